Source: an optimization exercise on an open RTL-to-GDS flow (aim: small area). Production flows keep margins and buffers that such runs may drop.
Where RTL was checked, it was by simulation tests only, not by an equivalence proof against the original.
Order is by start time. A run may have started before the one above it ended, and the first run may already hold edits.
Not every run is shown, and edits may drop behaviour that the tests do not exercise.
For run 1, only the layout was checked, not whether the RTL still works.

--- design/flow/design.v ---
module canicas_core (
    input  wire        clk,
    input  wire        rst,           
    input  wire        init_ok,       
    input  wire        tick,          
    input  wire        rx_valid,      
    input  wire [7:0]  rx_data,
    input  wire        estop_in,      
    output reg         rx_arm,        
    output reg  [3:0]  coil_h,
    output reg  [3:0]  coil_vl,
    output reg  [3:0]  coil_vr,
    output reg  [11:0] servo_pulse
);
    localparam integer C           = 16;
    localparam integer SAFE_ANGLE  = 90;
    localparam [11:0]  SAFE_PULSE  = 12'd500 + (SAFE_ANGLE * 2000) / 270;
    reg        [7:0]  frame_buf [0:C-1];
    reg        [3:0]  idx;
    reg               cmd_ready;
    reg               halted;
    reg               estop_prev;
    reg signed [31:0] rem_h, rem_vl, rem_vr;
    reg        [2:0]  ph_h, ph_vl, ph_vr;
    function [3:0] pattern;
        input [2:0] p;
        begin
            case (p)
                3'd0: pattern = 4'b1000;
                3'd1: pattern = 4'b1100;
                3'd2: pattern = 4'b0100;
                3'd3: pattern = 4'b0110;
                3'd4: pattern = 4'b0010;
                3'd5: pattern = 4'b0011;
                3'd6: pattern = 4'b0001;
                default: pattern = 4'b1001;
            endcase
        end
    endfunction
    function [11:0] angle_to_pulse;
        input [31:0] angle;
        reg   [8:0]  a;
        reg   [19:0] prod;
        begin
            a = (angle > 32'd270) ? 9'd270 : angle[8:0];
            prod = a * 20'd2000;
            angle_to_pulse = 12'd500 + prod / 20'd270;
        end
    endfunction
    localparam [1:0] P_WS = 2'd0, P_NUM = 2'd1, P_END = 2'd2;
    reg        [4:0]  frame_len;       
    reg               found_zero;
    reg        [7:0]  code;
    reg        [1:0]  pstate;
    reg               neg;
    reg        [31:0] acc;             
    reg        [35:0] acc_next;
    reg        [7:0]  b;
    reg signed [31:0] arg_val;
    integer           i;
    always @* begin
        frame_len  = C;
        found_zero = 1'b0;
        for (i = 0; i < C; i = i + 1) begin
            if (!found_zero && frame_buf[i] == 8'h00) begin
                frame_len  = i;
                found_zero = 1'b1;
            end
        end
        code = (frame_len == 0) ? 8'h00 : (frame_buf[0] & 8'hDF);
        pstate   = P_WS;
        neg      = 1'b0;
        acc      = 32'd0;
        acc_next = 36'd0;
        b        = 8'h00;
        for (i = 1; i < C; i = i + 1) begin
            if (i < frame_len) begin
                b = frame_buf[i];
                case (pstate)
                    P_WS: begin
                        if (b == 8'h09 || b == 8'h0A || b == 8'h0B || b == 8'h0C ||
                            b == 8'h0D || b == 8'h20) begin
                            pstate = P_WS;
                        end else if (b == 8'h2D) begin
                            neg    = 1'b1;
                            pstate = P_NUM;
                        end else if (b == 8'h2B) begin
                            pstate = P_NUM;
                        end else if (b >= 8'h30 && b <= 8'h39) begin
                            acc    = {28'd0, b[3:0]};
                            pstate = P_NUM;
                        end else begin
                            pstate = P_END;
                        end
                    end
                    P_NUM: begin
                        if (b >= 8'h30 && b <= 8'h39) begin
                            acc_next = acc * 36'd10 + b[3:0];
                            if (acc_next > 36'h0_8000_0000)
                                acc = 32'h8000_0001;
                            else
                                acc = acc_next[31:0];
                        end else begin
                            pstate = P_END;
                        end
                    end
                    default: pstate = P_END;
                endcase
            end
        end
        if (neg)
            arg_val = (acc >= 32'h8000_0000) ? 32'sh8000_0000 : -$signed(acc);
        else
            arg_val = (acc >= 32'h8000_0000) ? 32'sh7FFF_FFFF : $signed(acc);
    end
    function [34:0] step_axis;             
        input signed [31:0] r;
        input        [2:0]  p;
        input               mirror;
        reg                 fwd;
        begin
            if (r == 32'sd0) begin
                step_axis = {r, p};
            end else begin
                fwd = (r[31] == 1'b0) ^ mirror;
                step_axis = {(r[31] ? r + 32'sd1 : r - 32'sd1),
                             (fwd ? p + 3'd1 : p - 3'd1)};
            end
        end
    endfunction
    wire estop_edge = estop_in & ~estop_prev;
    reg signed [31:0] rem_h_n, rem_vl_n, rem_vr_n;
    reg        [2:0]  ph_h_n, ph_vl_n, ph_vr_n;
    reg        [11:0] servo_n;
    reg               step_h, step_vl, step_vr;
    always @* begin
        rem_h_n  = rem_h;
        rem_vl_n = rem_vl;
        rem_vr_n = rem_vr;
        ph_h_n   = ph_h;
        ph_vl_n  = ph_vl;
        ph_vr_n  = ph_vr;
        servo_n  = servo_pulse;
        step_h   = 1'b0;
        step_vl  = 1'b0;
        step_vr  = 1'b0;
        if (estop_edge) begin
            rem_h_n  = 32'sd0;
            rem_vl_n = 32'sd0;
            rem_vr_n = 32'sd0;
            servo_n  = SAFE_PULSE;
        end
        if (tick) begin
            step_h  = (rem_h_n  != 32'sd0);
            step_vl = (rem_vl_n != 32'sd0);
            step_vr = (rem_vr_n != 32'sd0);
            {rem_h_n,  ph_h_n}  = step_axis(rem_h_n,  ph_h,  1'b0);
            {rem_vl_n, ph_vl_n} = step_axis(rem_vl_n, ph_vl, 1'b0);
            {rem_vr_n, ph_vr_n} = step_axis(rem_vr_n, ph_vr, 1'b1);
        end
        if (cmd_ready) begin
            case (code)
                8'h48: rem_h_n = arg_val;                            
                8'h56: begin rem_vl_n = arg_val; rem_vr_n = arg_val; end   
                8'h53: servo_n = angle_to_pulse(arg_val);            
                default: ;                                           
            endcase
        end
    end
    always @(posedge clk) begin
        if (rst) begin
            halted      <= ~init_ok;
            estop_prev  <= estop_in;
            idx         <= 4'd0;
            cmd_ready   <= 1'b0;
            rx_arm      <= 1'b0;
            rem_h       <= 32'sd0;
            rem_vl      <= 32'sd0;
            rem_vr      <= 32'sd0;
            ph_h        <= 3'd0;
            ph_vl       <= 3'd0;
            ph_vr       <= 3'd0;
            coil_h      <= 4'b0000;
            coil_vl     <= 4'b0000;
            coil_vr     <= 4'b0000;
            servo_pulse <= SAFE_PULSE;
        end else if (!halted) begin
            estop_prev  <= estop_in;
            rem_h       <= rem_h_n;
            rem_vl      <= rem_vl_n;
            rem_vr      <= rem_vr_n;
            ph_h        <= ph_h_n;
            ph_vl       <= ph_vl_n;
            ph_vr       <= ph_vr_n;
            servo_pulse <= servo_n;
            if (step_h)  coil_h  <= pattern(ph_h_n);
            if (step_vl) coil_vl <= pattern(ph_vl_n);
            if (step_vr) coil_vr <= pattern(ph_vr_n);
            cmd_ready <= 1'b0;
            rx_arm    <= rx_valid;
            if (rx_valid) begin
                if (rx_data == 8'h0A) begin
                    idx       <= 4'd0;
                    cmd_ready <= 1'b1;
                end else if (rx_data != 8'h0D) begin
                    idx <= (idx == C - 1) ? 4'd0 : idx + 4'd1;
                end
            end
        end
    end
    always @(posedge clk) begin
        if (!rst && !halted && rx_valid && rx_data != 8'h0D)
            frame_buf[idx] <= (rx_data == 8'h0A) ? 8'h00 : rx_data;
    end
endmodule
--- design/flow/constraint.sdc ---
create_clock -name core_clock -period 120.0 [get_ports {clk}]
set_input_delay 24.0000 -clock core_clock [delete_from_list [all_inputs] [get_ports {clk}]]
set_output_delay 24.0000 -clock core_clock [all_outputs]
set_load 0.01 [all_outputs]
--- design/flow/config.mk ---
export PLATFORM = sky130hd
export DESIGN_NAME = canicas_core
export DESIGN_NICKNAME = canicas_core
export VERILOG_FILES = /design/flow/design.v
export SDC_FILE = /design/flow/constraint.sdc
export NUM_CORES = 4
export LEC_CHECK = 0
export CAP_MARGIN = 20
export CORE_MARGIN = 2
export CORE_UTILIZATION = 40
export SLEW_MARGIN = 20
--- design/flow/run.sh ---
#!/bin/bash
# synth_recipe.tcl (not shown) runs the flow's synth.tcl, then flattens the netlist and writes it again
# the make line also repeats each setting of config.mk as NAME=value (left out here)
make -C /OpenROAD-flow-scripts/flow DESIGN_CONFIG=/design/flow/config.mk WORK_HOME=/design/flow/orfs CLKGATE_MAP_FILE= SYNTH_SCRIPT=/design/flow/synth_recipe.tcl finish
==> impl_metrics.yaml, run 1 <==
run_status:
  status: "no timing/DRC/antenna violations"
drt:
  wl_per_cell_um: 21.9
  vias: 71700
  ant_nets: 0
  finalWirelength_um: 243000
  drcViolationCount: 0
  dr.pass1.iters: 8
  vias_per_cell: 6.43
  drtIter0Drc: 7382
die:
  io_pins: 39
  fp.coreArea_um2: 165000
  die-area_um2: 169000
  die_h_um: 411
  num_rows: 149
  dieWidth_um: 411
  initial_utilization_pct: 40.2
place:
  pre_cts_ws_ns: 29.32
  gp_congestion: 0.970
  hpwl_um: 196000
  io_buffers: 38
  placed_area_um2: 68900
critical_path:
  r2r-start: "frame_buf[1][5]"
  crit_slowest_cell: "nor4b_1"
  cp_common_cell: "ha_1"
  reg2reg_depth: 302
  reg2reg_slack_ns: 27.25
  required_ns: 120.46
  critPathBufInv: 15
  cp.depth: 302
  worstSetupPathType: "reg2reg"
  slowest_delay_ns: 0.93
  cp-start-kind: "register"
  reg2reg_to: "servo_pulse[8]"
  end_kind: "register"
  crit_family: "compound AO/OA/AOI/OAI gates"
  cp_max_fo: 23
  worstPathArrival_ns: 93.21
hold_path:
  hold_path_class: "reg2reg"
  hold_end: "rem_vl[21]"
  worstHoldStart: "rem_vl[21]"
  whs_path_depth: 2
synthesis:
  yosys_warnings: 1
  ys_ff_latch: 265
  seq_area_frac_synth_pct: 9.97
  ys_top_cells_by_area: "ha_1 (16%), xnor2_1 (5.9%), edfxtp_1 (5.9%)"
  synthTopCellsByCount: "ha_1 (839), nand2_1 (822), nor2_1 (785), a21oi_1 (644), xnor2_1 (448)"
  postSynthCellCount: 9076
  syn_area_per_cell_um2: 7.30
  yosys.area.top_type_share_pct: 15.8
  synth.distinct_cells: 137
  syn_area_um2: 66300
  synth_most_common_cell: "ha_1"
  synth_enable_flop_cells: 130
  async_flop_share_pct: 0
  synth_top_flop_cell: "dfxtp_1"
  yosysTopAreaCell: "ha_1"
grt:
  grt-ovfl-total: 0
  grt_max_degree: 74
  grt_pass1_wl_um: 380000
  grt_usage_pct: 27.4
  antenna_found_initial: 6
  grt_pass1_vias: 67000
timing:
  hold_viol_final: 0
  setup_viol: 0
  fmax_mhz: 10.8
  finClkSkew_ns: 0.0142
  fin_setup_tns_ns: 0
  fin_ws_ns: 27.25
  finalCriticalPeriod_ns: 92.75
  period_share_pct: 77.3
  final_max_slew_viol_count: 0
  slew_headroom_pct: 16.1
  tightest_slew_ns: 1.25
  rsz0062_at_grt: "false"
final_layout:
  fin_nets: 9837
  fin_area_um2: 70100
  final_core_util_pct: 42.5
  area_growth_pct: 5.73
  antennaDiodeCount: 0
  fillCellCount: 17200
  drive_gt1_share_pct: 4.73
clock_tree:
  clock-sinks: 265
  cts_made_buffers: 30
  cts_resized: 0
  root_buffer: "clkbuf_16"
  cts_setup_buffers: 0
  holdBufCountCts: 0
  clock_latency_ns: 0.59
  cts_tree: "done"
  clkTransAtPathRegs_ns: 0.06
  htreeDepth: 1
  clock_path_buffers: 3
flow_run:
  cap_violations: 0
==> state kept, by name, indices dropped and copies added, names as in the netlist <==
name         flops
frame_buf      128
rem_h           32
rem_vl          32
rem_vr          32
servo_pulse     12
coil_h           4
coil_vl          4
coil_vr          4
idx              4
ph_h             3
ph_vl            3
ph_vr            3
cmd_ready        1
estop_prev       1
halted           1
rx_arm           1
==> how the worst max path moves through the flow <==
stage	slack, ns	to	from
2_1_floorplan	43.32	servo_pulse[0]	frame_buf[1][7]
3_3_place_gp	30.84	servo_pulse[8]	frame_buf[2][2]
3_5_place_dp	29.32	servo_pulse[8]	frame_buf[1][5]
4_1_cts	28.94	servo_pulse[8]	frame_buf[1][5]
5_1_grt	20.17	servo_pulse[8]	frame_buf[1][5]
6_report	27.25	servo_pulse[8]	frame_buf[1][5]
==> layout by cell type, fill, tap and decap left out, types with 181 or more instances in the layout <==
| cell | instances |
|---|---|
| and2_1 | 213 |
| nor3_1 | 305 |
| o21ai_0 | 429 |
| xnor2_1 | 448 |
| ha_1 | 839 |
| nand3_1 | 305 |
| a21oi_1 | 644 |
| nand2_1 | 822 |
| xor2_1 | 259 |
| nor4_1 | 181 |
| nor2_1 | 785 |
| inv_1 | 378 |
==> final cells by class <==
| cell class | count | area (um^2) | area share [%] |
|---|---|---|---|
| inverter | 386 | 1450 | 2.07 |
| sequential | 265 | 6610 | 9.43 |
| tap | 2189 | 2740 | 3.91 |
| clock buffer | 35 | 811 | 1.16 |
| clock inverter | 21 | 284 | 0.405 |
| timing repair buffer | 138 | 1140 | 1.63 |
| multi-input combinational | 8103 | 57000 | 81.4 |
==> logic make-up after synthesis <==
group / share of synthesized area (%)
xor+xnor: 9.34
mux: 1.27
flops: 9.97
buf+inv: 4.14
other cells: 0.00566
compound gates: 30.3
simple gates: 27.2
fa+ha+maj: 17.7
==> tightest hold or removal path, delay by kind of cell, from the launching register on <==
kind | cells | cell delay [ns]
simple gates | 1 | 0.04
compound gates | 1 | 0.05
flops | 1 | 0.32
==> metrics by stage <==
step	hold WS (ns)	std cells
final	0.444	11100
after global routing	0.459	11100
after CTS	0.447	11100
after detailed placement	0.434	11100
after global placement	0.426	11100
after floorplan	0.417	9079
==> routing by layer <==
metal | up-vias | share of wire [%] | global-route usage [%]
li1 | 34200 | - | -
met1 | 34200 | 46 | 39.0
met2 | 2866 | 43 | 43.6
met3 | 395 | 7.9 | 3.25
met4 | 12 | 2.7 | 6.88
met5 | - | 0.031 | 0
Power of run 1 is not shown: the default activity estimate is doubtful for this run.
==> run 2, diff against run 1 <==
==> design/flow/design.v (replaced) <==
module canicas_core (
    input  wire        clk,
    input  wire        rst,           
    input  wire        init_ok,       
    input  wire        tick,          
    input  wire        rx_valid,      
    input  wire [7:0]  rx_data,
    input  wire        estop_in,      
    output reg         rx_arm,        
    output reg  [3:0]  coil_h,
    output reg  [3:0]  coil_vl,
    output wire [3:0]  coil_vr,
    output wire [11:0] servo_pulse
);
    localparam [8:0] SAFE_ANGLE = 9'd90;
    localparam [1:0] C_NONE = 2'd0, C_H = 2'd1, C_V = 2'd2, C_S = 2'd3;
    reg        [3:0]  idx;
    reg               cmd_ready;
    reg        [1:0]  cls;             
    reg               halted;
    reg               estop_prev;
    reg               p_num;           
    reg               p_end;           
    reg               neg;
    reg        [31:0] acc;             
    reg               val_h, val_v;    
    reg               sgn_h, sgn_v;
    reg        [31:0] nmag_h, nmag_v;
    reg        [8:0]  ang;
    wire run     = ~halted;
    wire rxv     = rx_valid & run;
    wire tck     = tick & run;
    wire estop   = estop_in & ~estop_prev & run;
    wire is_lf   = (rx_data == 8'h0A);
    wire is_cr   = (rx_data == 8'h0D);
    wire store   = rxv & ~is_lf & ~is_cr;
    wire first   = (idx == 4'd0);
    wire code_b  = store & first;
    wire arg_b   = store & ~first & ~p_end;
    wire is_ws   = (rx_data == 8'h09) | (rx_data == 8'h0B) | (rx_data == 8'h0C) |
                   (rx_data == 8'h20);    
    wire is_sign = (rx_data == 8'h2D) | (rx_data == 8'h2B);
    wire is_dig  = (rx_data[7:4] == 4'h3) & (~rx_data[3] | (rx_data[2:1] == 2'b00));
    wire [7:0] code  = rx_data & 8'hDF;
    wire [1:0] cls_n = (code == 8'h48) ? C_H :
                       (code == 8'h56) ? C_V :
                       (code == 8'h53) ? C_S : C_NONE;
    wire dig_upd = arg_b & is_dig;
    wire [35:0] x8 = {acc, 3'b000};
    wire [35:0] x2 = {3'b000, acc, 1'b0};
    wire [35:0] xd = {32'd0, rx_data[3:0]};
    wire [35:0] sum10;
    wire [36:0] cy10;
    assign cy10[0] = 1'b0;
    genvar gi;
    generate
        for (gi = 0; gi < 36; gi = gi + 1) begin : g_x10
            if (gi < 3) begin : g_lo
                assign sum10[gi]  = x2[gi] ^ xd[gi] ^ cy10[gi];
                assign cy10[gi+1] = (x2[gi] & xd[gi]) | (x2[gi] & cy10[gi]) | (xd[gi] & cy10[gi]);
            end else if (gi == 3) begin : g_3
                assign sum10[gi]  = x8[gi] ^ x2[gi] ^ (xd[gi] | cy10[gi]);
                assign cy10[gi+1] = (x8[gi] & x2[gi]) | ((x8[gi] | x2[gi]) & (xd[gi] | cy10[gi]));
            end else begin : g_2
                assign sum10[gi]  = x8[gi] ^ x2[gi] ^ cy10[gi];
                assign cy10[gi+1] = (x8[gi] & x2[gi]) | (x8[gi] & cy10[gi]) | (x2[gi] & cy10[gi]);
            end
        end
    endgenerate
    wire [31:0] acc_n = {|sum10[35:31], sum10[30:0]};
    wire [31:0] arg_mag = acc[31] ? {neg, {31{~neg}}} : acc;
    wire        big     = (|acc[31:9]) | (acc[8:0] > 9'd270);
    wire [8:0]  arg_ang = (big | (neg & (|acc[8:0]))) ? 9'd270 : acc[8:0];
    wire d_h = cmd_ready & (cls == C_H);
    wire d_v = cmd_ready & (cls == C_V);
    wire d_s = cmd_ready & (cls == C_S);
    wire nz_h   = val_h & ~(&nmag_h);
    wire nz_v   = val_v & ~(&nmag_v);
    wire step_h = tck & ~estop & nz_h;
    wire step_v = tck & ~estop & nz_v;
    wire [32:0] ch, cv;
    assign ch[0] = step_h;
    assign cv[0] = step_v;
    generate
        for (gi = 0; gi < 32; gi = gi + 1) begin : g_dec
            assign ch[gi+1] = ch[gi] & nmag_h[gi];
            assign cv[gi+1] = cv[gi] & nmag_v[gi];
        end
    endgenerate
    wire [31:0] inc_h = nmag_h ^ ch[31:0];
    wire [31:0] inc_v = nmag_v ^ cv[31:0];
    function [3:0] step_coil;
        input [3:0] c;
        input       fwd;
        reg   [2:0] p;
        begin
            case (c)
                4'b1100: p = 3'd1;
                4'b0100: p = 3'd2;
                4'b0110: p = 3'd3;
                4'b0010: p = 3'd4;
                4'b0011: p = 3'd5;
                4'b0001: p = 3'd6;
                4'b1001: p = 3'd7;
                default: p = 3'd0;
            endcase
            p = fwd ? p + 3'd1 : p - 3'd1;
            case (p)
                3'd0: step_coil = 4'b1000;
                3'd1: step_coil = 4'b1100;
                3'd2: step_coil = 4'b0100;
                3'd3: step_coil = 4'b0110;
                3'd4: step_coil = 4'b0010;
                3'd5: step_coil = 4'b0011;
                3'd6: step_coil = 4'b0001;
                default: step_coil = 4'b1001;
            endcase
        end
    endfunction
    assign coil_vr = {coil_vl[3], coil_vl[0], coil_vl[1], coil_vl[2]};
    wire [15:0] servo_ta =
        ({16{ang[8:4] == 5'd0}} & 16'd8000) |
        ({16{ang[8:4] == 5'd1}} & 16'd9898) |
        ({16{ang[8:4] == 5'd2}} & 16'd11792) |
        ({16{ang[8:4] == 5'd3}} & 16'd13691) |
        ({16{ang[8:4] == 5'd4}} & 16'd15584) |
        ({16{ang[8:4] == 5'd5}} & 16'd17484) |
        ({16{ang[8:4] == 5'd6}} & 16'd19377) |
        ({16{ang[8:4] == 5'd7}} & 16'd21276) |
        ({16{ang[8:4] == 5'd8}} & 16'd23170) |
        ({16{ang[8:4] == 5'd9}} & 16'd25068) |
        ({16{ang[8:4] == 5'd10}} & 16'd26963) |
        ({16{ang[8:4] == 5'd11}} & 16'd28861) |
        ({16{ang[8:4] == 5'd12}} & 16'd30755) |
        ({16{ang[8:4] == 5'd13}} & 16'd32654) |
        ({16{ang[8:4] == 5'd14}} & 16'd34547) |
        ({16{ang[8:4] == 5'd15}} & 16'd36447) |
        ({16{ang[8:4] == 5'd16}} & 16'd38340);
    wire [15:0] servo_tb =
        ({16{ang[3:0] == 4'd0}} & 16'd0) |
        ({16{ang[3:0] == 4'd1}} & 16'd116) |
        ({16{ang[3:0] == 4'd2}} & 16'd237) |
        ({16{ang[3:0] == 4'd3}} & 16'd353) |
        ({16{ang[3:0] == 4'd4}} & 16'd470) |
        ({16{ang[3:0] == 4'd5}} & 16'd592) |
        ({16{ang[3:0] == 4'd6}} & 16'd709) |
        ({16{ang[3:0] == 4'd7}} & 16'd830) |
        ({16{ang[3:0] == 4'd8}} & 16'd946) |
        ({16{ang[3:0] == 4'd9}} & 16'd1062) |
        ({16{ang[3:0] == 4'd10}} & 16'd1184) |
        ({16{ang[3:0] == 4'd11}} & 16'd1302) |
        ({16{ang[3:0] == 4'd12}} & 16'd1423) |
        ({16{ang[3:0] == 4'd13}} & 16'd1539) |
        ({16{ang[3:0] == 4'd14}} & 16'd1660) |
        ({16{ang[3:0] == 4'd15}} & 16'd1776);
    wire [15:0] sv_sum;
    wire [16:0]   sv_cy;
    assign sv_cy[0] = 1'b0;
    generate
        for (gi = 0; gi < 16; gi = gi + 1) begin : g_sv
            assign sv_sum[gi]  = servo_ta[gi] ^ servo_tb[gi] ^ sv_cy[gi];
            assign sv_cy[gi+1] = (servo_ta[gi] & servo_tb[gi]) | (servo_ta[gi] & sv_cy[gi]) |
                                 (servo_tb[gi] & sv_cy[gi]);
        end
    endgenerate
    assign servo_pulse = sv_sum[15:4];
    always @(posedge clk) begin
        if (rst) begin
            halted     <= ~init_ok;
            estop_prev <= estop_in;
            idx        <= 4'd0;
            cmd_ready  <= 1'b0;
            rx_arm     <= 1'b0;
            val_h      <= 1'b0;
            val_v      <= 1'b0;
            coil_h     <= 4'b0000;
            coil_vl    <= 4'b0000;
            ang        <= SAFE_ANGLE;
        end else begin
            estop_prev <= estop_in;
            rx_arm     <= rxv;
            if (estop) begin
                val_h <= 1'b0;
                val_v <= 1'b0;
                ang   <= SAFE_ANGLE;
            end
            if (step_h) coil_h  <= step_coil(coil_h, ~sgn_h);
            if (step_v) coil_vl <= step_coil(coil_vl, ~sgn_v);
            if (d_h) begin val_h <= 1'b1; sgn_h <= neg; end
            if (d_v) begin val_v <= 1'b1; sgn_v <= neg; end
            if (d_s) ang <= arg_ang;
            cmd_ready <= rxv & is_lf & ~first & (cls != C_NONE);
            if (rxv & is_lf)
                idx <= 4'd0;
            else if (store)
                idx <= idx + 4'd1;
            if (code_b) begin
                cls   <= cls_n;
                p_num <= 1'b0;
                p_end <= 1'b0;
                neg   <= 1'b0;
            end
            if (arg_b) begin
                if (is_dig) begin
                    p_num <= 1'b1;
                end else if (~p_num & is_sign) begin
                    neg   <= rx_data[1] == 1'b0;     
                    p_num <= 1'b1;
                end else if (p_num | ~is_ws) begin
                    p_end <= 1'b1;
                end
            end
        end
    end
    always @(posedge clk) begin
        if (d_h) nmag_h <= ~arg_mag; else nmag_h <= inc_h;
        if (d_v) nmag_v <= ~arg_mag; else nmag_v <= inc_v;
        if (code_b)
            acc <= 32'd0;
        else if (dig_upd)
            acc <= acc_n;
    end
endmodule
==> impl_metrics.yaml, run 2 <==
run_status:
  status: "no timing/DRC/antenna violations"
critical_path:
  reg2reg_depth: 37
  reg2reg_slack_ns: 106.14
  cp-start-kind: "input pin"
  slowest_delay_ns: 0.56
  cp_max_fo: 9
  worstPathArrival_ns: 37.89
  r2r-start: "acc[0]"
  required_ns: 120.25
  crit_slowest_cell: "clkdlybuf4s50_1"
  worstSetupPathType: "in2reg"
  reg2reg_to: "acc[31]"
  cp_common_cell: "fa_1"
  end_kind: "register"
synthesis:
  synthTopCellsByCount: "dfxtp_1 (122), nand2_1 (95), o21ai_0 (81), nor2_1 (76), ha_1 (73)"
  yosysTopAreaCell: "dfxtp_1"
  synth_most_common_cell: "dfxtp_1"
  postSynthCellCount: 834
  yosys_warnings: 1
  synth_top_flop_cell: "dfxtp_1"
  syn_area_um2: 7680
  async_flop_share_pct: 0
  ys_ff_latch: 130
  synth.distinct_cells: 54
  synth_enable_flop_cells: 8
  ys_top_cells_by_area: "dfxtp_1 (32%), ha_1 (12%), fa_1 (9.9%)"
  seq_area_frac_synth_pct: 34.9
  syn_area_per_cell_um2: 9.21
  yosys.area.top_type_share_pct: 31.8
clock_tree:
  htreeDepth: 4
  holdBufCountCts: 0
  clock-sinks: 130
  root_buffer: "clkbuf_16"
  clock_latency_ns: 0.42
  clkTransAtPathRegs_ns: 0.06
  cts_tree: "done"
  cts_resized: 0
  cts_setup_buffers: 0
  clock_path_buffers: 2
  cts_made_buffers: 17
die:
  fp.coreArea_um2: 18800
  die_h_um: 143
  io_pins: 39
  initial_utilization_pct: 40.9
  num_rows: 50
  dieWidth_um: 143
  die-area_um2: 20300
drt:
  vias_per_cell: 5.16
  finalWirelength_um: 15400
  drtIter0Drc: 272
  drcViolationCount: 0
  vias: 5632
  dr.pass1.iters: 4
  ant_nets: 0
  wl_per_cell_um: 14.1
final_layout:
  layout_common_cells: "dfxtp_1 (121), nand2_1 (95), o21ai_0 (81), nor2_1 (76), ha_1 (73)"
  drive_gt1_share_pct: 5.60
  area_growth_pct: 13.7
  antennaDiodeCount: 0
  final_core_util_pct: 46.6
  fin_nets: 970
  largestRegisters: "acc: 32 flops, nmag_h: 32 flops, nmag_v: 32 flops"
  layout_commonest_cell: "dfxtp_1"
timing:
  period_share_pct: 31.4
  final_max_slew_viol_count: 0
  tightest_slew_ns: 0.972
  hold_viol_final: 0
  setup_viol: 0
  fin_setup_tns_ns: 0
  fmax_mhz: 26.6
  finClkSkew_ns: 0.0149
  rsz0062_at_grt: "false"
  finalCriticalPeriod_ns: 37.65
  fin_ws_ns: 82.35
  slew_headroom_pct: 35.2
hold_path:
  worstHoldStart: "val_v"
  hold_path_class: "reg2reg"
  hold_end: "val_v"
  whs_path_depth: 2
grt:
  grt_usage_pct: 16.5
  grt_max_degree: 67
  grt-ovfl-total: 0
  antenna_found_initial: 0
  grt_pass1_wl_um: 26700
  grt_pass1_vias: 5409
flow_run:
  cap_violations: 0
place:
  io_buffers: 38
  pre_cts_ws_ns: 81.94
  gp_congestion: 0.784
  hpwl_um: 11300
[run 2: cell types whose count changed after synthesis, moves of 211 or more]
cell      before  now
inv_1        378   21
o21ai_0      431   81
a21oi_1      644   33
nand3_1      306   12
nor3_1       305   13
nand2_1      822   95
ha_1         839   73
and2_1       213    2
nor2_1       785   76
xor2_1       259    7
clkbuf_1     264   30
xnor2_1      448   15
[run 2: cell families (layout without fill, tap and decap cells)]
family	Yosys count	after routing	share of synthesized area (%)
mux	35	35	4.56
simple gates	283	283	17.5
xor+xnor	24	24	3.09
fa+ha+maj	113	113	22.1
buf+inv	74	97	4.41
compound gates	175	175	13.4
flops	130	130	34.9
[run 2: routing by layer]
layer	vias to the layer above	track usage [%]	routed length (um)	share of wire, %
li1	2934	-	-	-
met3	20	3.30	362	2.4
met4	0	5.68	272	1.8
met1	2618	22.0	7380	48
met2	60	26.7	7350	48
met5	-	0	0	0
[run 2: how the worst max path moves through the flow]
stage	startpoint	endpoint	slack, ns	depth (start not counted)
after global placement	rx_data[1]	acc[31]	82.08	38
after detailed placement	rx_data[1]	acc[31]	81.94	38
after CTS	rx_data[1]	acc[31]	82.37	38
after global routing	rx_data[1]	acc[31]	81.88	38
final	rx_data[1]	acc[31]	82.35	38
after floorplan	rx_data[1]	acc[31]	83.04	37
[run 2: through the flow]
stage / hold WS, ns / instances / instance area, um^2
final: 0.454 / 1091 / 8740
after global routing: 0.468 / 1091 / 8740
after CTS: 0.455 / 1090 / 8720
after detailed placement: 0.447 / 1059 / 8140
after global placement: 0.442 / 1059 / 8140
after floorplan: 0.437 / 834 / 7680
[run 2: critical path: cells and delay by family]
kind,cells,cell delay [ns]
fa+ha+maj,34,12.77
buf+inv,1,0.56
simple gates,2,0.44
compound gates,1,0.10
[run 2: cell type report]
cell class	instances	area, um^2
Inverter	23	88.8
Multi-Input combinational cell	630	4660
Fill cell	1821	10000
Clock inverter	12	118
Sequential cell	130	2680
Timing Repair Buffer	43	425
Tap cell	234	293
Clock buffer	19	464
Power of run 2 is not shown: the default activity estimate is doubtful for this run.
==> run 3, diff against run 2 <==
==> design/flow/flow/run.sh (new file) <==
#!/bin/bash
# Standard synthesis and layout, with small cells for the port buffers and the
# clock tree (and no dummy clock loads).  Each step's output goes to its own log.
set -euo pipefail
bash standard.sh synth > std_synth.log 2>&1
export BUFFER_PORTS_ARGS="-buffer_cell sky130_fd_sc_hd__buf_1"
export CTS_ARGS="-sink_clustering_enable -repair_clock_nets -dont_use_dummy_load -buf_list {sky130_fd_sc_hd__clkbuf_4 sky130_fd_sc_hd__clkbuf_8} -root_buf sky130_fd_sc_hd__clkbuf_8 -sink_clustering_size 24"
bash standard.sh finish > std_layout.log 2>&1
==> design/flow/standard.sh (new file) <==
#!/bin/bash
# synth_recipe.tcl (not shown) runs the flow's synth.tcl, then flattens the netlist and writes it again
# the make line also repeats each setting of config.mk as NAME=value (left out here)
make -C /OpenROAD-flow-scripts/flow DESIGN_CONFIG=/design/flow/config.mk WORK_HOME=/design/flow/orfs CLKGATE_MAP_FILE= SYNTH_SCRIPT=/design/flow/synth_recipe.tcl "${@:-finish}"
removed: design/flow/run.sh
==> impl_metrics.yaml, run 3 <==
clock_tree:
  holdBufCountCts: 0
  root_buffer: "clkbuf_8"
  clock_path_buffers: 2
  htreeDepth: 4
  cts_made_buffers: 17
  cts_tree: "done"
  clkTransAtPathRegs_ns: 0.05
  clock-sinks: 130
  cts_setup_buffers: 0
  clock_latency_ns: 0.46
  cts_resized: 0
critical_path:
  cp_common_cell: "fa_1"
  cp_max_fo: 9
  worstSetupPathType: "in2reg"
  end_kind: "register"
  critPathLaunch: "rx_data[1]"
  cp-start-kind: "input pin"
  required_ns: 120.25
  crit_slowest_cell: "fa_1"
  r2r-start: "acc[0]"
  worstPathArrival_ns: 37.54
  slowest_delay_ns: 0.41
drt:
  finalWirelength_um: 15400
  drcViolationCount: 0
  vias_per_cell: 5.16
  drtIter0Drc: 221
  ant_nets: 0
  wl_per_cell_um: 14.3
  vias: 5560
  dr.pass1.iters: 4
place:
  io_buffers: 38
  hpwl_um: 11400
  placed_area_um2: 7910
  pre_cts_ws_ns: 82.23
  gp_congestion: 0.799
timing:
  rsz0062_at_grt: "false"
  hold_viol_final: 0
  finClkSkew_ns: 0.0362
  holdWs_ns: 0.455
  period_share_pct: 31.1
  slew_headroom_pct: 35.3
  fmax_mhz: 26.8
  final_max_slew_viol_count: 0
  fin_ws_ns: 82.71
  tightest_slew_ns: 0.971
  setup_viol: 0
  finalCriticalPeriod_ns: 37.29
  fin_setup_tns_ns: 0
die:
  io_pins: 39
  die_h_um: 143
  initial_utilization_pct: 40.9
  fp.coreArea_um2: 18800
  die-area_um2: 20300
  num_rows: 50
  dieWidth_um: 143
grt:
  antenna_found_initial: 0
  grt_max_degree: 67
  grt_usage_pct: 16.2
  grt-ovfl-total: 0
  grt_pass1_vias: 5292
  grt_pass1_wl_um: 26300
hold_path:
  hold_path_class: "reg2reg"
  worstHoldStart: "val_v"
synthesis:
  syn_area_per_cell_um2: 9.21
  synth_top_flop_cell: "dfxtp_1"
  syn_area_um2: 7680
  synth.distinct_cells: 54
  synth_enable_flop_cells: 8
  seq_area_frac_synth_pct: 34.9
  synthTopCellsByCount: "dfxtp_1 (122), nand2_1 (95), o21ai_0 (81), nor2_1 (76), ha_1 (73)"
  synth_most_common_cell: "dfxtp_1"
  yosysTopAreaCell: "dfxtp_1"
  ys_ff_latch: 130
  ys_top_cells_by_area: "dfxtp_1 (32%), ha_1 (12%), fa_1 (9.9%)"
  async_flop_share_pct: 0
  yosys_warnings: 1
  postSynthCellCount: 834
  yosys.area.top_type_share_pct: 31.8
final_layout:
  fin_nets: 970
  antennaDiodeCount: 0
  drive_gt1_share_pct: 4.03
  fin_area_um2: 8150
  fillCellCount: 1867
  area_growth_pct: 5.99
  seqCellArea_um2: 2680
  layout_commonest_cell: "dfxtp_1"
  multi_input_area_um2: 4670
  largestRegisters: "acc: 32 flops, nmag_h: 32 flops, nmag_v: 32 flops"
  layout_common_cells: "dfxtp_1 (122), nand2_1 (94), o21ai_0 (81), nor2_1 (76), ha_1 (73)"
run_status:
  status: "no timing/DRC/antenna violations"
flow_run:
  cap_violations: 0
## run 3: cell counts after synthesis
No cell type changed its count.
## run 3: routing by layer
layer / track usage, % / up-vias / part of all wire (%)
met1: 21.3 / 2582 / 49
met5: 0 / - / 0
met3: 3.30 / 11 / 2.7
li1: - / 2908 / -
met4: 4.95 / 0 / 0.72
met2: 27.0 / 59 / 48
## run 3: worst max-delay path: cells and delay by family
kind	cells	cell delay, ns
adder cells (fa/ha/maj)	34	12.80
buffers and inverters	1	0.17
AO/OA/AOI/OAI	1	0.12
AND/OR/NAND/NOR	2	0.43
## run 3: layout make-up
type	count	area share, %
multi-input combinational	630	57.3
inverter	23	1.09
sequential	130	32.9
tap	234	3.59
clock buffer	17	2.87
timing repair buffer	43	2.21
## run 3: stage by stage
step                std cells  utilization (%)
global placement         1060             42.1
CTS                      1077             43.4
finish                   1077             43.4
floorplan                 834                -
global route             1077             43.4
detailed placement       1060             42.1
## run 3: kinds of logic after synthesis
logic type      Yosys count  share of synthesized area, %
buf+inv                  74                          4.41
xor+xnor                 24                          3.09
compound gates          175                          13.4
mux                      35                          4.56
simple gates            283                          17.5
fa+ha+maj               113                          22.1
flops                   130                          34.9
## run 3: worst paths after layout
kind                                end  slack (ns)  cells after the start
worst max-delay path            acc[31]       82.71                     38
worst min-delay path              val_v        0.45                      2
worst max register to register  acc[31]      106.06                     37
worst min register to register    val_v        0.45                      2
Power of run 3 is not shown: the default activity estimate is doubtful for this run.
==> run 4, diff against run 3 <==
--- a/design/flow/design.v
+++ b/design/flow/design.v
@@ -8,6 +8,6 @@
     input  wire        estop_in,      
     output reg         rx_arm,        
-    output reg  [3:0]  coil_h,
-    output reg  [3:0]  coil_vl,
+    output wire [3:0]  coil_h,
+    output wire [3:0]  coil_vl,
     output wire [3:0]  coil_vr,
     output wire [11:0] servo_pulse
@@ -90,32 +90,23 @@
     wire [31:0] inc_h = nmag_h ^ ch[31:0];
     wire [31:0] inc_v = nmag_v ^ cv[31:0];
-    function [3:0] step_coil;
-        input [3:0] c;
-        input       fwd;
-        reg   [2:0] p;
+    function [3:0] pattern;
+        input [2:0] p;
         begin
-            case (c)
-                4'b1100: p = 3'd1;
-                4'b0100: p = 3'd2;
-                4'b0110: p = 3'd3;
-                4'b0010: p = 3'd4;
-                4'b0011: p = 3'd5;
-                4'b0001: p = 3'd6;
-                4'b1001: p = 3'd7;
-                default: p = 3'd0;
+            case (p)
+                3'd0: pattern = 4'b1000;
+                3'd1: pattern = 4'b1100;
+                3'd2: pattern = 4'b0100;
+                3'd3: pattern = 4'b0110;
+                3'd4: pattern = 4'b0010;
+                3'd5: pattern = 4'b0011;
+                3'd6: pattern = 4'b0001;
+                default: pattern = 4'b1001;
             endcase
-            p = fwd ? p + 3'd1 : p - 3'd1;
-            case (p)
-                3'd0: step_coil = 4'b1000;
-                3'd1: step_coil = 4'b1100;
-                3'd2: step_coil = 4'b0100;
-                3'd3: step_coil = 4'b0110;
-                3'd4: step_coil = 4'b0010;
-                3'd5: step_coil = 4'b0011;
-                3'd6: step_coil = 4'b0001;
-                default: step_coil = 4'b1001;
-            endcase
         end
     endfunction
+    reg [2:0] ph_h, ph_v;
+    reg       mv_h, mv_v;
+    assign coil_h  = mv_h ? pattern(ph_h) : 4'b0000;
+    assign coil_vl = mv_v ? pattern(ph_v) : 4'b0000;
     assign coil_vr = {coil_vl[3], coil_vl[0], coil_vl[1], coil_vl[2]};
     wire [15:0] servo_ta =
@@ -174,6 +165,8 @@
             val_h      <= 1'b0;
             val_v      <= 1'b0;
-            coil_h     <= 4'b0000;
-            coil_vl    <= 4'b0000;
+            mv_h       <= 1'b0;
+            mv_v       <= 1'b0;
+            ph_h       <= 3'd0;
+            ph_v       <= 3'd0;
             ang        <= SAFE_ANGLE;
         end else begin
@@ -185,6 +178,12 @@
                 ang   <= SAFE_ANGLE;
             end
-            if (step_h) coil_h  <= step_coil(coil_h, ~sgn_h);
-            if (step_v) coil_vl <= step_coil(coil_vl, ~sgn_v);
+            if (step_h) begin
+                mv_h <= 1'b1;
+                ph_h <= sgn_h ? ph_h - 3'd1 : ph_h + 3'd1;
+            end
+            if (step_v) begin
+                mv_v <= 1'b1;
+                ph_v <= sgn_v ? ph_v - 3'd1 : ph_v + 3'd1;
+            end
             if (d_h) begin val_h <= 1'b1; sgn_h <= neg; end
             if (d_v) begin val_v <= 1'b1; sgn_v <= neg; end
==> design/flow/flow/run.sh (replaced) <==
#!/bin/bash
# Standard synthesis, then the standard layout with: synthesis buffers removed
# at floorplan, small cells for the port buffers and the clock tree (no dummy
# clock loads), and cells downsized where timing allows.  Each step's output
# goes to its own log in this folder.
set -euo pipefail
bash standard.sh synth > std_synth.log 2>&1
export REMOVE_ABC_BUFFERS=1
export RECOVER_POWER=100
export BUFFER_PORTS_ARGS="-buffer_cell sky130_fd_sc_hd__buf_1"
export CTS_ARGS="-sink_clustering_enable -repair_clock_nets -dont_use_dummy_load -buf_list sky130_fd_sc_hd__clkbuf_4 -root_buf sky130_fd_sc_hd__clkbuf_4 -sink_clustering_size 16"
bash standard.sh finish > std_layout.log 2>&1
--- a/design/flow/config.mk
+++ b/design/flow/config.mk
@@ -8,4 +8,4 @@
 export CAP_MARGIN = 20
 export CORE_MARGIN = 2
-export CORE_UTILIZATION = 40
+export CORE_UTILIZATION = 70
 export SLEW_MARGIN = 20
==> impl_metrics.yaml, run 4 <==
run_status:
  status: "no timing/DRC/antenna violations"
timing:
  rsz0062_at_grt: "false"
  period_share_pct: 31.4
  setup_viol: 0
  fmax_mhz: 26.6
  slew_headroom_pct: 18.5
  tightest_slew_ns: 1.22
  final_max_slew_viol_count: 0
  fin_ws_ns: 82.36
  fin_setup_tns_ns: 0
  finalCriticalPeriod_ns: 37.64
  hold_viol_final: 0
  finClkSkew_ns: 0.0553
drt:
  wl_per_cell_um: 16.0
  ant_nets: 0
  drcViolationCount: 0
  finalWirelength_um: 15800
  routed-wl-met2_um: 7220
  vias_per_cell: 5.99
  drtIter0Drc: 593
  vias: 5896
  maxUsedRoutingLayer: "met4"
  wirelength_met1_um: 7570
  dr.pass1.iters: 8
  met3_length_um: 701
grt:
  grt_usage_pct: 28.6
  grt_pass1_vias: 5619
  grt_pass1_wl_um: 26600
  antenna_found_initial: 0
  grt-ovfl-total: 0
  grt_max_degree: 66
clock_tree:
  htreeDepth: 4
  clkTransAtPathRegs_ns: 0.13
  cts_tree: "done"
  holdBufCountCts: 0
  clock_path_buffers: 2
  cts_made_buffers: 17
  root_buffer: "clkbuf_4"
  cts_resized: 0
  clock-sinks: 130
  clock_latency_ns: 0.55
  cts_setup_buffers: 0
die:
  io_pins: 39
  fp.coreArea_um2: 10900
  dieWidth_um: 110
  initial_utilization_pct: 72.2
  die_h_um: 110
  die-area_um2: 12100
  num_rows: 38
final_layout:
  fin_area_um2: 8010
  multi_input_area_um2: 4760
  area_growth_pct: 1.80
  antennaDiodeCount: 0
  layout_commonest_cell: "dfxtp_1"
  fin_nets: 982
  drive_gt1_share_pct: 3.31
  layout_common_cells: "dfxtp_1 (122), nand2_1 (87), ha_1 (83), nor2_1 (81), o21ai_0 (79)"
  fillCellCount: 837
  seqCellArea_um2: 2680
  largestRegisters: "acc: 32 flops, nmag_h: 32 flops, nmag_v: 32 flops"
critical_path:
  worstSetupPathType: "in2reg"
  cp_max_fo: 9
  cp_common_cell: "fa_1"
  required_ns: 120.40
  end_kind: "register"
  crit_slowest_cell: "or4_1"
  worstPathArrival_ns: 38.04
  slowest_delay_ns: 0.49
  cp-start-kind: "input pin"
synthesis:
  synthTopCellsByCount: "dfxtp_1 (122), nand2_1 (87), ha_1 (83), nor2_1 (81), o21ai_0 (79)"
  yosys_warnings: 1
  synth.distinct_cells: 64
  yosys.area.top_type_share_pct: 31.1
  async_flop_share_pct: 0
  synth_most_common_cell: "dfxtp_1"
  ys_top_cells_by_area: "dfxtp_1 (31%), ha_1 (13%), fa_1 (9.7%)"
  syn_area_per_cell_um2: 9.37
  syn_area_um2: 7860
  synth_enable_flop_cells: 8
  ys_ff_latch: 130
  yosysTopAreaCell: "dfxtp_1"
  seq_area_frac_synth_pct: 34.1
  postSynthCellCount: 839
  synth_top_flop_cell: "dfxtp_1"
place:
  io_buffers: 38
  hpwl_um: 11800
  pre_cts_ws_ns: 81.78
  placed_area_um2: 7910
  gp_congestion: 0.833
flow_run:
  cap_violations: 0
hold_path:
  hold_path_class: "reg2reg"
[run 4: area by class of cell]
type,instances,area share [%]
multi-input cells,632,59.5
inverters,25,1.17
flip-flops and latches,130,33.5
clock buffers,17,1.59
well taps,140,2.19
repair buffers,41,2.06
[run 4: routing by layer]
metal | GRT usage (%) | up-vias
met1 | 40.1 | 2786
met4 | 9.13 | 0
met5 | 0 | -
met3 | 6.23 | 26
met2 | 44.3 | 131
li1 | - | 2953
[run 4: final timing paths]
path,endpoint,slack [ns],start,depth (start not counted)
max reg2reg,acc[31],105.64,acc[0],38
max,acc[31],82.36,rx_data[1],39
min,val_h,0.47,val_h,2
min reg2reg,val_h,0.47,val_h,2
[run 4: through the flow]
step           utilization, %  hold WS (ns)  std cells
2_1_floorplan               -         0.430        787
3_3_place_gp             72.6         0.446        968
3_5_place_dp             72.6         0.455        968
4_1_cts                  73.8         0.474        985
5_1_grt                  73.5         0.489        985
6_report                 73.5         0.473        985
[run 4: worst max-delay path, delay by kind of cell]
family	cells	cell delay, ns
fa+ha+maj	34	12.83
simple gates	2	0.80
compound gates	2	0.20
buf+inv	1	0.19
[run 4: kinds of logic after synthesis]
logic type / count (synthesis) / synth area share (%)
simple gates: 277 / 17.3
compound gates: 179 / 13.9
flops: 130 / 34.1
fa+ha+maj: 121 / 22.9
buf+inv: 77 / 5.00
mux: 40 / 5.11
xor+xnor: 15 / 1.67
Power of run 4 is not shown: the default activity estimate is doubtful for this run.
==> run 5, diff against run 4 <==
==> design/flow/flow/run.sh (replaced) <==
#!/bin/bash
# Standard synthesis, then the standard layout with: synthesis buffers removed
# and the combinational logic remapped for area at floorplan, small cells for
# the port buffers and the clock tree (no dummy clock loads).  Each step's
# output goes to its own log in this folder.
set -euo pipefail
bash standard.sh synth > std_synth.log 2>&1
export REMOVE_ABC_BUFFERS=1
export OWN_FLOW_DIR="$(pwd)/flow"
export POST_FLOORPLAN_TCL="$OWN_FLOW_DIR/restructure.tcl"
export BUFFER_PORTS_ARGS="-buffer_cell sky130_fd_sc_hd__buf_1"
export CTS_ARGS="-sink_clustering_enable -repair_clock_nets -dont_use_dummy_load -buf_list sky130_fd_sc_hd__clkbuf_4 -root_buf sky130_fd_sc_hd__clkbuf_4 -sink_clustering_size 12"
bash standard.sh finish > std_layout.log 2>&1
==> design/flow/flow/restructure.tcl (new file) <==
# Hook after floorplan (synthesis buffers already removed): remap the
# combinational logic for area with OpenROAD's restructure (ABC).  Registers
# are not touched.  restructure reads the cells from a liberty file and does
# not honour set_dont_use, so it gets a copy without the don't-use cells.
set rmp_dir $::env(OBJECTS_DIR)/rmp
file mkdir $rmp_dir
set rmp_lib $rmp_dir/allowed.lib
exec python3 $::env(OWN_FLOW_DIR)/strip_lib.py [lindex $::env(LIB_FILES) 0] $rmp_lib $::env(DONT_USE_CELLS)
set rmp_lo "[lindex $::env(TIELO_CELL_AND_PORT) 0]/[lindex $::env(TIELO_CELL_AND_PORT) 1]"
set rmp_hi "[lindex $::env(TIEHI_CELL_AND_PORT) 0]/[lindex $::env(TIEHI_CELL_AND_PORT) 1]"
report_design_area
restructure -target area -liberty_file $rmp_lib -tielo_port $rmp_lo -tiehi_port $rmp_hi \
  -work_dir $rmp_dir
report_design_area
==> design/flow/flow/strip_lib.py (new file) <==
# Copy a liberty file without the cells whose names match any of the given
# patterns (the platform's don't-use list), for restructure's ABC mapping.
import fnmatch, re, sys

src, dst, pats = sys.argv[1], sys.argv[2], sys.argv[3].split()
cell_re = re.compile(r'^\s*cell\s*\(\s*"?([A-Za-z0-9_]+)"?\s*\)\s*\{')
out = []
skip = 0
depth = 0
with open(src) as f:
    for line in f:
        if skip:
            depth += line.count("{") - line.count("}")
            if depth <= 0:
                skip = 0
            continue
        m = cell_re.match(line)
        if m and any(fnmatch.fnmatchcase(m.group(1), p) for p in pats):
            depth = line.count("{") - line.count("}")
            skip = 1 if depth > 0 else 0
            continue
        out.append(line)
with open(dst, "w") as f:
    f.writelines(out)
--- a/design/flow/config.mk
+++ b/design/flow/config.mk
@@ -8,4 +8,4 @@
 export CAP_MARGIN = 20
 export CORE_MARGIN = 2
-export CORE_UTILIZATION = 70
+export CORE_UTILIZATION = 65
 export SLEW_MARGIN = 20
==> impl_metrics.yaml, run 5 <==
run_status:
  status: "no timing/DRC/antenna violations"
synthesis:
  synth_compound_area_share_pct: 13.9
  synth.distinct_cells: 64
  synth_most_common_cell: "dfxtp_1"
  synth_comb_area_leader: "adder cells"
  ys_ff_latch: 130
  postSynthCellCount: 839
  async_flop_share_pct: 0
  synth_top_flop_cell: "dfxtp_1"
  synth_fa_ha_area_share_pct: 22.9
  yosys.area.top_type_share_pct: 31.1
  yosys_warnings: 1
  yosys.area_share.xor_xnor_pct: 1.67
  syn_area_um2: 7860
  muxShareOfSynthArea_pct: 5.11
  ys_top_cells_by_area: "dfxtp_1 (31%), ha_1 (13%), fa_1 (9.7%)"
  synth_enable_flop_cells: 8
  yosysTopAreaCell: "dfxtp_1"
  yosys.area_share.simple_pct: 17.3
  seq_area_frac_synth_pct: 34.1
  synthTopCellsByCount: "dfxtp_1 (122), nand2_1 (87), ha_1 (83), nor2_1 (81), o21ai_0 (79)"
  syn_area_per_cell_um2: 9.37
die:
  dieWidth_um: 114
  num_rows: 40
  die_h_um: 114
  io_pins: 39
  fp.coreArea_um2: 11900
  die-area_um2: 13000
  initial_utilization_pct: 66.0
grt:
  grt-ovfl-total: 0
  grt_pass1_wl_um: 30900
  antenna_found_initial: 0
  grt_pass1_vias: 6422
  grt_max_degree: 59
  grt_usage_pct: 29.6
clock_tree:
  clkTransAtPathRegs_ns: 0.10
  cts_tree: "done"
  root_buffer: "clkbuf_4"
  cts_resized: 0
  cts_setup_buffers: 0
  clock_path_buffers: 2
  cts_made_buffers: 17
  holdBufCountCts: 0
  clock-sinks: 130
  clock_latency_ns: 0.54
  htreeDepth: 4
drt:
  ant_nets: 0
  vias_per_cell: 6.61
  dr.pass1.iters: 7
  vias: 7467
  drtIter0Drc: 696
  drcViolationCount: 0
  wl_per_cell_um: 17.2
  finalWirelength_um: 19500
final_layout:
  area_growth_pct: -2.02
  layout_common_cells: "o21ai_0 (135), dfxtp_1 (122), clkinv_1 (116), nor2_1 (107), o22ai_1 (51)"
  layout_commonest_cell: "o21ai_0"
  largestRegisters: "acc: 32 flops, nmag_h: 32 flops, nmag_v: 32 flops"
  fin_nets: 998
  fin_area_um2: 7700
  drive_gt1_share_pct: 2.65
  antennaDiodeCount: 0
timing:
  rsz0062_at_grt: "false"
  fmax_mhz: 29.1
  tightest_slew_ns: 1.11
  finClkSkew_ns: 0.0420
  holdWs_ns: 0.455
  period_share_pct: 28.6
  fin_ws_ns: 85.65
  hold_viol_final: 0
  fin_setup_tns_ns: 0
  final_max_slew_viol_count: 0
  finalCriticalPeriod_ns: 34.35
  slew_headroom_pct: 25.9
  setup_viol: 0
critical_path:
  reg2reg_slack_ns: 108.75
  worstPathArrival_ns: 34.81
  crit_family: "compound AO/OA/AOI/OAI gates"
  cp-start-kind: "input pin"
  required_ns: 120.45
  crit_slowest_cell: "o21ai_0"
  slowest_delay_ns: 0.32
  worstSetupPathType: "in2reg"
  cp_common_cell: "nor2_1"
  critPathBufInv: 5
  cp_max_fo: 5
  end_kind: "register"
place:
  placed_area_um2: 7570
  gp_congestion: 0.936
  pre_cts_ws_ns: 85.59
  hpwl_um: 13900
  io_buffers: 38
hold_path:
  hold_path_class: "reg2reg"
flow_run:
  cap_violations: 0
[run 5: layout make-up]
class                      instances  area [um^2]
sequential                       130         2680
timing repair buffer              45          215
fill                            1081         4210
inverter                         116          435
tap                              147          184
multi-input combinational        674         4060
clock buffer                      17          128
[run 5: per-layer routing]
metal  vias to the layer above  routed length [um]  track usage, %
met5                         -                   0               0
met2                       314                9230            49.2
met1                      3476                8580            37.3
met3                        57                1000            5.31
met4                         0                 643            14.4
li1                       3620                   -               -
[run 5: worst paths after layout]
kind | to | depth (start not counted) | start
max | acc[30] | 63 | rx_data[1]
min | idx[3] | 1 | idx[3]
max reg2reg | acc[30] | 62 | acc[0]
min reg2reg | idx[3] | 1 | idx[3]
[run 5: worst register-to-register path: cells and delay by family (launching register included)]
family / cells / cell delay (ns)
DFF: 1 / 0.44
buffers and inverters: 4 / 0.58
AOI/OAI and AO/OA: 31 / 8.14
and+or+nand+nor: 27 / 2.00
[run 5: stage by stage]
step           std cells  utilization (%)
3_3_place_gp        1111             63.4
6_report            1129             64.7
5_1_grt             1129             64.7
4_1_cts             1129             64.7
2_1_floorplan        787                -
3_5_place_dp        1112             63.6
[run 5: kinds of logic (layout without fill, tap and decap cells)]
family                   Yosys count  in the layout
AND/OR/NAND/NOR                  277            288
AO/OA/AOI/OAI                    179            386
flip-flops                       130            130
adder cells (fa/ha/maj)          121              0
buffers and inverters             77            178
multiplexers                      40              0
XOR/XNOR                          15              0
Power of run 5 is not shown: the default activity estimate is doubtful for this run.
==> run 6, diff against run 5 <==
==> design/flow/flow/run.sh (replaced) <==
#!/bin/bash
# Standard synthesis; its combinational logic remapped for area by Yosys/ABC
# (registers untouched); then the standard layout with synthesis buffers
# removed, small cells for the port buffers and the clock tree (no dummy clock
# loads).  Each step's output goes to its own log in this folder.
set -euo pipefail
W=$(pwd)
bash standard.sh synth > std_synth.log 2>&1
R=$W/orfs/results/$FLOW_PLATFORM/canicas_core/base
LIB=$FLOW_HOME/platforms/$FLOW_PLATFORM/lib/sky130_fd_sc_hd__tt_025C_1v80.lib
DU=$(make -s -C "$FLOW_HOME" DESIGN_CONFIG="$W/config.mk" WORK_HOME="$W/orfs" print-DONT_USE_CELLS 2> print_vars.log | sed -n 's/^DONT_USE_CELLS: //p')
python3 flow/strip_lib.py "$LIB" allowed.lib "$DU" > strip_lib.log 2>&1
cp "$R/1_2_yosys.v" std_netlist.v
"${YOSYS_EXE:-$FLOW_HOME/../tools/install/yosys/bin/yosys}" -q -l resynth.log -s flow/resynth.ys > resynth.out 2>&1
cp resynth.v "$R/1_2_yosys.v"
rm -f "$R/1_synth.odb" "$R/1_synth.sdc"
export REMOVE_ABC_BUFFERS=1
export BUFFER_PORTS_ARGS="-buffer_cell sky130_fd_sc_hd__buf_1"
export CTS_ARGS="-sink_clustering_enable -repair_clock_nets -dont_use_dummy_load -buf_list sky130_fd_sc_hd__clkbuf_4 -root_buf sky130_fd_sc_hd__clkbuf_4 -sink_clustering_size 12"
bash standard.sh finish > std_layout.log 2>&1
==> design/flow/flow/resynth.abc (new file) <==
strash
&get -n
&st
&dc2
&dch -f
&nf -a -R 1000
&st
&dc2
&dch -f
&nf -a -R 1000
&st
&dc2
&dch -f
&nf -a -R 1000
&st
&dch -f
&nf -a -R 1000
&put
topo
==> design/flow/flow/resynth.ys (new file) <==
# Remap the standard synthesis's combinational logic for area; the registers
# (and their instance names and cell types) are kept as they are.
read_liberty -ignore_miss_func allowed.lib
read_verilog std_netlist.v
hierarchy -top canicas_core
setattr -mod -set keep_hierarchy 1 sky130_fd_sc_hd__dfxtp_1 sky130_fd_sc_hd__edfxtp_1 sky130_fd_sc_hd__conb_1
flatten
delete t:$scopeinfo
techmap
opt -fast
abc -liberty allowed.lib -script flow/resynth.abc
opt_clean -purge
setundef -zero
hilomap -singleton -hicell sky130_fd_sc_hd__conb_1 HI -locell sky130_fd_sc_hd__conb_1 LO
splitnets
opt_clean -purge
insbuf -buf sky130_fd_sc_hd__buf_1 A X
rename -hide w:*
select -module canicas_core
tee -o resynth_stat.txt stat -liberty allowed.lib
write_verilog -noattr -noexpr -nohex -nodec -selected resynth.v
removed: design/flow/flow/restructure.tcl
==> impl_metrics.yaml, run 6 <==
timing:
  hold_viol_final: 0
  finClkSkew_ns: 0.0417
  slew_headroom_pct: 35.8
  fin_setup_tns_ns: 0
  fmax_mhz: 31.5
  rsz0062_at_grt: "false"
  finalCriticalPeriod_ns: 31.79
  tightest_slew_ns: 0.960
  final_max_slew_viol_count: 0
  holdWs_ns: 0.450
  period_share_pct: 26.5
  setup_viol: 0
clock_tree:
  cts_tree: "done"
  holdBufCountCts: 0
  htreeDepth: 4
  clock_path_buffers: 2
  root_buffer: "clkbuf_4"
  clkTransAtPathRegs_ns: 0.10
  cts_made_buffers: 17
  cts_setup_buffers: 0
  clock-sinks: 130
  cts_resized: 0
  clock_latency_ns: 0.55
place:
  io_buffers: 38
  gp_congestion: 0.888
  hpwl_um: 12700
critical_path:
  reg2reg_to: "acc[31]"
  worstSetupPathType: "in2reg"
  r2r-start: "acc[0]"
  reg2reg_depth: 44
  crit_slowest_cell: "o21ai_0"
  slowest_delay_ns: 0.32
  required_ns: 120.46
  worstPathArrival_ns: 32.25
  reg2reg_slack_ns: 111.44
  cp_common_cell: "o21ai_0"
  cp-start-kind: "input pin"
  cp_max_fo: 9
  end_kind: "register"
grt:
  antenna_found_initial: 1
  grt-ovfl-total: 0
  grt_max_degree: 65
  grt_usage_pct: 30.7
  grt_pass1_vias: 6017
  grt_pass1_wl_um: 28600
final_layout:
  largestRegisters: "acc: 32 flops, nmag_h: 32 flops, nmag_v: 32 flops"
  multi_input_area_um2: 4340
  fin_nets: 996
  drive_gt1_share_pct: 2.55
  area_growth_pct: 6.88
  final_core_util_pct: 70.6
  seqCellArea_um2: 2680
  layout_commonest_cell: "dfxtp_1"
  layout_common_cells: "dfxtp_1 (122), nor2_1 (121), o21ai_0 (116), a21oi_1 (101), nand2_1 (99)"
  fillCellCount: 897
drt:
  finalWirelength_um: 17300
  wl_per_cell_um: 15.4
  drtIter0Drc: 686
  vias_per_cell: 6.15
  dr.pass1.iters: 5
  drcViolationCount: 0
  ant_nets: 0
  vias: 6899
die:
  initial_utilization_pct: 66.0
  die_h_um: 108
  num_rows: 38
  die-area_um2: 11800
  io_pins: 39
  dieWidth_um: 108
  fp.coreArea_um2: 10700
hold_path:
  whs_path_depth: 2
  hold_path_class: "reg2reg"
  hold_end: "nmag_v[31]"
  worstHoldStart: "nmag_v[31]"
run_status:
  status: "no timing/DRC/antenna violations"
flow_run:
  cap_violations: 0
synthesis:
  syn_area_um2: 7100
  yosys_warnings: 1
  syn_area_per_cell_um2: 7.70
  postSynthCellCount: 922
## run 6: stage by stage
| stage | cells | setup slack [ns] | area [um^2] |
|---|---|---|---|
| after floorplan | 918 | 89.18 | 7080 |
| after global placement | 1103 | 88.38 | 7450 |
| after detailed placement | 1103 | 87.85 | 7450 |
| after CTS | 1120 | 88.39 | 7580 |
| after global routing | 1121 | 87.46 | 7580 |
| final | 1121 | 88.21 | 7580 |
## run 6: final cells by class
cell class,instances,area share [%]
diodes,1,0.0330
clock buffers,17,1.68
inverters,16,0.792
multi-input cells,772,57.2
flip-flops and latches,130,35.4
well taps,140,2.31
repair buffers,45,2.57
## run 6: per-layer routing
metal | vias to the layer above | wire, um | GRT usage [%]
met5 | - | 0 | 0
met4 | 0 | 239 | 10.5
met3 | 26 | 1020 | 5.67
met2 | 211 | 7770 | 46.7
met1 | 3228 | 8280 | 43.8
li1 | 3434 | - | -
## run 6: how the worst max path moves through the flow
stage,to,from,slack (ns),cells after the start
2_1_floorplan,acc[30],rx_data[1],89.18,44
3_3_place_gp,acc[30],rx_data[1],88.38,45
3_5_place_dp,acc[31],rx_data[1],87.85,45
4_1_cts,acc[31],rx_data[1],88.39,45
5_1_grt,acc[31],rx_data[2],87.46,45
6_report,acc[31],rx_data[1],88.21,45
## run 6: worst max-delay path: cells and delay by family
kind / cells / cell delay [ns]
buffers and inverters: 1 / 0.31
AO/OA/AOI/OAI: 39 / 6.87
adder cells (fa/ha/maj): 1 / 0.26
AND/OR/NAND/NOR: 4 / 0.79
Power of run 6 is not shown: the default activity estimate is doubtful for this run.
==> run 7, diff against run 6 <==
--- a/design/flow/flow/run.sh
+++ b/design/flow/flow/run.sh
@@ -1,5 +1,5 @@
 #!/bin/bash
 # Standard synthesis; its combinational logic remapped for area by Yosys/ABC
-# (registers untouched); then the standard layout with synthesis buffers
+# (registers and full adders untouched); then the standard layout with synthesis buffers
 # removed, small cells for the port buffers and the clock tree (no dummy clock
 # loads).  Each step's output goes to its own log in this folder.
@@ -17,4 +17,4 @@
 export REMOVE_ABC_BUFFERS=1
 export BUFFER_PORTS_ARGS="-buffer_cell sky130_fd_sc_hd__buf_1"
-export CTS_ARGS="-sink_clustering_enable -repair_clock_nets -dont_use_dummy_load -buf_list sky130_fd_sc_hd__clkbuf_4 -root_buf sky130_fd_sc_hd__clkbuf_4 -sink_clustering_size 12"
+export CTS_ARGS="-sink_clustering_enable -repair_clock_nets -dont_use_dummy_load -buf_list sky130_fd_sc_hd__buf_4 -root_buf sky130_fd_sc_hd__buf_4 -sink_clustering_size 12"
 bash standard.sh finish > std_layout.log 2>&1
--- a/design/flow/flow/resynth.ys
+++ b/design/flow/flow/resynth.ys
@@ -4,5 +4,5 @@
 read_verilog std_netlist.v
 hierarchy -top canicas_core
-setattr -mod -set keep_hierarchy 1 sky130_fd_sc_hd__dfxtp_1 sky130_fd_sc_hd__edfxtp_1 sky130_fd_sc_hd__conb_1
+setattr -mod -set keep_hierarchy 1 sky130_fd_sc_hd__dfxtp_1 sky130_fd_sc_hd__edfxtp_1 sky130_fd_sc_hd__conb_1 sky130_fd_sc_hd__fa_1 sky130_fd_sc_hd__fa_2
 flatten
 delete t:$scopeinfo
==> impl_metrics.yaml, run 7 <==
timing:
  tightest_slew_ns: 0.885
  fin_setup_tns_ns: 0
  fmax_mhz: 26.9
  finalCriticalPeriod_ns: 37.23
  slew_headroom_pct: 40.9
  rsz0062_at_grt: "false"
  period_share_pct: 31.0
  hold_viol_final: 0
  final_max_slew_viol_count: 0
  finClkSkew_ns: 0.0193
  setup_viol: 0
final_layout:
  area_growth_pct: 6.98
  layout_common_cells: "nand2_1 (135), dfxtp_1 (122), nor2_1 (100), a21oi_1 (97), o21ai_0 (65)"
  largestRegisters: "acc: 32 flops, nmag_h: 32 flops, nmag_v: 32 flops"
  layout.cells.non_filler: 1039
  fin_nets: 957
  layout_commonest_cell: "nand2_1"
  antennaDiodeCount: 0
  seqCellArea_um2: 2680
  fillCellCount: 846
  multi_input_area_um2: 4220
  drive_gt1_share_pct: 2.88
die:
  io_pins: 39
  die-area_um2: 11600
  num_rows: 37
  fp.coreArea_um2: 10400
  initial_utilization_pct: 67.4
  die_h_um: 108
  dieWidth_um: 108
synthesis:
  postSynthCellCount: 846
  syn_area_per_cell_um2: 8.26
  yosys_warnings: 1
  syn_area_um2: 6990
drt:
  drtIter0Drc: 663
  wl_per_cell_um: 16.3
  vias_per_cell: 6.14
  dr.pass1.iters: 5
  vias: 6376
  drcViolationCount: 0
  ant_nets: 0
  finalWirelength_um: 16900
clock_tree:
  root_buffer: "buf_4"
  holdBufCountCts: 0
  clock-sinks: 130
  clock_latency_ns: 0.47
  htreeDepth: 4
  cts_resized: 0
  cts_made_buffers: 17
  clkTransAtPathRegs_ns: 0.08
  clock_path_buffers: 2
  cts_tree: "done"
  cts_setup_buffers: 0
grt:
  antenna_found_initial: 0
  grt_usage_pct: 31.1
  grt-ovfl-total: 0
  grt_pass1_vias: 5940
  grt_pass1_wl_um: 28100
  grt_max_degree: 43
place:
  placed_cells_incl_taps: 1022
  gp_congestion: 0.874
  io_buffers: 38
  hpwl_um: 12500
critical_path:
  worstSetupPathType: "in2reg"
  end_kind: "register"
  required_ns: 120.35
  cp_max_fo: 10
  crit_family: "adder cells"
  critPathBufInv: 1
  worstPathArrival_ns: 37.58
  crit_slowest_cell: "or4_1"
  slowest_delay_ns: 0.49
  cp-start-kind: "input pin"
  cp_common_cell: "fa_1"
run_status:
  status: "no timing/DRC/antenna violations"
flow_run:
  cap_violations: 0
hold_path:
  hold_path_class: "reg2reg"
## run 7: metrics by stage
step	util, %	instance area [um^2]	setup WS (ns)	hold slack, ns
2_1_floorplan	-	6970	83.19	0.421
3_3_place_gp	70.7	7330	82.66	0.434
3_5_place_dp	70.7	7330	82.34	0.432
4_1_cts	72.0	7460	82.82	0.444
5_1_grt	72.1	7470	82.38	0.481
6_report	72.1	7470	82.77	0.452
## run 7: final cells by class
cell class	instances	share of cell area (%)
Clock buffer	17	1.71
Inverter	24	1.21
Multi-Input combinational cell	688	56.4
Sequential cell	130	35.9
Tap cell	136	2.28
Timing Repair Buffer	44	2.51
## run 7: worst min-delay path, cell delays in order (launching register included)
cell and delay [ns]:
dfxtp_1 0.32, clkinv_1 0.04, a21oi_1 0.05
## run 7: layer usage
metal	GRT usage, %	up-vias	share of wire (%)
li1	-	3118	-
met1	44.6	2975	46
met2	47.0	250	45
met3	6.17	33	6.9
met4	11.0	0	1.9
met5	0	-	0
## run 7: final timing paths
kind / slack, ns / end / cells past startpoint / from
setup reg to reg: 106.11 / acc[31] / 36 / acc[0]
setup / recovery: 82.77 / acc[31] / 37 / rx_data[1]
hold reg to reg: 0.45 / nmag_v[31] / 2 / nmag_v[31]
hold / removal: 0.45 / nmag_v[31] / 2 / nmag_v[31]
Power of run 7 is not shown: the default activity estimate is doubtful for this run.
==> run 8, diff against run 7 <==
==> design/flow/flow/resynth.abc (replaced) <==
strash
&get -n
&deepsyn -T 60
&dch -f
&nf -a -R 1000
&put
topo
--- a/design/flow/flow/resynth.ys
+++ b/design/flow/flow/resynth.ys
@@ -9,5 +9,5 @@
 techmap
 opt -fast
-abc -liberty allowed.lib -script flow/resynth.abc
+abc -liberty allowed.lib -script flow/resynth.abc canicas_core
 opt_clean -purge
 setundef -zero
--- a/design/flow/config.mk
+++ b/design/flow/config.mk
@@ -9,3 +9,4 @@
 export CORE_MARGIN = 2
 export CORE_UTILIZATION = 65
+export GPL_TIMING_DRIVEN = 0
 export SLEW_MARGIN = 20
==> impl_metrics.yaml, run 8 <==
drt:
  finalWirelength_um: 16200
  drcViolationCount: 0
  vias_per_cell: 6.42
  drtIter0Drc: 576
  vias: 5820
  ant_nets: 0
  dr.pass1.iters: 5
  wl_per_cell_um: 17.8
synthesis:
  yosys_warnings: 1
  postSynthCellCount: 720
  syn_area_um2: 6640
  syn_area_per_cell_um2: 9.23
clock_tree:
  holdBufCountCts: 0
  root_buffer: "buf_4"
  clock_latency_ns: 0.46
  cts_resized: 0
  clkTransAtPathRegs_ns: 0.08
  clock_path_buffers: 2
  cts_setup_buffers: 0
  clock-sinks: 130
  cts_tree: "done"
  cts_made_buffers: 17
  htreeDepth: 4
timing:
  fmax_mhz: 26.9
  finalCriticalPeriod_ns: 37.17
  rsz0062_at_grt: "false"
  final_max_slew_viol_count: 0
  fin_setup_tns_ns: 0
  hold_viol_final: 0
  finClkSkew_ns: 0.0197
  tightest_slew_ns: 1.04
  setup_viol: 0
  slew_headroom_pct: 30.5
  period_share_pct: 31.0
critical_path:
  cp_max_fo: 8
  worstPathArrival_ns: 37.50
  end_kind: "register"
  cp-start-kind: "input pin"
  crit_slowest_cell: "or4_1"
  required_ns: 120.32
  worstSetupPathType: "in2reg"
  slowest_delay_ns: 0.47
  cp_common_cell: "fa_1"
die:
  initial_utilization_pct: 67.3
  dieWidth_um: 105
  num_rows: 36
  fp.coreArea_um2: 9860
  die_h_um: 105
  io_pins: 39
  die-area_um2: 11000
final_layout:
  multi_input_area_um2: 3880
  layout_common_cells: "dfxtp_1 (121), nor2_1 (85), a21oi_1 (62), nand2_1 (54)"
  area_growth_pct: 7.08
  antennaDiodeCount: 0
  fillCellCount: 803
  fin_nets: 828
  layout_commonest_cell: "dfxtp_1"
  drive_gt1_share_pct: 3.23
  largestRegisters: "acc: 32 flops, nmag_h: 32 flops, nmag_v: 32 flops"
  seqCellArea_um2: 2680
run_status:
  status: "no timing/DRC/antenna violations"
place:
  hpwl_um: 11900
  gp_congestion: 0.871
  io_buffers: 38
flow_run:
  cap_violations: 0
grt:
  grt_pass1_wl_um: 27000
  grt_pass1_vias: 5475
  grt_max_degree: 37
  antenna_found_initial: 0
  grt-ovfl-total: 0
  grt_usage_pct: 31.1
hold_path:
  hold_path_class: "reg2reg"
-- run 8: layout make-up --
cell class | count | share of cell area [%]
clock buffer | 17 | 1.79
inverter | 21 | 1.11
tap | 133 | 2.34
multi-input combinational | 565 | 54.5
sequential | 130 | 37.7
timing repair buffer | 41 | 2.53
-- run 8: stage by stage --
stage	area (um^2)	util (%)	hold slack (ns)	cells	worst slack, ns
finish	7110	72.1	0.467	907	82.83
global route	7110	72.1	0.494	907	82.31
CTS	7110	72.1	0.462	907	82.84
detailed placement	6980	70.8	0.444	890	82.38
global placement	6940	70.3	0.430	887	82.51
floorplan	6630	-	0.418	716	83.09
-- run 8: routing by layer --
layer | GRT usage (%) | routed length, um | vias to the layer above
met2 | 46.9 | 7560 | 204
met4 | 8.19 | 150 | 0
met3 | 6.36 | 973 | 15
met1 | 45.6 | 7500 | 2842
li1 | - | - | 2759
met5 | 0 | 0 | -
-- run 8: critical path, delay by kind of cell --
family / cells / cell delay, ns
adders and majority gates: 31 / 12.20
and+or+nand+nor: 4 / 0.98
buffers and inverters: 1 / 0.16
AOI/OAI and AO/OA: 1 / 0.15
-- run 8: final timing paths --
path,startpoint,end,slack [ns],cells past startpoint
min,nmag_v[30],nmag_v[30],0.47,2
max,rx_data[1],acc[31],82.83,37
min reg2reg,nmag_v[30],nmag_v[30],0.47,2
max reg2reg,acc[0],acc[31],106.14,36
Power of run 8 is not shown: the default activity estimate is doubtful for this run.
==> run 9, diff against run 8 <==
--- a/design/flow/config.mk
+++ b/design/flow/config.mk
@@ -9,4 +9,3 @@
 export CORE_MARGIN = 2
 export CORE_UTILIZATION = 65
-export GPL_TIMING_DRIVEN = 0
 export SLEW_MARGIN = 20
==> impl_metrics.yaml, run 9 <==
run_status:
  status: "no timing/DRC/antenna violations"
place:
  placed_cells_incl_taps: 892
  placed_area_um2: 6980
  gp_congestion: 0.911
  io_buffers: 38
  hpwl_um: 11800
clock_tree:
  cts_resized: 0
  clock_path_buffers: 2
  holdBufCountCts: 0
  clock_latency_ns: 0.48
  root_buffer: "buf_4"
  htreeDepth: 4
  clock-sinks: 130
  clkTransAtPathRegs_ns: 0.09
  cts_setup_buffers: 0
  cts_tree: "done"
  cts_made_buffers: 17
timing:
  fin_setup_tns_ns: 0
  slew_headroom_pct: 34.4
  setup_viol: 0
  final_max_slew_viol_count: 0
  finClkSkew_ns: 0.0393
  hold_viol_final: 0
  period_share_pct: 31.0
  fmax_mhz: 26.9
  finalCriticalPeriod_ns: 37.23
  tightest_slew_ns: 0.984
  rsz0062_at_grt: "false"
critical_path:
  critPathBufInv: 1
  cp_common_cell: "fa_1"
  slowest_delay_ns: 0.47
  cp_max_fo: 8
  end_kind: "register"
  critPathLaunch: "rx_data[1]"
  crit_family: "adder cells"
  worstPathArrival_ns: 37.58
  required_ns: 120.35
  worstSetupPathType: "in2reg"
  cp-start-kind: "input pin"
  crit_slowest_cell: "or4_1"
  r2r-start: "acc[0]"
synthesis:
  postSynthCellCount: 720
  yosys_warnings: 1
  syn_area_um2: 6640
  syn_area_per_cell_um2: 9.23
hold_path:
  hold_path_class: "reg2reg"
  worstHoldStart: "val_v"
drt:
  drcViolationCount: 0
  ant_nets: 0
  finalWirelength_um: 15900
  dr.pass1.iters: 6
  drtIter0Drc: 499
  wl_per_cell_um: 17.5
  vias_per_cell: 6.28
  vias: 5709
grt:
  grt_pass1_vias: 5485
  met2_usage_pct: 46.0
  grt_use_met1_pct: 42.8
  grt_busiest_layer: "met2"
  grt_pass1_wl_um: 26400
  antenna_found_initial: 0
  met3_usage_pct: 6.86
  grt_max_degree: 35
  grt_usage_pct: 30.1
  grt-ovfl-total: 0
final_layout:
  largestRegisters: "acc: 32 flops, nmag_h: 32 flops, nmag_v: 32 flops"
  antennaDiodeCount: 0
  fin_area_um2: 7120
  area_growth_pct: 7.14
  fin_nets: 830
  drive_gt1_share_pct: 3.09
  layout.cells.non_filler: 909
  layout_commonest_cell: "dfxtp_1"
  layout_common_cells: "dfxtp_1 (122), nor2_1 (87), a21oi_1 (62), nand2_1 (54)"
die:
  num_rows: 36
  fp.coreArea_um2: 9860
  die-area_um2: 11000
  initial_utilization_pct: 67.3
  dieWidth_um: 105
  die_h_um: 105
  io_pins: 39
flow_run:
  cap_violations: 0
run 9: path summary, 6_finish.rpt:
path,to,slack [ns],depth (start not counted)
worst max-delay path,acc[31],82.77,37
worst min-delay path,val_v,0.45,1
worst max register to register,acc[31],106.05,36
worst min register to register,val_v,0.45,1
run 9: layout make-up:
class                      count  area (um^2)
multi-input combinational    565         3880
clock buffer                  17          128
timing repair buffer          43          180
sequential                   130         2680
fill                         789         2750
tap                          133          166
inverter                      21         78.8
run 9: through the flow:
stage	hold WS, ns	utilization [%]	setup WS, ns
3_5_place_dp	0.442	70.8	82.35
3_3_place_gp	0.430	70.8	82.62
2_1_floorplan	0.418	-	83.09
6_report	0.455	72.1	82.77
5_1_grt	0.471	72.1	82.33
4_1_cts	0.456	72.0	82.82
run 9: per-layer routing:
metal	up-vias	wire, um
met5	-	0
met4	0	259
met3	30	1130
met2	193	7260
met1	2721	7250
li1	2765	-
run 9: worst reg2reg max path: cells and delay by family, from the launching register on:
family                     cells  cell delay, ns
adders and majority gates     31           12.25
and+or+nand+nor                4            0.98
AOI/OAI and AO/OA              1            0.19
DFF                            1            0.42
Power of run 9 is not shown: the default activity estimate is doubtful for this run.
==> run 10, diff against run 9 <==
--- a/design/flow/design.v
+++ b/design/flow/design.v
@@ -68,6 +68,6 @@
         end
     endgenerate
-    wire [31:0] acc_n = {|sum10[35:31], sum10[30:0]};
-    wire [31:0] arg_mag = acc[31] ? {neg, {31{~neg}}} : acc;
+    wire        sat   = |sum10[35:31];
+    wire [31:0] acc_n = sat ? {neg, {31{~neg}}} : sum10[31:0];
     wire        big     = (|acc[31:9]) | (acc[8:0] > 9'd270);
     wire [8:0]  arg_ang = (big | (neg & (|acc[8:0]))) ? 9'd270 : acc[8:0];
@@ -213,6 +213,6 @@
     end
     always @(posedge clk) begin
-        if (d_h) nmag_h <= ~arg_mag; else nmag_h <= inc_h;
-        if (d_v) nmag_v <= ~arg_mag; else nmag_v <= inc_v;
+        if (d_h) nmag_h <= ~acc; else nmag_h <= inc_h;
+        if (d_v) nmag_v <= ~acc; else nmag_v <= inc_v;
         if (code_b)
             acc <= 32'd0;
==> impl_metrics.yaml, run 10 <==
synthesis:
  syn_area_per_cell_um2: 8.58
  yosys_warnings: 1
  postSynthCellCount: 768
  syn_area_um2: 6590
critical_path:
  slowest_delay_ns: 0.55
  cp-start-kind: "input pin"
  crit_slowest_cell: "nand2_1"
  reg2reg_slack_ns: 105.22
  setup.worst_path.end: "acc[17]"
  worstPathArrival_ns: 38.32
  reg2reg_depth: 38
  reg2reg_to: "acc[17]"
  critPathBufInv: 2
  cp_common_cell: "fa_1"
  end_kind: "register"
  required_ns: 120.30
  cp.depth: 39
  cp_max_fo: 31
  r2r-start: "acc[0]"
  worstSetupPathType: "in2reg"
  crit_family: "adder cells"
  critPathLaunch: "rx_data[1]"
die:
  die-area_um2: 11000
  io_pins: 39
  fp.coreArea_um2: 9820
  initial_utilization_pct: 67.1
  die_h_um: 105
  num_rows: 36
  dieWidth_um: 105
clock_tree:
  cts_setup_buffers: 0
  htreeDepth: 4
  clkTransAtPathRegs_ns: 0.08
  cts_tree: "done"
  root_buffer: "buf_4"
  clock_path_buffers: 2
  holdBufCountCts: 0
  cts_made_buffers: 17
  clock-sinks: 130
  clock_latency_ns: 0.46
  cts_resized: 0
final_layout:
  fin_nets: 878
  layout_common_cells: "dfxtp_1 (122), nor2_1 (117), o21ai_0 (94), a21oi_1 (59), nand2_1 (57)"
  fillCellCount: 796
  drive_gt1_share_pct: 2.79
  area_growth_pct: 7.04
  antennaDiodeCount: 0
  layout.cells.non_filler: 957
  largestRegisters: "acc: 32 flops, nmag_h: 32 flops, nmag_v: 32 flops"
  layout_commonest_cell: "dfxtp_1"
  fin_area_um2: 7050
timing:
  setup_viol: 0
  final_max_slew_viol_count: 0
  fmax_mhz: 26.3
  tightest_slew_ns: 0.956
  slew_headroom_pct: 36.1
  fin_ws_ns: 81.97
  finalCriticalPeriod_ns: 38.03
  rsz0062_at_grt: "false"
  finClkSkew_ns: 0.0401
  fin_setup_tns_ns: 0
  hold_viol_final: 0
  period_share_pct: 31.7
place:
  io_buffers: 38
  hpwl_um: 11200
  placed_area_um2: 6930
  placed_cells_incl_taps: 940
  pre_cts_ws_ns: 81.60
  gp_congestion: 0.869
drt:
  finalWirelength_um: 15100
  ant_nets: 0
  drtIter0Drc: 504
  dr.pass1.iters: 5
  vias: 5884
  vias_per_cell: 6.15
  drcViolationCount: 0
  wl_per_cell_um: 15.7
grt:
  antenna_found_initial: 0
  grt_pass1_wl_um: 26000
  grt-ovfl-total: 0
  grt_max_degree: 36
  grt_pass1_vias: 5416
  grt_usage_pct: 29.2
run_status:
  status: "no timing/DRC/antenna violations"
hold_path:
  hold_path_class: "reg2reg"
flow_run:
  cap_violations: 0
-- run 10: cell count changes in the layout (fill, tap and decap cells not counted), moves of 6 or more --
| cell | before | now |
|---|---|---|
| nor2b_1 | 24 | 6 |
| xnor2_1 | 19 | 4 |
| nor3_1 | 4 | 10 |
| o32ai_1 | 24 | 0 |
| or3_1 | 0 | 19 |
| a22o_1 | 34 | 3 |
| nor2_1 | 87 | 117 |
| o21ai_0 | 37 | 94 |
| o22ai_1 | 17 | 45 |
-- run 10: worst register-to-register path, delay by kind of cell, from the launching register on --
kind	cells	cell delay [ns]
AOI/OAI and AO/OA	1	0.36
adders and majority gates	31	12.19
buffers and inverters	1	0.06
DFF	1	0.43
and+or+nand+nor	5	1.60
-- run 10: routing by layer --
metal	up-vias	GRT usage (%)	part of all wire, %
met1	2774	42.3	46
met2	198	45.0	47
li1	2892	-	-
met3	20	6.36	5.9
met5	-	0	0
met4	0	7.14	1.1
-- run 10: through the flow --
step | hold slack (ns) | util, %
global route | 0.478 | 71.8
detailed placement | 0.448 | 70.5
floorplan | 0.426 | -
finish | 0.453 | 71.8
CTS | 0.459 | 71.8
global placement | 0.438 | 70.5
-- run 10: how the worst min path moves through the flow --
stage                    start          to  slack [ns]  cells after the start
floorplan                val_h       val_h        0.43                      1
global placement         val_h       val_h        0.44                      1
detailed placement  nmag_v[31]  nmag_v[31]        0.45                      2
CTS                 nmag_v[31]  nmag_v[31]        0.46                      2
global route        nmag_v[31]  nmag_v[31]        0.48                      2
finish              nmag_v[31]  nmag_v[31]        0.45                      2
-- run 10: area by class of cell --
| class | count | area (um^2) | area share, % |
|---|---|---|---|
| clock buffers | 17 | 128 | 1.81 |
| multi-input cells | 611 | 3810 | 54.0 |
| flip-flops and latches | 130 | 2680 | 38.0 |
| inverters | 23 | 86.3 | 1.22 |
| well taps | 133 | 166 | 2.36 |
| repair buffers | 43 | 180 | 2.55 |
Power of run 10 is not shown: the default activity estimate is doubtful for this run.
==> run 11, diff against run 10 <==
--- a/design/flow/flow/run.sh
+++ b/design/flow/flow/run.sh
@@ -1,5 +1,6 @@
 #!/bin/bash
 # Standard synthesis; its combinational logic remapped for area by Yosys/ABC
-# (registers and full adders untouched); then the standard layout with synthesis buffers
+# (registers and full adders untouched; deep synthesis from three seeds, the
+# smallest result kept); then the standard layout with synthesis buffers
 # removed, small cells for the port buffers and the clock tree (no dummy clock
 # loads).  Each step's output goes to its own log in this folder.
@@ -12,6 +13,25 @@
 python3 flow/strip_lib.py "$LIB" allowed.lib "$DU" > strip_lib.log 2>&1
 cp "$R/1_2_yosys.v" std_netlist.v
-"${YOSYS_EXE:-$FLOW_HOME/../tools/install/yosys/bin/yosys}" -q -l resynth.log -s flow/resynth.ys > resynth.out 2>&1
-cp resynth.v "$R/1_2_yosys.v"
+# ABC's deep synthesis from three random seeds, in parallel; keep the smallest.
+YOSYS="${YOSYS_EXE:-$FLOW_HOME/../tools/install/yosys/bin/yosys}"
+for s in 0 1 2; do
+  mkdir -p "rs$s/flow"
+  cp allowed.lib std_netlist.v "rs$s/"
+  sed "s/^&deepsyn -T 60$/\&deepsyn -T 60 -S $s/" flow/resynth.abc > "rs$s/flow/resynth.abc"
+  (cd "rs$s" && "$YOSYS" -q -l resynth.log -s ../flow/resynth.ys > resynth.out 2>&1) &
+done
+wait
+best=""
+best_area=""
+for s in 0 1 2; do
+  a=$(awk '/Chip area for module/ {print $NF}' "rs$s/resynth_stat.txt" 2>/dev/null || true)
+  [[ -n "$a" && -s "rs$s/resynth.v" ]] || continue
+  if [[ -z "$best" ]] || awk -v a="$a" -v b="$best_area" 'BEGIN { exit !(a < b) }'; then
+    best=$s
+    best_area=$a
+  fi
+done
+echo "resynth: seed $best, area $best_area" > resynth_pick.log
+cp "rs$best/resynth.v" "$R/1_2_yosys.v"
 rm -f "$R/1_synth.odb" "$R/1_synth.sdc"
 export REMOVE_ABC_BUFFERS=1
==> impl_metrics.yaml, run 11 <==
flow_run:
  cap_violations: 0
timing:
  period_share_pct: 31.6
  finClkSkew_ns: 0.0374
  setup_viol: 0
  fin_setup_tns_ns: 0
  final_max_slew_viol_count: 0
  fmax_mhz: 26.4
  finalCriticalPeriod_ns: 37.92
  slew_headroom_pct: 35.8
  rsz0062_at_grt: "false"
  hold_viol_final: 0
  tightest_slew_ns: 0.961
final_layout:
  largestRegisters: "acc: 32 flops, nmag_h: 32 flops, nmag_v: 32 flops"
  fin_area_um2: 6970
  fin_nets: 856
  drive_gt1_share_pct: 2.99
  layout_common_cells: "dfxtp_1 (122), o21ai_0 (104), nor2_1 (100), a21oi_1 (61), o22ai_1 (57)"
  area_growth_pct: 7.09
  antennaDiodeCount: 0
  layout_commonest_cell: "dfxtp_1"
grt:
  grt_max_degree: 48
  antenna_found_initial: 0
  grt-ovfl-total: 0
  grt_usage_pct: 28.7
  grt_pass1_wl_um: 25300
  grt_pass1_vias: 5338
drt:
  finalWirelength_um: 14900
  dr.pass1.iters: 5
  drcViolationCount: 0
  vias: 5848
  ant_nets: 0
  vias_per_cell: 6.25
  wl_per_cell_um: 15.9
  drtIter0Drc: 477
clock_tree:
  root_buffer: "buf_4"
  clock-sinks: 130
  cts_resized: 0
  cts_made_buffers: 17
  holdBufCountCts: 0
  cts_setup_buffers: 0
  clkTransAtPathRegs_ns: 0.09
  clock_path_buffers: 2
  cts_tree: "done"
  htreeDepth: 4
  clock_latency_ns: 0.44
critical_path:
  cp_max_fo: 31
  worstSetupPathType: "in2reg"
  slowest_delay_ns: 0.64
  crit_slowest_cell: "nand2_1"
  cp_common_cell: "fa_1"
  worstPathArrival_ns: 38.21
  end_kind: "register"
  cp-start-kind: "input pin"
  required_ns: 120.29
die:
  die_h_um: 104
  initial_utilization_pct: 66.9
  num_rows: 36
  die-area_um2: 10800
  fp.coreArea_um2: 9730
  dieWidth_um: 104
  io_pins: 39
place:
  placed_area_um2: 6840
  gp_congestion: 0.892
  hpwl_um: 11100
  io_buffers: 38
synthesis:
  postSynthCellCount: 747
  syn_area_um2: 6510
  yosys_warnings: 1
  syn_area_per_cell_um2: 8.71
hold_path:
  hold_path_class: "reg2reg"
run_status:
  status: "no timing/DRC/antenna violations"
==> run 11: cell types whose count changed in the layout (fill, tap and decap cells not counted), sizes merged, moves of 3 or more <==
cell,change
nand2,-10
or3,-8
nand4,+6
a22oi,-3
and3,+4
o21a,+3
clkinv,-3
nand3,-7
o22ai,+12
o21ai,+10
nor2,-15
==> run 11: area by class of cell <==
type                    count  area (um^2)
multi-input cells         593         3750
repair buffers             42          173
flip-flops and latches    130         2680
inverters                  20         75.1
fillers                   788         2760
well taps                 133          166
clock buffers              17          128
==> run 11: path summary, 6_finish.rpt <==
check	from	to	slack, ns	depth (start not counted)
max	rx_data[1]	acc[0]	82.08	38
min	val_h	val_h	0.46	1
max reg2reg	acc[0]	acc[0]	105.41	37
min reg2reg	val_h	val_h	0.46	1
==> run 11: metrics by stage <==
step           instances  hold WS [ns]  setup WS [ns]  utilization, %
2_1_floorplan        743         0.426          82.60               -
3_3_place_gp         918         0.433          81.87            70.3
5_1_grt              935         0.499          81.38            71.6
4_1_cts              935         0.463          82.18            71.6
6_report             935         0.458          82.08            71.6
3_5_place_dp         918         0.445          81.74            70.3
==> run 11: worst max-delay path: cells and delay by family <==
kind,cells,cell delay [ns]
adders and majority gates,31,12.16
and+or+nand+nor,5,1.54
AOI/OAI and AO/OA,1,0.33
buffers and inverters,1,0.18
==> run 11: layer usage <==
layer / vias up / GRT usage [%] / routed length [um]
li1: 2869 / - / -
met1: 2766 / 40.3 / 6760
met2: 191 / 44.7 / 7040
met3: 22 / 5.95 / 866
met4: 0 / 9.36 / 245
met5: - / 0 / 0
Power of run 11 is not shown: the default activity estimate is doubtful for this run.
==> run 12, diff against run 11 <==
--- a/design/flow/flow/run.sh
+++ b/design/flow/flow/run.sh
@@ -1,5 +1,5 @@
 #!/bin/bash
 # Standard synthesis; its combinational logic remapped for area by Yosys/ABC
-# (registers and full adders untouched; deep synthesis from three seeds, the
+# (registers and full adders untouched; deep synthesis from six seeds, the
 # smallest result kept); then the standard layout with synthesis buffers
 # removed, small cells for the port buffers and the clock tree (no dummy clock
@@ -13,16 +13,17 @@
 python3 flow/strip_lib.py "$LIB" allowed.lib "$DU" > strip_lib.log 2>&1
 cp "$R/1_2_yosys.v" std_netlist.v
-# ABC's deep synthesis from three random seeds, in parallel; keep the smallest.
+# ABC's deep synthesis from six random seeds, three at a time; keep the smallest.
 YOSYS="${YOSYS_EXE:-$FLOW_HOME/../tools/install/yosys/bin/yosys}"
-for s in 0 1 2; do
+for s in 0 1 2 3 4 5; do
   mkdir -p "rs$s/flow"
   cp allowed.lib std_netlist.v "rs$s/"
   sed "s/^&deepsyn -T 60$/\&deepsyn -T 60 -S $s/" flow/resynth.abc > "rs$s/flow/resynth.abc"
   (cd "rs$s" && "$YOSYS" -q -l resynth.log -s ../flow/resynth.ys > resynth.out 2>&1) &
+  if [[ $s == 2 ]]; then wait; fi
 done
 wait
 best=""
 best_area=""
-for s in 0 1 2; do
+for s in 0 1 2 3 4 5; do
   a=$(awk '/Chip area for module/ {print $NF}' "rs$s/resynth_stat.txt" 2>/dev/null || true)
   [[ -n "$a" && -s "rs$s/resynth.v" ]] || continue
==> impl_metrics.yaml, run 12 <==
final_layout:
  area_growth_pct: 7.09
  layout_common_cells: "dfxtp_1 (122), o21ai_0 (104), nor2_1 (100), a21oi_1 (61), o22ai_1 (57)"
  drive_gt1_share_pct: 2.99
  antennaDiodeCount: 0
  layout.cells.non_filler: 935
  layout_commonest_cell: "dfxtp_1"
  fin_area_um2: 6970
  largestRegisters: "acc: 32 flops, nmag_h: 32 flops, nmag_v: 32 flops"
  fin_nets: 856
die:
  die-area_um2: 10800
  io_pins: 39
  dieWidth_um: 104
  num_rows: 36
  initial_utilization_pct: 66.9
  fp.coreArea_um2: 9730
  die_h_um: 104
drt:
  drcViolationCount: 0
  vias_per_cell: 6.25
  ant_nets: 0
  drtIter0Drc: 477
  dr.pass1.iters: 5
  finalWirelength_um: 14900
  wl_per_cell_um: 15.9
  vias: 5848
synthesis:
  syn_area_per_cell_um2: 8.71
  postSynthCellCount: 747
  syn_area_um2: 6510
  yosys_warnings: 1
place:
  placed_cells_incl_taps: 918
  hpwl_um: 11100
  placed_area_um2: 6840
  gp_congestion: 0.892
  pre_cts_ws_ns: 81.74
  io_buffers: 38
grt:
  antenna_found_initial: 0
  grt_max_degree: 48
  grt-ovfl-total: 0
  grt_usage_pct: 28.7
  grt_pass1_wl_um: 25300
  grt_pass1_vias: 5338
clock_tree:
  cts_made_buffers: 17
  holdBufCountCts: 0
  clkTransAtPathRegs_ns: 0.09
  cts_tree: "done"
  cts_setup_buffers: 0
  cts_resized: 0
  htreeDepth: 4
  clock-sinks: 130
  clock_latency_ns: 0.44
  clock_path_buffers: 2
  root_buffer: "buf_4"
timing:
  fin_setup_tns_ns: 0
  finalCriticalPeriod_ns: 37.92
  hold_viol_final: 0
  rsz0062_at_grt: "false"
  finClkSkew_ns: 0.0374
  period_share_pct: 31.6
  slew_headroom_pct: 35.8
  setup_viol: 0
  fmax_mhz: 26.4
  fin_ws_ns: 82.08
  final_max_slew_viol_count: 0
  tightest_slew_ns: 0.961
critical_path:
  worstSetupPathType: "in2reg"
  cp_common_cell: "fa_1"
  required_ns: 120.29
  cp_max_fo: 31
  crit_slowest_cell: "nand2_1"
  end_kind: "register"
  slowest_delay_ns: 0.64
  cp-start-kind: "input pin"
  worstPathArrival_ns: 38.21
run_status:
  status: "no timing/DRC/antenna violations"
flow_run:
  cap_violations: 0
hold_path:
  hold_path_class: "reg2reg"
[run 12: cell counts in the layout (fill, tap and decap cells not counted)]
Identical to the previous run, type by type.
[run 12: layout make-up]
| cell class | instances | area [um^2] |
|---|---|---|
| Clock buffer | 17 | 128 |
| Timing Repair Buffer | 42 | 173 |
| Fill cell | 788 | 2760 |
| Sequential cell | 130 | 2680 |
| Inverter | 20 | 75.1 |
| Multi-Input combinational cell | 593 | 3750 |
| Tap cell | 133 | 166 |
[run 12: worst max-delay path: cells and delay by family]
| kind | cells | cell delay, ns |
|---|---|---|
| adder cells (fa/ha/maj) | 31 | 12.16 |
| AND/OR/NAND/NOR | 5 | 1.54 |
| AO/OA/AOI/OAI | 1 | 0.33 |
| buffers and inverters | 1 | 0.18 |
[run 12: stage by stage]
stage | utilization [%] | hold slack (ns)
finish | 71.6 | 0.458
global placement | 70.3 | 0.433
detailed placement | 70.3 | 0.445
CTS | 71.6 | 0.463
global route | 71.6 | 0.499
floorplan | - | 0.426
[run 12: path summary, 6_finish.rpt]
path	startpoint	end	slack (ns)	cells past startpoint
hold reg to reg	val_h	val_h	0.46	1
setup / recovery	rx_data[1]	acc[0]	82.08	38
setup reg to reg	acc[0]	acc[0]	105.41	37
hold / removal	val_h	val_h	0.46	1
[run 12: metal layers]
layer,part of all wire [%],up-vias,global-route usage (%)
met5,0,-,0
met4,1.6,0,9.36
met3,5.8,22,5.95
met2,47,191,44.7
met1,45,2766,40.3
li1,-,2869,-
Power of run 12 is not shown: the default activity estimate is doubtful for this run.
==> run 13, diff against run 12 <==
--- a/design/flow/design.v
+++ b/design/flow/design.v
@@ -16,5 +16,4 @@
     localparam [1:0] C_NONE = 2'd0, C_H = 2'd1, C_V = 2'd2, C_S = 2'd3;
     reg        [3:0]  idx;
-    reg               cmd_ready;
     reg        [1:0]  cls;             
     reg               halted;
@@ -72,4 +71,5 @@
     wire        big     = (|acc[31:9]) | (acc[8:0] > 9'd270);
     wire [8:0]  arg_ang = (big | (neg & (|acc[8:0]))) ? 9'd270 : acc[8:0];
+    wire cmd_ready = first & (cls != C_NONE);    
     wire d_h = cmd_ready & (cls == C_H);
     wire d_v = cmd_ready & (cls == C_V);
@@ -161,5 +161,5 @@
             estop_prev <= estop_in;
             idx        <= 4'd0;
-            cmd_ready  <= 1'b0;
+            cls        <= C_NONE;
             rx_arm     <= 1'b0;
             val_h      <= 1'b0;
@@ -189,5 +189,6 @@
             if (d_v) begin val_v <= 1'b1; sgn_v <= neg; end
             if (d_s) ang <= arg_ang;
-            cmd_ready <= rxv & is_lf & ~first & (cls != C_NONE);
+            if (cmd_ready | (store & (idx == 4'd15)))
+                cls <= C_NONE;
             if (rxv & is_lf)
                 idx <= 4'd0;
==> impl_metrics.yaml, run 13 <==
run_status:
  status: "no timing/DRC/antenna violations"
final_layout:
  seqCellArea_um2: 2640
  drive_gt1_share_pct: 2.86
  layout_common_cells: "dfxtp_1 (123), nor2_1 (110), o21ai_0 (105), a21oi_1 (67), nand2_1 (48)"
  area_growth_pct: 7.09
  antennaDiodeCount: 0
  fillCellCount: 802
  fin_nets: 859
  largestRegisters: "acc: 32 flops, nmag_h: 32 flops, nmag_v: 32 flops"
  multi_input_area_um2: 3700
  layout_commonest_cell: "dfxtp_1"
clock_tree:
  htreeDepth: 4
  holdBufCountCts: 0
  cts_setup_buffers: 0
  cts_made_buffers: 17
  cts_resized: 0
  root_buffer: "buf_4"
  clock-sinks: 129
  clock_path_buffers: 2
  clock_latency_ns: 0.48
  clkTransAtPathRegs_ns: 0.09
  cts_tree: "done"
drt:
  wl_per_cell_um: 16.0
  dr.pass1.iters: 5
  drcViolationCount: 0
  vias_per_cell: 6.18
  finalWirelength_um: 15100
  vias: 5796
  ant_nets: 0
  drtIter0Drc: 346
place:
  hpwl_um: 11100
  io_buffers: 38
  gp_congestion: 0.858
die:
  initial_utilization_pct: 66.5
  fp.coreArea_um2: 9680
  io_pins: 39
  die-area_um2: 10700
  num_rows: 36
  die_h_um: 104
  dieWidth_um: 104
timing:
  setup_viol: 0
  finClkSkew_ns: 0.0370
  rsz0062_at_grt: "false"
  tightest_slew_ns: 1.02
  period_share_pct: 31.6
  hold_viol_final: 0
  fmax_mhz: 26.4
  finalCriticalPeriod_ns: 37.94
  final_max_slew_viol_count: 0
  slew_headroom_pct: 30.6
  fin_setup_tns_ns: 0
synthesis:
  postSynthCellCount: 750
  syn_area_um2: 6440
  syn_area_per_cell_um2: 8.58
  yosys_warnings: 1
grt:
  grt_pass1_vias: 5254
  grt-ovfl-total: 0
  grt_usage_pct: 29.0
  grt_max_degree: 35
  antenna_found_initial: 0
  grt_pass1_wl_um: 25100
critical_path:
  slowest_delay_ns: 0.66
  worstPathArrival_ns: 38.29
  cp_max_fo: 31
  crit_slowest_cell: "nand2_1"
  cp_common_cell: "fa_1"
  end_kind: "register"
  worstSetupPathType: "in2reg"
  required_ns: 120.35
  cp-start-kind: "input pin"
hold_path:
  hold_path_class: "reg2reg"
flow_run:
  cap_violations: 0
## run 13: metrics by stage
stage | hold WS [ns] | instance area, um^2 | setup WS, ns | std cells | utilization, %
3_3_place_gp | 0.435 | 6770 | 81.93 | 921 | 69.9
2_1_floorplan | 0.418 | 6420 | 82.62 | 746 | -
6_report | 0.464 | 6900 | 82.06 | 938 | 71.2
4_1_cts | 0.463 | 6890 | 82.14 | 938 | 71.2
5_1_grt | 0.479 | 6900 | 81.49 | 938 | 71.2
3_5_place_dp | 0.443 | 6770 | 81.67 | 921 | 69.9
## run 13: final cells by class
cell class	count	share of cell area (%)
Clock buffer	17	1.85
Inverter	22	1.20
Multi-Input combinational cell	595	53.7
Sequential cell	129	38.3
Tap cell	133	2.41
Timing Repair Buffer	42	2.50
## run 13: path summary, 6_finish.rpt
kind                   start      end  slack (ns)  depth (start not counted)
setup / recovery  rx_data[1]  acc[13]       82.06                         38
hold / removal         val_v    val_v        0.46                          1
setup reg to reg      acc[0]  acc[13]      105.30                         37
hold reg to reg        val_v    val_v        0.46                          1
## run 13: critical path: cells and delay by family
kind                       cells  cell delay [ns]
and+or+nand+nor                5             1.49
adders and majority gates     31            12.27
AOI/OAI and AO/OA              1             0.36
buffers and inverters          1             0.15
## run 13: per-layer routing
layer	global-route usage, %	wire, um	vias up
li1	-	-	2852
met1	41.0	7000	2752
met2	43.8	6820	164
met3	7.17	944	28
met4	10.2	280	0
met5	0	0	-
Power of run 13 is not shown: the default activity estimate is doubtful for this run.

-- re-timing with driven ports --
The flow's constraints put no driver on any port. The routed layouts listed below were extracted and timed again, unchanged, in two steps.
Step 1, drivers: a clkbuf_16 drives clk and a buf_2 each remaining input, both assumed.
Step 2, shift: input delay + t, output delay - t, t = (earliest + latest rising clock arrival at the registers) / 2. This alone moves slack from input paths to output paths.
Slacks: ideal / step 1 / step 2; pairs: ideal / step 1.
run	t, ns	setup slack, ns	slew at the worst register clock pin (ns)	pins driven straight from the clock port
run 1	0.647	27.252 / 27.252 / 27.252	0.07 / 0.07	1
run 2	0.454	82.354 / 82.368 / 81.914	0.06 / 0.06	1
run 3	0.473	82.711 / 82.721 / 82.248	0.09 / 0.09	1
run 4	0.559	82.356 / 82.370 / 81.810	0.13 / 0.13	1
run 5	0.556	85.645 / 85.657 / 85.100	0.12 / 0.12	1
run 6	0.568	88.207 / 88.219 / 87.651	0.12 / 0.12	1
run 7	0.496	82.766 / 82.781 / 82.285	0.09 / 0.09	1
run 8	0.480	82.825 / 82.840 / 82.360	0.09 / 0.09	1
run 9	0.491	82.771 / 82.783 / 82.292	0.11 / 0.11	1
run 10	0.474	81.975 / 81.985 / 81.511	0.11 / 0.11	1
run 11	0.451	82.080 / 82.084 / 81.633	0.09 / 0.09	1
run 12	0.451	82.080 / 82.084 / 81.633	0.09 / 0.09	1
run 13	0.497	82.057 / 82.064 / 81.567	0.10 / 0.10	1
After both steps setup and hold are still met in every run listed. For run 6, which loses most, drivers alone change the setup slack by +0.012 ns; drivers and shift together by -0.556 ns.
